Source: an optimization exercise on an open RTL-to-GDS flow (aim: small area, a short achievable clock period and few clock cycles). Production flows keep margins and buffers that such runs may drop. Where RTL was checked, it was by simulation tests only, not by an equivalence proof against the original. Order is by start time. A run may have started before the one above it ended, and the first run may already hold edits. Some runs may be left out. An edit can pass the tests and still lose a function that they never use. For run 2, only the layout was checked, not whether the RTL still works. Power figures rest on the tool's default switching activity, not on a simulated workload.

==> flow/design.v <==
module primality_core (
    input  wire        clk,
    input  wire        rst,
    input  wire        cmd_valid,
    output wire        cmd_ready,
    input  wire [2:0]  cmd_op,
    input  wire        cmd_dflt,
    input  wire [31:0] cmd_rounds,
    input  wire [63:0] cmd_a,
    input  wire [63:0] cmd_b,
    input  wire [63:0] cmd_m,
    output wire        wit_req,
    output wire [63:0] wit_n,
    input  wire        wit_valid,
    input  wire [63:0] wit_data,
    output wire        rsp_valid,
    input  wire        rsp_ready,
    output wire [63:0] rsp_data,
    output wire [2:0]  rsp_status,
    output wire        busy
);
    localparam [2:0] OP_MULMOD  = 3'd0,
                     OP_MODPOW  = 3'd1,
                     OP_FERMATW = 3'd2,
                     OP_MRW     = 3'd3,
                     OP_FERMAT  = 3'd4,
                     OP_MR      = 3'd5;
    localparam [2:0] ST_OK        = 3'd0,
                     ST_MOD_ZERO  = 3'd1,
                     ST_ILLEGAL   = 3'd2,
                     ST_WIT_RANGE = 3'd3;
    localparam [3:0] T_IDLE    = 4'd0,
                     T_DECODE  = 4'd1,
                     T_MM      = 4'd2,
                     T_ME      = 4'd3,
                     T_DECOMP  = 4'd4,
                     T_ROUND   = 4'd5,
                     T_WREQ    = 4'd6,
                     T_WCHK    = 4'd7,
                     T_F_POW   = 4'd8,
                     T_MR_POW  = 4'd9,
                     T_MR_LOOP = 4'd10,
                     T_MR_SQ   = 4'd11,
                     T_REND    = 4'd12,
                     T_RESP    = 4'd13;
    localparam [2:0] ME_IDLE = 3'd0,
                     ME_TEST = 3'd1,
                     ME_MULT = 3'd2,
                     ME_SQR  = 3'd3,
                     ME_DONE = 3'd4;
    localparam [1:0] MM_IDLE = 2'd0,
                     MM_RED  = 2'd1,
                     MM_MUL  = 2'd2,
                     MM_DONE = 2'd3;
    reg [3:0]  top_st;
    reg [2:0]  me_st;
    reg [1:0]  mm_st;
    reg [2:0]  op;         
    reg [63:0] ra, rb, rm;
    reg [31:0] rnds;       
    reg [63:0] res;
    reg [2:0]  stat;
    reg        wpass;
    reg [63:0] x, y, acc, bsave;    
    reg [63:0] pb, pe, pr;          
    reg [63:0] wa;                  
    reg [63:0] md;                  
    reg [5:0]  ms;                  
    reg [63:0] mxx;                 
    reg [5:0]  mj;                  
    function [63:0] addmod;
        input [63:0] a_in, b_in, m_in;
        reg   [63:0] t;
        begin
            t = m_in - b_in;
            addmod = (a_in >= t) ? a_in - t : a_in + b_in;
        end
    endfunction
    wire [63:0] one_m  = (rm == 64'd1) ? 64'd0 : 64'd1;    
    wire [63:0] n_m1   = rm - 64'd1;
    wire [63:0] n_m2   = rm - 64'd2;
    wire        is_fermat = (op == OP_FERMATW) || (op == OP_FERMAT);
    wire        is_single = (op == OP_FERMATW) || (op == OP_MRW);
    wire step_mm = (mm_st == MM_RED) || (mm_st == MM_MUL);
    wire step_me = !step_mm &&
                   ((me_st == ME_TEST) || (me_st == ME_MULT) || (me_st == ME_SQR));
    wire step_top = !step_mm && !step_me;
    reg        mm_start;
    reg [63:0] mm_sa, mm_sb;
    always @(*) begin
        mm_start = 1'b0;
        mm_sa    = pb;
        mm_sb    = pb;
        if (step_top && top_st == T_DECODE && op == OP_MULMOD && rm != 64'd0) begin
            mm_start = 1'b1;
            mm_sa    = ra;
            mm_sb    = rb;
        end else if (step_me && me_st == ME_TEST && pe != 64'd0) begin
            mm_start = 1'b1;
            if (pe[0]) begin
                mm_sa = pr;
                mm_sb = pb;
            end
        end else if (step_me && me_st == ME_MULT && mm_st == MM_DONE) begin
            mm_start = 1'b1;
        end
    end
    wire wit_ok = (wa >= 64'd2) && (wa <= n_m2);
    reg        me_start;
    reg [63:0] me_sb, me_se;
    always @(*) begin
        me_start = 1'b0;
        me_sb    = mxx;
        me_se    = 64'd2;
        if (step_top) begin
            case (top_st)
                T_DECODE:
                    if (op == OP_MODPOW && rm != 64'd0) begin
                        me_start = 1'b1;
                        me_sb    = ra;
                        me_se    = rb;
                    end
                T_WCHK:
                    if (wit_ok) begin
                        me_start = 1'b1;
                        me_sb    = wa;
                        me_se    = is_fermat ? n_m1 : md;
                    end
                T_MR_LOOP:
                    if (mj < ms) me_start = 1'b1;
                default: ;
            endcase
        end
    end
    always @(posedge clk) begin
        if (rst) begin
            top_st <= T_IDLE;
            me_st  <= ME_IDLE;
            mm_st  <= MM_IDLE;
            op     <= 3'd0;
            rm     <= 64'd0;
            rnds   <= 32'd0;
            res    <= 64'd0;
            stat   <= ST_OK;
            wpass  <= 1'b0;
        end else begin
            if (mm_start) begin
                acc <= 64'd0;
                if (mm_sa < rm) begin
                    x     <= mm_sa;
                    y     <= mm_sb;
                    mm_st <= MM_MUL;
                end else begin
                    x     <= one_m;
                    y     <= mm_sa;
                    bsave <= mm_sb;
                    mm_st <= MM_RED;
                end
            end
            if (me_start) begin
                pb    <= me_sb;
                pe    <= me_se;
                pr    <= one_m;
                me_st <= ME_TEST;
            end
            if (step_mm) begin
                if (y != 64'd0) begin
                    if (y[0]) acc <= addmod(acc, x, rm);
                    x <= addmod(x, x, rm);
                    y <= {1'b0, y[63:1]};
                end else if (mm_st == MM_RED) begin
                    x     <= acc;
                    y     <= bsave;
                    acc   <= 64'd0;
                    mm_st <= MM_MUL;
                end else begin
                    mm_st <= MM_DONE;
                end
            end
            if (step_me) begin
                case (me_st)
                    ME_TEST:
                        if (pe == 64'd0) me_st <= ME_DONE;
                        else if (pe[0])  me_st <= ME_MULT;    
                        else             me_st <= ME_SQR;     
                    ME_MULT: begin
                        pr    <= acc;                         
                        me_st <= ME_SQR;
                    end
                    ME_SQR: begin
                        pb    <= acc;
                        pe    <= {1'b0, pe[63:1]};
                        mm_st <= MM_IDLE;
                        me_st <= ME_TEST;
                    end
                    default: ;
                endcase
            end
            if (step_top) begin
                case (top_st)
                    T_IDLE:
                        if (cmd_valid) begin
                            op    <= cmd_op;
                            ra    <= cmd_a;
                            rb    <= cmd_b;
                            rm    <= cmd_m;
                            if (cmd_op == OP_FERMATW || cmd_op == OP_MRW)
                                rnds <= 32'd1;
                            else if (cmd_dflt)
                                rnds <= 32'd10;
                            else
                                rnds <= cmd_rounds;
                            stat   <= ST_OK;
                            res    <= 64'd0;
                            wpass  <= 1'b0;
                            top_st <= T_DECODE;
                        end
                    T_DECODE:
                        case (op)
                            OP_MULMOD:
                                if (rm == 64'd0) begin
                                    stat   <= ST_MOD_ZERO;
                                    res    <= 64'd0;
                                    top_st <= T_RESP;
                                end else begin
                                    top_st <= T_MM;       
                                end
                            OP_MODPOW:
                                if (rm == 64'd0) begin
                                    stat   <= ST_MOD_ZERO;
                                    res    <= 64'd0;
                                    top_st <= T_RESP;
                                end else begin
                                    top_st <= T_ME;       
                                end
                            OP_FERMATW, OP_MRW, OP_FERMAT, OP_MR:
                                if (rm <= 64'd1) begin
                                    res    <= 64'd0;
                                    top_st <= T_RESP;
                                end else if (rm <= 64'd3) begin
                                    res    <= 64'd1;
                                    top_st <= T_RESP;
                                end else if (!rm[0]) begin
                                    res    <= 64'd0;
                                    top_st <= T_RESP;
                                end else if (is_fermat) begin
                                    top_st <= T_ROUND;
                                end else begin
                                    md     <= n_m1;
                                    ms     <= 6'd0;
                                    top_st <= T_DECOMP;
                                end
                            default: begin                
                                stat   <= ST_ILLEGAL;
                                res    <= 64'd0;
                                top_st <= T_RESP;
                            end
                        endcase
                    T_MM: begin
                        res    <= acc;
                        mm_st  <= MM_IDLE;
                        top_st <= T_RESP;
                    end
                    T_ME: begin
                        res    <= pr;
                        me_st  <= ME_IDLE;
                        top_st <= T_RESP;
                    end
                    T_DECOMP:
                        if (!md[0]) begin
                            md <= {1'b0, md[63:1]};
                            ms <= ms + 6'd1;
                        end else begin
                            top_st <= T_ROUND;
                        end
                    T_ROUND:
                        if (rnds == 32'd0) begin
                            res    <= 64'd1;
                            top_st <= T_RESP;
                        end else begin
                            rnds <= rnds - 32'd1;
                            if (is_single) begin
                                wa     <= ra;
                                top_st <= T_WCHK;
                            end else begin
                                top_st <= T_WREQ;
                            end
                        end
                    T_WREQ:
                        if (wit_valid) begin
                            wa     <= wit_data;
                            top_st <= T_WCHK;
                        end
                    T_WCHK:
                        if (!wit_ok) begin
                            stat   <= ST_WIT_RANGE;
                            res    <= 64'd0;
                            top_st <= T_RESP;
                        end else begin
                            wpass  <= 1'b0;              
                            top_st <= is_fermat ? T_F_POW : T_MR_POW;
                        end
                    T_F_POW: begin
                        wpass  <= (pr == 64'd1);
                        me_st  <= ME_IDLE;
                        top_st <= T_REND;
                    end
                    T_MR_POW: begin
                        mxx   <= pr;
                        me_st <= ME_IDLE;
                        if (pr == 64'd1 || pr == n_m1) begin
                            wpass  <= 1'b1;
                            top_st <= T_REND;
                        end else begin
                            mj     <= 6'd1;
                            top_st <= T_MR_LOOP;
                        end
                    end
                    T_MR_LOOP:
                        if (mj >= ms) begin
                            wpass  <= 1'b0;
                            top_st <= T_REND;
                        end else begin
                            top_st <= T_MR_SQ;           
                        end
                    T_MR_SQ: begin
                        mxx   <= pr;
                        mj    <= mj + 6'd1;
                        me_st <= ME_IDLE;
                        if (pr == n_m1) begin
                            wpass  <= 1'b1;
                            top_st <= T_REND;
                        end else begin
                            top_st <= T_MR_LOOP;
                        end
                    end
                    T_REND:
                        if (!wpass) begin
                            res    <= 64'd0;
                            top_st <= T_RESP;
                        end else begin
                            top_st <= T_ROUND;
                        end
                    T_RESP:
                        if (rsp_ready) top_st <= T_IDLE;
                    default: top_st <= T_IDLE;
                endcase
            end
        end
    end
    assign cmd_ready  = (top_st == T_IDLE);
    assign wit_req    = (top_st == T_WREQ);
    assign wit_n      = rm;
    assign rsp_valid  = (top_st == T_RESP);
    assign rsp_data   = res;
    assign rsp_status = stat;
    assign busy       = (top_st != T_IDLE);
endmodule
==> flow/run.sh <==
#!/bin/bash
# synth_recipe.tcl (not shown) runs the flow's synth.tcl, then flattens the netlist and writes it again
# the make line also repeats each setting of config.mk as NAME=value (left out here)
make -C /OpenROAD-flow-scripts/flow DESIGN_CONFIG=/design/flow/config.mk WORK_HOME=/design/flow/orfs CLKGATE_MAP_FILE= SYNTH_SCRIPT=/design/flow/synth_recipe.tcl finish
==> flow/config.mk <==
export PLATFORM = sky130hd
export DESIGN_NAME = primality_core
export DESIGN_NICKNAME = primality_core
export VERILOG_FILES = /design/flow/design.v
export SDC_FILE = /design/flow/constraint.sdc
export NUM_CORES = 4
export LEC_CHECK = 0
export CAP_MARGIN = 20
export CORE_MARGIN = 2
export CORE_UTILIZATION = 40
export SLEW_MARGIN = 20
==> flow/constraint.sdc <==
create_clock -name core_clock -period 12.0 [get_ports {clk}]
set_input_delay 2.4000 -clock core_clock [delete_from_list [all_inputs] [get_ports {clk}]]
set_output_delay 2.4000 -clock core_clock [all_outputs]
set_load 0.01 [all_outputs]
==> flow_summary_export.csv, run 1 <==
group,metric,value,unit
status,status,"timing/DRC/antenna clean",
logic_synthesis,synth_most_common_cell,"nand2_1",
sta,slew_violations,0,
sta,setup_viol,0,
clock_network,cts.sinks,955,
sta,finClkSkew,0.0811,ns
min_path,hold_depth,2,
sta,fin_crit_sh,83.2,%
final_layout,area_growth,15.3,%
sta,worstMarginPinSlew,1.38,ns
logic_synthesis,syn_inst,8043,
drt,antenna_left,0,
placed_design,dp_hpwl,281000,um
min_path,min_delay_worst_endpoint,"rm[29]",
logic_synthesis,ys_top_cells_by_count,"1098 x nand2_1, 780 x edfxtp_1, 703 x o21ai_0, 595 x a21oi_1, 546 x nor2_1",
drt,dr_total_vias,70600,
floorplanning,die_area,179000,sq um
logic_synthesis,synth.top_cells.by_area,"edfxtp_1 33%, ha_1 7.1%, nand2_1 5.9%",
floorplanning,die_height,423,um
logic_synthesis,netlist_area,70200,sq um
global_route,grt_pass1_vias,64700,
sta,rsz0062_at_grt,"false",
min_path,hold_class,"reg -> reg",
floorplanning,fp.dieW,423,um
floorplanning,start_util,40.3,%
sta,finalHoldViolCount,0,
final_layout,fillCellCount,16700,
clock_network,cts_tree,"built",
logic_synthesis,synth_top_area_share,33.4,%
clock_network,cts_resized,0,
sta,fin_crit,9.98,ns
drt,dr.pass1.iters,7,
drt,initialDrtViolationCount,10800,
clock_network,root_buffer,"clkbuf_16",
final_layout,drive_above_1_share,6.64,%
clock_network,cts_buffer_depth,3,
global_route,antenna_found_initial,25,
worst_setup_path,arrival,10.42,ns
worst_setup_path,rr_startpoint,"rm[9]",
logic_synthesis,yosys_warnings,1,
sta,setup_tns,0,ns
worst_setup_path,crit_type,"reg -> reg",
sta,slew_headroom,7.70,%
worst_setup_path,critical_path_required,12.44,ns
floorplanning,core,174000,sq um
run,drv_cap,0,
logic_synthesis,ys.flop_type,"edfxtp_1",
worst_setup_path,crit_fanout,109,
placed_design,portBuffers,430,
worst_setup_path,reg2reg_slack,2.02,ns
drt,post-route-drc-count,0,
global_route,grt_usage,39.0,%
min_path,min-delay-start,"rm[29]",
logic_synthesis,yosysTopAreaCell,"edfxtp_1",
drt,wl_per_cell,34.1,um
logic_synthesis,synthArstFlopShare,0,%
logic_synthesis,ys_seq_area_share,38.4,%
clock_network,post_cts_buffers,0,
worst_setup_path,reg2reg_to,"bsave[5]",
clock_network,postCtsHoldBufs,0,
logic_synthesis,yosysUniqueCellTypes,102,
drt,wirelength,363000,um
global_route,grt_pass1_wl,499000,um
placed_design,place.gp.congestion,1.09,
floorplanning,ios,432,
worst_setup_path,ff2ff_path_depth,19,
worst_setup_path,endpoint_kind,"register",
global_route,overflow,0,
logic_synthesis,syn_avg_cell_area,8.72,sq um
drt,routed_via_density,6.62,
global_route,grt_max_degree,116,
worst_setup_path,start_kind,"register",
clock_network,numCtsBuffers,115,
logic_synthesis,syn-num-nets,8740,
logic_synthesis,synth-edff-count,780,
final_layout,nNetsFinal,8931,
clock_network,clk_latency,0.83,ns
clock_network,clk_pin_slew,0.06,ns
sta,max_freq,100,MHz
logic_synthesis,synth.ff_latch_count,955,
clock_network,htreeDepth,3,
floorplanning,rows,153,
[per-stage QoR]
| stage | hold slack (ns) | cells | area [sq um] | setup WS (ns) | util, % |
|---|---|---|---|---|---|
| 2_1_floorplan | 0.421 | 8043 | 70200 | 0.762 | - |
| 3_3_place_gp | 0.456 | 10400 | 77000 | 2.17 | 44.2 |
| 3_5_place_dp | 0.468 | 10400 | 77000 | 2.58 | 44.3 |
| 4_1_cts | 0.478 | 10700 | 80900 | 2.61 | 46.5 |
| 5_1_grt | 0.501 | 10700 | 80900 | 2.17 | 46.5 |
| 6_report | 0.478 | 10700 | 80900 | 2.02 | 46.5 |
[layout make-up]
type | instances | area (sq um) | share of cell area, %
flip-flops and latches | 955 | 26900 | 33.3
well taps | 2325 | 2910 | 3.60
clock buffers | 159 | 3260 | 4.03
inverters | 283 | 1080 | 1.33
diodes | 11 | 27.5 | 0.0340
clock inverters | 51 | 577 | 0.713
repair buffers | 620 | 5770 | 7.13
multi-input cells | 6259 | 40400 | 49.9
[metal layers]
metal  track usage (%)  vias to the layer above  share of wire, %
met5                 0                        -             0.025
met2              56.1                     4686                41
met4              20.4                       16               6.3
met1              53.2                    34600                40
li1                  -                    30500                 -
met3              10.5                      830                12
[worst max path at each step]
stage,cells past startpoint,end,slack (ns),from
after floorplan,4,wa[0],0.76,rst
after global placement,20,bsave[7],2.17,rm[9]
after detailed placement,20,bsave[4],2.58,rm[9]
after CTS,20,bsave[10],2.61,rm[9]
after global routing,20,bsave[15],2.17,rm[21]
final,19,bsave[5],2.02,rm[9]
[cells in the final DEF, fill, tap and decap left out, drive strengths merged, types with 37 or more instances in the layout]
master         count
mux2i             88
buf              191
o21a              96
nand3            200
nand4            117
clkbuf           159
o221ai            44
nor4             149
clkdlybuf4s50    429
ha               396
inv              287
dfxtp            175
a21oi            595
nor3             114
o211ai            81
nor2             547
edfxtp           780
o21ai            726
a31oi             94
xor2             124
nand2           1098
a211oi           167
o21bai            51
nor2b             57
a22o              78
a221o             45
a22oi            164
nand3b            68
mux2              67
xnor2            266
a21o             196
nand2b            84
or3               37
and3              45
o22ai             79
[cells by family after synthesis]
kind of cell	synth area share (%)
xor+xnor	5.23
mux	2.33
other cells	0.00535
simple gates	17.8
fa+ha+maj	7.19
buf+inv	4.67
compound gates	24.4
flops	38.4
[worst max-delay path, stage by stage (launching register included)]
cell and delay (ns):
dfxtp_1 0.54, nor4_2 0.64, nand2_1 0.46, nor3_2 0.97, a31oi_1 0.45, nand4_1 0.70, buf_12 0.45, nor2_1 0.08
a21oi_1 0.93, ha_1 0.27, nand4_1 0.12, nor2_1 0.15, nand2_1 0.17, nor3_2 0.75, nand3_1 0.16, nor2_1 0.19
nand3_1 0.36, nand2_4 0.51, and3_2 0.83, buf_4 0.55
Testbench counts, summed over its fixed seeds: cycles 7,699,930.
Power of run 1 is not shown: the default activity estimate is doubtful for this run.
==> run 2: changes to the inputs <==
==> flow/design.v (replaced) <==
module primality_core (
    input  wire        clk,
    input  wire        rst,
    input  wire        cmd_valid,
    output wire        cmd_ready,
    input  wire [2:0]  cmd_op,
    input  wire        cmd_dflt,
    input  wire [31:0] cmd_rounds,
    input  wire [63:0] cmd_a,
    input  wire [63:0] cmd_b,
    input  wire [63:0] cmd_m,
    output wire        wit_req,
    output wire [63:0] wit_n,
    input  wire        wit_valid,
    input  wire [63:0] wit_data,
    output wire        rsp_valid,
    input  wire        rsp_ready,
    output wire [63:0] rsp_data,
    output wire [2:0]  rsp_status,
    output wire        busy
);
    localparam integer K  = 4;                  
    localparam integer NC = (66 + K - 1) / K;   
    localparam integer RB = K * NC;             
    localparam integer TW = 67 + K;             
    localparam [2:0] OP_MULMOD  = 3'd0,
                     OP_MODPOW  = 3'd1,
                     OP_FERMATW = 3'd2,
                     OP_MRW     = 3'd3,
                     OP_FERMAT  = 3'd4,
                     OP_MR      = 3'd5;
    localparam [2:0] ST_OK        = 3'd0,
                     ST_MOD_ZERO  = 3'd1,
                     ST_ILLEGAL   = 3'd2,
                     ST_WIT_RANGE = 3'd3;
    localparam integer IDLE = 0,  DEC  = 1,  SKA  = 2,  SKB  = 3,
                       TZA  = 4,  TZB  = 5,  RED1 = 6,  RED2 = 7,
                       REDE = 8,  ROUND = 9, WREQ = 10, WC1  = 11,
                       WC2  = 12, MM   = 13, CPA  = 14, CK1  = 15,
                       CK2  = 16, EXP0 = 17, EXP1 = 18, GD1  = 19,
                       GD2  = 20, GADD = 21, GS1  = 22, GS2  = 23,
                       GEND = 24, RESP = 25, NS   = 26;
    reg [NS-1:0] st;
    reg [2:0]  op;
    reg [2:0]  stat;
    reg [31:0] rnds;
    reg [64:0] ra;               
    reg [63:0] rb;               
    reg [63:0] rm;               
    reg [64:0] yr;               
    reg [66:0] s_r;              
    reg [65:0] c_r;              
    reg        cin;              
    reg [K-1:0] xd;              
    reg [7:0]  cnt;
    reg [5:0]  j;                
    reg [5:0]  jtop;             
    reg [5:0]  ms;               
    reg [5:0]  mrj;              
    reg        inloop;
    reg        gen;              
    reg        gsq;              
    reg        mk_sq, mk_mul, mk_conv, mk_out;    
    reg        eb_r, el_r, xb_r;
    reg        f_one, f_hi;
    wire is_mulmod = (op == OP_MULMOD);
    wire is_modpow = (op == OP_MODPOW);
    wire is_fermat = (op == OP_FERMATW) || (op == OP_FERMAT);
    wire is_single = (op == OP_FERMATW) || (op == OP_MRW);
    wire is_mr     = (op == OP_MR) || (op == OP_MRW);
    wire is_test   = op[2] | op[1];
    wire [64:0] yop = ({65{mk_sq}}   & yr)
                    | ({65{mk_mul}}  & ra)
                    | ({65{mk_conv}} & {1'b0, rb})
                    | {64'd0, mk_out};
    reg [K-1:0] nn_d, nn_r, q, xp;
    wire [K-1:0] qv = s_r[K-1:0] + c_r[K-1:0] + {{(K-1){1'b0}}, cin} + xp;
    always @(*) begin
        case (rm[3:1])
            3'd0: nn_d = 4'd15;
            3'd1: nn_d = 4'd5;
            3'd2: nn_d = 4'd3;
            3'd3: nn_d = 4'd9;
            3'd4: nn_d = 4'd7;
            3'd5: nn_d = 4'd13;
            3'd6: nn_d = 4'd11;
            3'd7: nn_d = 4'd1;
            default: nn_d = 4'd0;
        endcase
    end
    always @(*) begin
        case ({qv, nn_r[3:1]})
            7'd0: q = 4'd0;
            7'd1: q = 4'd0;
            7'd2: q = 4'd0;
            7'd3: q = 4'd0;
            7'd4: q = 4'd0;
            7'd5: q = 4'd0;
            7'd6: q = 4'd0;
            7'd7: q = 4'd0;
            7'd8: q = 4'd1;
            7'd9: q = 4'd3;
            7'd10: q = 4'd5;
            7'd11: q = 4'd7;
            7'd12: q = 4'd9;
            7'd13: q = 4'd11;
            7'd14: q = 4'd13;
            7'd15: q = 4'd15;
            7'd16: q = 4'd2;
            7'd17: q = 4'd6;
            7'd18: q = 4'd10;
            7'd19: q = 4'd14;
            7'd20: q = 4'd2;
            7'd21: q = 4'd6;
            7'd22: q = 4'd10;
            7'd23: q = 4'd14;
            7'd24: q = 4'd3;
            7'd25: q = 4'd9;
            7'd26: q = 4'd15;
            7'd27: q = 4'd5;
            7'd28: q = 4'd11;
            7'd29: q = 4'd1;
            7'd30: q = 4'd7;
            7'd31: q = 4'd13;
            7'd32: q = 4'd4;
            7'd33: q = 4'd12;
            7'd34: q = 4'd4;
            7'd35: q = 4'd12;
            7'd36: q = 4'd4;
            7'd37: q = 4'd12;
            7'd38: q = 4'd4;
            7'd39: q = 4'd12;
            7'd40: q = 4'd5;
            7'd41: q = 4'd15;
            7'd42: q = 4'd9;
            7'd43: q = 4'd3;
            7'd44: q = 4'd13;
            7'd45: q = 4'd7;
            7'd46: q = 4'd1;
            7'd47: q = 4'd11;
            7'd48: q = 4'd6;
            7'd49: q = 4'd2;
            7'd50: q = 4'd14;
            7'd51: q = 4'd10;
            7'd52: q = 4'd6;
            7'd53: q = 4'd2;
            7'd54: q = 4'd14;
            7'd55: q = 4'd10;
            7'd56: q = 4'd7;
            7'd57: q = 4'd5;
            7'd58: q = 4'd3;
            7'd59: q = 4'd1;
            7'd60: q = 4'd15;
            7'd61: q = 4'd13;
            7'd62: q = 4'd11;
            7'd63: q = 4'd9;
            7'd64: q = 4'd8;
            7'd65: q = 4'd8;
            7'd66: q = 4'd8;
            7'd67: q = 4'd8;
            7'd68: q = 4'd8;
            7'd69: q = 4'd8;
            7'd70: q = 4'd8;
            7'd71: q = 4'd8;
            7'd72: q = 4'd9;
            7'd73: q = 4'd11;
            7'd74: q = 4'd13;
            7'd75: q = 4'd15;
            7'd76: q = 4'd1;
            7'd77: q = 4'd3;
            7'd78: q = 4'd5;
            7'd79: q = 4'd7;
            7'd80: q = 4'd10;
            7'd81: q = 4'd14;
            7'd82: q = 4'd2;
            7'd83: q = 4'd6;
            7'd84: q = 4'd10;
            7'd85: q = 4'd14;
            7'd86: q = 4'd2;
            7'd87: q = 4'd6;
            7'd88: q = 4'd11;
            7'd89: q = 4'd1;
            7'd90: q = 4'd7;
            7'd91: q = 4'd13;
            7'd92: q = 4'd3;
            7'd93: q = 4'd9;
            7'd94: q = 4'd15;
            7'd95: q = 4'd5;
            7'd96: q = 4'd12;
            7'd97: q = 4'd4;
            7'd98: q = 4'd12;
            7'd99: q = 4'd4;
            7'd100: q = 4'd12;
            7'd101: q = 4'd4;
            7'd102: q = 4'd12;
            7'd103: q = 4'd4;
            7'd104: q = 4'd13;
            7'd105: q = 4'd7;
            7'd106: q = 4'd1;
            7'd107: q = 4'd11;
            7'd108: q = 4'd5;
            7'd109: q = 4'd15;
            7'd110: q = 4'd9;
            7'd111: q = 4'd3;
            7'd112: q = 4'd14;
            7'd113: q = 4'd10;
            7'd114: q = 4'd6;
            7'd115: q = 4'd2;
            7'd116: q = 4'd14;
            7'd117: q = 4'd10;
            7'd118: q = 4'd6;
            7'd119: q = 4'd2;
            7'd120: q = 4'd15;
            7'd121: q = 4'd13;
            7'd122: q = 4'd11;
            7'd123: q = 4'd9;
            7'd124: q = 4'd7;
            7'd125: q = 4'd5;
            7'd126: q = 4'd3;
            7'd127: q = 4'd1;
            default: q = 4'd0;
        endcase
    end
    function [2*TW-1:0] csa;
        input [TW-1:0] a, b, c;
        begin
            csa = {((a & b) | (a & c) | (b & c)) << 1, a ^ b ^ c};
        end
    endfunction
    wire [TW-1:0] ys = {{(TW-65){1'b0}}, yop};
    wire [TW-1:0] ns = {{(TW-64){1'b0}}, rm};
    wire [TW-1:0] r_s  = {{(TW-66){1'b0}}, s_r[65:0]};
    wire [TW-1:0] r_c  = {{(TW-66){1'b0}}, c_r} | {{(TW-1){1'b0}}, cin};
    wire [TW-1:0] r_x0 = xd[0] ? ys        : {TW{1'b0}};
    wire [TW-1:0] r_x1 = xd[1] ? (ys << 1) : {TW{1'b0}};
    wire [TW-1:0] r_x2 = xd[2] ? (ys << 2) : {TW{1'b0}};
    wire [TW-1:0] r_x3 = xd[3] ? (ys << 3) : {TW{1'b0}};
    wire [TW-1:0] r_q0 = q[0]  ? ns        : {TW{1'b0}};
    wire [TW-1:0] r_q1 = q[1]  ? (ns << 1) : {TW{1'b0}};
    wire [TW-1:0] r_q2 = q[2]  ? (ns << 2) : {TW{1'b0}};
    wire [TW-1:0] r_q3 = q[3]  ? (ns << 3) : {TW{1'b0}};
    wire [2*TW-1:0] a1 = csa(r_s, r_c, r_x0);
    wire [2*TW-1:0] a2 = csa(r_x1, r_x2, r_x3);
    wire [2*TW-1:0] a3 = csa(a1[TW-1:0], a1[2*TW-1:TW], a2[TW-1:0]);
    wire [2*TW-1:0] a4 = csa(a3[TW-1:0], a3[2*TW-1:TW], a2[2*TW-1:TW]);
    wire [2*TW-1:0] b1 = csa(r_q0, r_q1, r_q2);
    wire [2*TW-1:0] b2 = csa(a4[TW-1:0], a4[2*TW-1:TW], r_q3);
    wire [2*TW-1:0] b3 = csa(b1[TW-1:0], b1[2*TW-1:TW], b2[TW-1:0]);
    wire [2*TW-1:0] b4 = csa(b3[TW-1:0], b3[2*TW-1:TW], b2[2*TW-1:TW]);
    wire [TW-1:0] ta = b4[TW-1:0];
    wire [TW-1:0] tb = b4[2*TW-1:TW];
    wire [65:0] mm_s   = ta[K +: 66];
    wire [65:0] mm_c   = tb[K +: 66];
    wire        mm_cin = |ta[K-1:0];
    wire        bred = st[RED1] & ra[63] & !is_test;
    wire [66:0] ad_p = st[CPA]            ? s_r :
                       (st[RED1] | st[GD1]) ? {1'b0, yr, bred} :
                       st[WC1]            ? {3'b000, rm} :
                                            {2'b00, yr};
    wire [66:0] ad_q = st[CPA]  ? {1'b0, c_r} :
                       st[GADD] ? (gsq ? {1'b0, c_r} : {2'b00, ra}) :
                       st[WC1]  ? ~{2'b00, ra} :
                                  ~{3'b000, rm};
    wire        ad_ci = st[CPA] ? cin : !st[GADD];
    wire [67:0] sum2 = {ad_p, ad_ci} + {ad_q, ad_ci};
    wire [66:0] sum  = sum2[67:1];
    wire       ebit  = is_modpow ? rb[j] : (rm[j] & (j != 6'd0));
    wire [5:0] estop = is_mr ? ms : 6'd0;
    wire [K*NC+K-1:0] yr_pad = {{(K*NC+K-65){1'b0}}, yr};
    wire [63:0] one_m = (rm[63:1] == 63'd0) ? 64'd0 : 64'd1;
    wire red_last = (cnt == (is_test ? 8'd2 * RB - 8'd1 :
                             gen     ? 8'd63 : 8'd63 + RB));
    wire wit_ok = (ra[63:1] != 63'd0) && !s_r[66] && (s_r[65:1] != 65'd0);
    wire f_nm1 = f_hi & !s_r[0];
    wire f_eqn = f_hi & s_r[0];
    reg [NS-1:0] nx;
    reg          mm_go;           
    reg          mk_sq_n, mk_mul_n, mk_conv_n, mk_out_n;
    reg          g_go;            
    reg          gsq_n;
    reg          j_dec;
    reg          set_y0, set_y1, set_yone;
    reg          red_go;          
    reg          red_r2;          
    always @(*) begin
        nx = {NS{1'b0}};
        mm_go = 1'b0;
        mk_sq_n = 1'b0; mk_mul_n = 1'b0; mk_conv_n = 1'b0; mk_out_n = 1'b0;
        g_go = 1'b0; gsq_n = 1'b0;
        j_dec = 1'b0;
        set_y0 = 1'b0; set_y1 = 1'b0; set_yone = 1'b0;
        red_go = 1'b0; red_r2 = 1'b0;
        if (st[IDLE]) begin
            if (cmd_valid) nx[DEC] = 1'b1;
            else           nx[IDLE] = 1'b1;
        end
        if (st[DEC]) begin
            if (op[2:1] == 2'b11) begin
                set_y0 = 1'b1; nx[RESP] = 1'b1;
            end else if (!is_test) begin
                if (rm == 64'd0) begin
                    set_y0 = 1'b1; nx[RESP] = 1'b1;
                end else if (is_mulmod) begin
                    red_go = 1'b1;
                end else begin
                    nx[SKA] = 1'b1;
                end
            end else if (rm[63:1] == 63'd0) begin
                set_y0 = 1'b1; nx[RESP] = 1'b1;
            end else if (rm[63:2] == 62'd0) begin
                set_y1 = 1'b1; nx[RESP] = 1'b1;
            end else if (!rm[0]) begin
                set_y0 = 1'b1; nx[RESP] = 1'b1;
            end else begin
                nx[SKA] = 1'b1;
            end
        end
        if (st[SKA]) nx[SKB] = 1'b1;
        if (st[SKB]) begin
            if (eb_r) begin
                if (is_modpow)  red_go = 1'b1;
                else if (is_mr) nx[TZA] = 1'b1;
                else begin red_go = 1'b1; red_r2 = 1'b1; end
            end else if (j == 6'd0) begin
                set_yone = 1'b1; nx[RESP] = 1'b1;
            end else begin
                j_dec = 1'b1; nx[SKA] = 1'b1;
            end
        end
        if (st[TZA]) nx[TZB] = 1'b1;
        if (st[TZB]) begin
            if (eb_r) begin red_go = 1'b1; red_r2 = 1'b1; end
            else nx[TZA] = 1'b1;
        end
        if (red_go) nx[RED1] = 1'b1;
        if (st[RED1]) nx[RED2] = 1'b1;
        if (st[RED2]) begin
            if (red_last) nx[REDE] = 1'b1;
            else          nx[RED1] = 1'b1;
        end
        if (st[REDE]) begin
            if (is_test)        nx[ROUND] = 1'b1;
            else if (is_mulmod) nx[GD1] = 1'b1;
            else                nx[EXP0] = 1'b1;
        end
        if (st[EXP0]) nx[EXP1] = 1'b1;
        if (st[EXP1]) begin
            if (el_r) begin
                if (gen) nx[RESP] = 1'b1;
                else begin mm_go = 1'b1; mk_out_n = 1'b1; end
            end else begin
                j_dec = 1'b1;
                if (gen) begin g_go = 1'b1; gsq_n = 1'b1; end
                else begin mm_go = 1'b1; mk_sq_n = 1'b1; end
            end
        end
        if (st[ROUND]) begin
            if (rnds == 32'd0) begin
                set_y1 = 1'b1; nx[RESP] = 1'b1;
            end else if (is_single) nx[WC1] = 1'b1;
            else                    nx[WREQ] = 1'b1;
        end
        if (st[WREQ]) begin
            if (wit_valid) nx[WC1] = 1'b1;
            else           nx[WREQ] = 1'b1;
        end
        if (st[WC1]) nx[WC2] = 1'b1;
        if (st[WC2]) begin
            if (!wit_ok) begin
                set_y0 = 1'b1; nx[RESP] = 1'b1;
            end else begin
                mm_go = 1'b1; mk_conv_n = 1'b1;
            end
        end
        if (st[MM]) begin
            if (cnt[5:0] == NC - 1) nx[CPA] = 1'b1;
            else                    nx[MM] = 1'b1;
        end
        if (st[CPA]) begin
            if (mk_out) nx[CK1] = 1'b1;
            else begin
                mm_go = 1'b1;
                if (mk_sq && inloop)       mk_out_n = 1'b1;
                else if (mk_sq && eb_r)    mk_mul_n = 1'b1;
                else if (el_r)             mk_out_n = 1'b1;
                else begin j_dec = 1'b1;   mk_sq_n  = 1'b1; end
            end
        end
        if (st[CK1]) nx[CK2] = 1'b1;
        if (st[CK2]) begin
            if (is_modpow) nx[RESP] = 1'b1;
            else if (is_fermat) begin
                if (f_one) nx[ROUND] = 1'b1;
                else begin set_y0 = 1'b1; nx[RESP] = 1'b1; end
            end else if (!inloop) begin
                if (f_one || f_nm1) nx[ROUND] = 1'b1;
                else if (ms == 6'd1) begin set_y0 = 1'b1; nx[RESP] = 1'b1; end
                else begin mm_go = 1'b1; mk_sq_n = 1'b1; end
            end else begin
                if (f_nm1) nx[ROUND] = 1'b1;
                else if (mrj == ms - 6'd1) begin set_y0 = 1'b1; nx[RESP] = 1'b1; end
                else begin mm_go = 1'b1; mk_sq_n = 1'b1; end
            end
        end
        if (mm_go) nx[MM] = 1'b1;
        if (st[GD1]) nx[GD2] = 1'b1;
        if (st[GD2]) begin
            if (xb_r)                 nx[GADD] = 1'b1;
            else if (cnt[5:0] == 6'd63) nx[GEND] = 1'b1;
            else                      nx[GD1] = 1'b1;
        end
        if (st[GADD]) nx[GS1] = 1'b1;
        if (st[GS1])  nx[GS2] = 1'b1;
        if (st[GS2]) begin
            if (cnt[5:0] == 6'd63) nx[GEND] = 1'b1;
            else                   nx[GD1] = 1'b1;
        end
        if (st[GEND]) begin
            if (is_mulmod) nx[RESP] = 1'b1;
            else if (gsq && eb_r) begin g_go = 1'b1; gsq_n = 1'b0; end
            else if (el_r) nx[RESP] = 1'b1;
            else begin j_dec = 1'b1; g_go = 1'b1; gsq_n = 1'b1; end
        end
        if (g_go) nx[GD1] = 1'b1;
        if (st[RESP]) begin
            if (rsp_ready) nx[IDLE] = 1'b1;
            else           nx[RESP] = 1'b1;
        end
    end
    wire gsel_lt = s_r[66];         
    wire y_sum   = (st[CPA] & !mk_out) | st[GADD];
    wire y_sr    = (st[RED2] | st[GD2] | st[GS2]) & !gsel_lt;
    wire y_dbl   = (st[RED2] | st[GD2]) & gsel_lt;
    wire y_pow   = st[CK2] & is_modpow;
    reg [64:0] yr_d;
    wire [K-1:0] xd_d  = st[MM] ? yr_pad[K * (cnt[5:0] + 1) +: K] : yr_d[K-1:0];
    wire [K-1:0] ylo_d = !mm_go  ? yop[K-1:0] :
                         mk_sq_n  ? yr_d[K-1:0] :
                         mk_mul_n ? ra[K-1:0] :
                         mk_conv_n ? rb[K-1:0] : {{(K-1){1'b0}}, 1'b1};
    always @(*) begin
        if (y_sum)                        yr_d = sum[64:0];
        else if (y_sr)                    yr_d = s_r[64:0];
        else if (y_dbl)                   yr_d = {yr[63:0], st[RED2] & ra[63] & !is_test};
        else if (y_pow)                   yr_d = f_eqn ? 65'd0 : s_r[64:0];
        else if (st[WC1])                 yr_d = ra;
        else if (set_y0 | g_go | (st[REDE] & is_mulmod) | (red_go & !red_r2))
                                          yr_d = 65'd0;
        else if (set_y1 | red_r2)         yr_d = 65'd1;
        else if (set_yone)                yr_d = {1'b0, one_m};
        else                              yr_d = yr;
    end
    always @(posedge clk) begin
        yr <= yr_d;
        if (st[MM]) begin
            s_r <= {1'b0, mm_s};
            c_r <= mm_c;
            cin <= mm_cin;
        end else begin
            if ((st[CPA] & mk_out) | st[RED1] | st[GD1] | st[GS1] | st[WC1])
                s_r <= sum;
            else if (mm_go)
                s_r <= 67'd0;
            if (mm_go | st[CPA])
                c_r <= 66'd0;
            else if (st[REDE] & is_mulmod)
                c_r <= {2'b00, rb};
            else if (g_go)
                c_r <= {1'b0, yr};
            if (mm_go | st[CPA])
                cin <= 1'b0;
        end
        xd <= xd_d;
        xp <= xd_d * ylo_d;
        nn_r <= nn_d;
        if (st[IDLE]) begin
            ra <= {1'b0, cmd_a};
            rb <= cmd_b;
            rm <= cmd_m;
            op <= cmd_op;
            if (cmd_op == OP_FERMATW || cmd_op == OP_MRW) rnds <= 32'd1;
            else if (cmd_dflt)                            rnds <= 32'd10;
            else                                          rnds <= cmd_rounds;
        end else begin
            if (st[WREQ])
                ra <= {1'b0, wit_data};
            else if (st[CPA] & mk_conv)
                ra <= sum[64:0];
            else if (st[REDE] & !is_test)
                ra <= yr;
            else if (st[RED2] & !is_test)
                ra <= {ra[63:0], 1'b0};
            if (st[REDE] & is_test)
                rb <= yr[63:0];
            if (st[ROUND] && rnds != 32'd0)
                rnds <= rnds - 32'd1;
        end
    end
    always @(posedge clk) begin
        eb_r <= ebit;
        el_r <= (j == estop);
        xb_r <= c_r[6'd63 - cnt[5:0]];
        f_one <= (s_r[65:0] == 66'd1);
        f_hi  <= (s_r[65:1] == {2'b00, rm[63:1]});
        if (mm_go) begin
            mk_sq   <= mk_sq_n;
            mk_mul  <= mk_mul_n;
            mk_conv <= mk_conv_n;
            mk_out  <= mk_out_n;
        end
        if (st[MM])                       cnt <= cnt + 8'd1;
        else if (st[RED2] | st[GD2] & !xb_r | st[GS2])
                                          cnt <= cnt + 8'd1;
        else if (mm_go | g_go | red_go | (st[REDE] & is_mulmod))
                                          cnt <= 8'd0;
        if (g_go) gsq <= gsq_n;
        else if (st[REDE]) gsq <= 1'b0;
        if (st[DEC]) begin
            j      <= 6'd63;
            gen    <= is_mulmod | !rm[0];
            stat   <= (op[2:1] == 2'b11) ? ST_ILLEGAL :
                      (!is_test && rm == 64'd0) ? ST_MOD_ZERO : ST_OK;
        end else if (st[SKB] & eb_r) begin
            jtop <= j;
            j    <= 6'd1;
        end else if (st[TZB] & eb_r) begin
            ms <= j;
        end else if (st[TZB]) begin
            j <= j + 6'd1;
        end else if (st[REDE] | st[WC2]) begin
            j <= jtop;
        end else if (j_dec) begin
            j <= j - 6'd1;
        end
        if (st[WC2] & !wit_ok) stat <= ST_WIT_RANGE;
        if (st[WC2] | st[DEC]) inloop <= 1'b0;
        else if (st[CK2] & !inloop & mm_go) begin
            inloop <= 1'b1;
            mrj    <= 6'd1;
        end else if (st[CK2] & mm_go) begin
            mrj    <= mrj + 6'd1;
        end
        if (rst) begin
            st <= {{(NS-1){1'b0}}, 1'b1};
        end else begin
            st <= nx;
        end
    end
    assign cmd_ready  = st[IDLE];
    assign busy       = !st[IDLE];
    assign wit_req    = st[WREQ];
    assign wit_n      = rm;
    assign rsp_valid  = st[RESP];
    assign rsp_data   = yr[63:0];
    assign rsp_status = stat;
endmodule
==> flow/flow/run.sh (new file) <==
#!/bin/bash
set -euo pipefail
bash standard.sh SETUP_SLACK_MARGIN=8 finish > std_flow.log 2>&1
==> flow/standard.sh (new file) <==
#!/bin/bash
# synth_recipe.tcl (not shown) runs the flow's synth.tcl, then flattens the netlist and writes it again
# the make line also repeats each setting of config.mk as NAME=value (left out here)
make -C /OpenROAD-flow-scripts/flow DESIGN_CONFIG=/design/flow/config.mk WORK_HOME=/design/flow/orfs CLKGATE_MAP_FILE= SYNTH_SCRIPT=/design/flow/synth_recipe.tcl "${@:-finish}"
removed: flow/run.sh
==> flow_summary_export.csv, run 2 <==
group,metric,value,unit
status,status,"timing/DRC/antenna clean",
worst_setup_path,arrival,5.64,ns
drt,dr_total_vias,53600,
drt,route.met3.wl,33000,um
final_layout,nNetsFinal,7781,
worst_setup_path,endpoint_kind,"register",
sta,slew_headroom,14.8,%
final_layout,final_common_cell,"inv_1",
logic_synthesis,yosysTopAreaCell,"edfxtp_1",
sta,holdWs,0.447,ns
worst_setup_path,cp_slowest_cell,"fa_1",
floorplanning,rows,135,
floorplanning,die_area,139000,sq um
logic_synthesis,yosys.area_share.simple,17.5,%
global_route,grt_pass1_wl,364000,um
sta,fin_crit,5.19,ns
logic_synthesis,synthArstFlopShare,0,%
worst_setup_path,cpLargestDelayFamily,"adder cells",
clock_network,cts_buffer_depth,3,
clock_network,root_buffer,"clkbuf_16",
floorplanning,start_util,40.2,%
logic_synthesis,synthAdderAreaFrac,21.3,%
drt,initialDrtViolationCount,7580,
placed_design,dp_hpwl,169000,um
drt,wirelength,264000,um
logic_synthesis,ys_seq_area_share,27.1,%
logic_synthesis,yosysUniqueCellTypes,92,
clock_network,htreeDepth,3,
worst_setup_path,ff2ff_path_depth,18,
final_layout,regMostFlops,"s_r",
sta,max_freq,193,MHz
logic_synthesis,synth_top_area_share,25.0,%
sta,setup_tns,0,ns
placed_design,place.gp.congestion,0.998,
drt,antenna_left,0,
clock_network,clk_pin_slew,0.06,ns
logic_synthesis,synth-xor-area-share,2.79,%
worst_setup_path,cp.depth,18,
worst_setup_path,critical_path_required,12.45,ns
power,p_leak,30.0,nW
floorplanning,fp.dieW,373,um
worst_setup_path,crit_type,"reg -> reg",
final_layout,drive_above_1_share,28.2,%
logic_synthesis,synth-edff-count,453,
logic_synthesis,synth-compound-area-share,14.9,%
clock_network,numCtsBuffers,71,
power,p_per_area,188,nW/um^2
final_layout,layout_common_cells,"642 x inv_1, 583 x nand2_1, 507 x buf_4",
logic_synthesis,yosys_warnings,1,
global_route,grt_max_degree,89,
floorplanning,ios,432,
logic_synthesis,ys_top_cells_by_count,"725 x inv_1, 674 x nand2_1, 516 x fa_1, 453 x edfxtp_1, 416 x a21oi_1",
worst_setup_path,cpMostUsedCell,"fa_1",
floorplanning,core,135000,sq um
sta,slew_violations,0,
logic_synthesis,ys.flop_type,"edfxtp_1",
logic_synthesis,syn-num-nets,6932,
logic_synthesis,synth.top_cells.by_area,"edfxtp_1 25%, fa_1 19%, inv_1 5.0%",
final_layout,largest_reg_flops,67,
clock_network,cts_tree,"built",
final_layout,fillCellCount,12100,
logic_synthesis,syn_avg_cell_area,9.03,sq um
worst_setup_path,critPathMaxStageDelay,0.60,ns
final_layout,top_regs,"s_r (67), c_r (66)",
global_route,grt_pass1_vias,50600,
worst_setup_path,path_buf_inv,5,
drt,met2RoutedLength,114000,um
drt,wl_per_cell,30.3,um
clock_network,clk_latency,0.73,ns
worst_setup_path,start_kind,"register",
final_layout,instances_no_fill,8713,
sta,finalHoldViolCount,0,
global_route,grt_usage,36.3,%
power,totalPowerFinal,0.0138,W
logic_synthesis,syn_inst,6019,
final_layout,area_growth,35.3,%
power,vdd_ir_drop_max,215,uV
global_route,antenna_found_initial,22,
floorplanning,die_height,373,um
run,drv_cap,0,
drt,maxUsedRoutingLayer,"met5",
sta,worstMarginPinSlew,1.28,ns
drt,dr.pass1.iters,9,
placed_design,portBuffers,430,
sta,fin_crit_sh,43.2,%
logic_synthesis,synth_most_common_cell,"inv_1",
sta,rsz0062_at_grt,"true",
min_path,hold_class,"reg -> reg",
global_route,overflow,0,
drt,routed_via_density,6.15,
sta,finClkSkew,0.0542,ns
worst_setup_path,crit_fanout,8,
clock_network,postCtsHoldBufs,0,
logic_synthesis,synth_comb_area_leader,"adder cells",
drt,wl_met1,97000,um
logic_synthesis,netlist_area,54300,sq um
worst_setup_path,crit_chain,"fa_1, ha_4, inv_2, fa_2, xor2_1, nand2_1, xor2_1, a21oi_2, xnor2_4, buf_12, clkbuf_16, and2_4, fa_1, inv_1, fa_1, inv_2, fa_2, a22o_1",
clock_network,cts.sinks,510,
placed_design,dp_cells,7848,
drt,post-route-drc-count,0,
min_path,hold_depth,1,
logic_synthesis,synthMuxAreaShare,7.38,%
logic_synthesis,synth.ff_latch_count,510,
sta,setup_viol,0,
run 2: cell types whose count changed after synthesis, sizes merged, moves of 257 or more:
cell	change
edfxtp	-327
fa	+512
ha	-296
inv	+448
nand2	-424
nor2	-304
nor2b	+257
o21ai	-338
run 2: report_power, final:
| group | switching (W) | total [W] | internal (W) |
|---|---|---|---|
| combinational | 0.00516 | 0.00924 | 0.00408 |
| sequential | 0.000233 | 0.00232 | 0.00209 |
| clock | 0.000946 | 0.00223 | 0.00128 |
| total | 0.00633 | 0.0138 | 0.00745 |
run 2: cell families (layout without fill, tap and decap cells):
family	after synthesis	count (layout)
AND/OR/NAND/NOR	1899	1910
AO/OA/AOI/OAI	1305	1305
buffers and inverters	1218	2112
adder cells (fa/ha/maj)	617	617
flip-flops	510	510
multiplexers	299	299
XOR/XNOR	170	170
other	1	9
run 2: metal layers:
metal  global-route usage (%)  up-vias
met3                     9.01      937
li1                         -    22200
met1                     47.3    26500
met5                        0        -
met2                     55.2     3892
met4                     20.3       20
run 2: area by class of cell:
type	instances	area, sq um	area share, %
sequential	510	14800	20.1
clock buffer	84	1890	2.57
antenna	8	20.0	0.0272
inverter	726	2730	3.72
clock inverter	45	455	0.620
multi-input combinational	4302	38900	52.9
timing repair buffer	1257	12500	17.0
tap	1781	2230	3.03
run 2: stage by stage:
step | instance area [sq um] | worst slack, ns | utilization (%)
after global placement | 60000 | 5.85 | 44.4
after floorplan | 54900 | 7.18 | -
after detailed placement | 60100 | 5.90 | 44.4
after global routing | 73500 | 6.66 | 54.4
after CTS | 70000 | 6.88 | 51.8
final | 73500 | 6.81 | 54.4
run 2: path summary, 6_finish.rpt:
path | start | endpoint | slack [ns]
worst min-delay path | st[2] | st[3] | 0.45
worst min register to register | st[2] | st[3] | 0.45
worst max-delay path | s_r[0] | s_r[8] | 6.81
worst max register to register | s_r[0] | s_r[8] | 6.81
run 2: what timing repair did:
item	CTS	global route
resized for setup	1152	550
setup buffers	516	178
endpoints found under the setup margin	615	446
cloned	23	11
pin swaps	367	382
==> run 3: changes to the inputs <==
--- a/flow/design.v
+++ b/flow/design.v
@@ -435,2 +435,4 @@
     reg [64:0] yr_d;
+    wire [5:0]  r2_sh  = st[SKB] ? j : jtop;
+    wire [63:0] r2_one = 64'd1 << r2_sh;
     wire [K-1:0] xd_d  = st[MM] ? yr_pad[K * (cnt[5:0] + 1) +: K] : yr_d[K-1:0];
@@ -448,3 +450,4 @@
                                           yr_d = 65'd0;
-        else if (set_y1 | red_r2)         yr_d = 65'd1;
+        else if (red_r2)                  yr_d = {1'b0, r2_one};
+        else if (set_y1)                  yr_d = 65'd1;
         else if (set_yone)                yr_d = {1'b0, one_m};
@@ -513,2 +516,3 @@
                                           cnt <= cnt + 8'd1;
+        else if (red_r2)                  cnt <= {2'b00, r2_sh};
         else if (mm_go | g_go | red_go | (st[REDE] & is_mulmod))
==> flow/run.sh (new file) <==
#!/bin/bash
# synth_recipe.tcl (not shown) runs the flow's synth.tcl, then flattens the netlist and writes it again
# the make line also repeats each setting of config.mk as NAME=value (left out here)
make -C /OpenROAD-flow-scripts/flow DESIGN_CONFIG=/design/flow/config.mk WORK_HOME=/design/flow/orfs CLKGATE_MAP_FILE= SYNTH_SCRIPT=/design/flow/synth_recipe.tcl finish
--- a/flow/config.mk
+++ b/flow/config.mk
@@ -10,2 +10,3 @@
 export CORE_UTILIZATION = 40
+export SETUP_SLACK_MARGIN = 5
 export SLEW_MARGIN = 20
removed: flow/flow/run.sh
removed: flow/standard.sh
==> flow_summary_export.csv, run 3 <==
group,metric,value,unit
worst_setup_path,start_kind,"register",
sta,slew_headroom,14.5,%
clock_network,cts.sinks,510,
final_layout,seqCellArea,14800,sq um
drt,wirelength,251000,um
sta,max_freq,152,MHz
final_layout,nNetsFinal,7116,
floorplanning,start_util,40.2,%
clock_network,postCtsHoldBufs,0,
logic_synthesis,ys.flop_type,"edfxtp_1",
run,drv_cap,0,
clock_network,post_cts_buffers,0,
power,p_per_area,195,nW/um^2
drt,met2RoutedLength,111000,um
clock_network,cts_buffer_depth,3,
global_route,grt_max_degree,118,
final_layout,fillCellCount,13200,
worst_setup_path,critical_path_required,12.43,ns
placed_design,placed_area,60900,sq um
clock_network,clk_latency,0.74,ns
min_path,hold_class,"reg -> reg",
logic_synthesis,ys_seq_area_share,26.7,%
drt,wl_met1,97700,um
final_layout,largest_reg_flops,67,
floorplanning,die_height,375,um
drt,initialDrtViolationCount,6891,
final_layout,final_cell_area,63300,sq um
drt,route.met3.wl,28000,um
logic_synthesis,yosysTopAreaCell,"edfxtp_1",
sta,rsz0062_at_grt,"false",
worst_setup_path,crit_fanout,82,
floorplanning,ios,432,
floorplanning,die_area,141000,sq um
final_layout,final_common_cell,"inv_1",
clock_network,root_buffer,"clkbuf_16",
logic_synthesis,synth-edff-count,453,
global_route,antenna_found_initial,15,
logic_synthesis,syn_avg_cell_area,9.11,sq um
sta,fin_crit,6.57,ns
clock_network,numCtsBuffers,72,
clock_network,clk_pin_slew,0.06,ns
logic_synthesis,syn_inst,6057,
sta,finalHoldViolCount,0,
sta,setup_tns,0,ns
final_layout,top_regs,"s_r (67), c_r (66)",
global_route,grt_pass1_vias,49900,
drt,dr_total_vias,50700,
drt,routed_via_density,6.29,
worst_setup_path,crit_type,"reg -> reg",
clock_network,cts_tree,"built",
global_route,grt_pass1_wl,360000,um
logic_synthesis,yosysUniqueCellTypes,89,
floorplanning,rows,136,
logic_synthesis,synth_most_common_cell,"inv_1",
drt,antenna_left,0,
drt,wl_per_cell,31.1,um
sta,finClkSkew,0.0513,ns
logic_synthesis,yosys_warnings,1,
global_route,grt_usage,35.1,%
logic_synthesis,ys_top_cells_by_count,"728 x inv_1, 596 x nand2_1, 516 x fa_1, 453 x edfxtp_1, 435 x o21ai_0",
logic_synthesis,synth_top_area_share,24.7,%
floorplanning,core,137000,sq um
final_layout,regMostFlops,"s_r",
final_layout,multi_input_area,35700,sq um
logic_synthesis,synthArstFlopShare,0,%
global_route,overflow,0,
final_layout,drive_above_1_share,7.63,%
logic_synthesis,netlist_area,55200,sq um
sta,slew_violations,0,
final_layout,area_growth,14.7,%
worst_setup_path,arrival,7.00,ns
final_layout,layout_common_cells,"727 x inv_1, 590 x nand2_1, 516 x fa_1",
clock_network,htreeDepth,3,
placed_design,place.gp.congestion,1.03,
logic_synthesis,synth.top_cells.by_area,"edfxtp_1 25%, fa_1 19%, inv_1 5.0%",
logic_synthesis,synth.ff_latch_count,510,
sta,worstMarginPinSlew,1.27,ns
power,vdd_ir_drop_max,145,uV
floorplanning,fp.dieW,375,um
logic_synthesis,syn-num-nets,6970,
power,p_leak,25.3,nW
sta,fin_crit_sh,54.8,%
drt,dr.pass1.iters,10,
worst_setup_path,endpoint_kind,"register",
worst_setup_path,reg2reg_slack,5.43,ns
drt,post-route-drc-count,0,
placed_design,dp_hpwl,184000,um
status,status,"timing/DRC/antenna clean",
placed_design,portBuffers,430,
sta,setup_viol,0,
drt,maxUsedRoutingLayer,"met5",
## run 3: changes by cell type after synthesis, sizes merged, moves of 19 or more
cell / before / now
a211oi: 120 / 30
o21ai: 388 / 448
nand2: 674 / 596
nor2: 243 / 338
nor2b: 314 / 285
mux2i: 162 / 204
a32oi: 3 / 45
xnor2: 75 / 94
xor2: 93 / 73
a21oi: 416 / 253
a22oi: 18 / 83
a221oi: 11 / 69
nand3: 112 / 62
## run 3: final cells by class
cell class	instances	area share, %
Clock buffer	86	3.01
Timing Repair Buffer	575	8.54
Multi-Input combinational cell	4312	56.5
Tap cell	1794	3.55
Inverter	732	4.34
Antenna cell	5	0.0198
Clock inverter	46	0.739
Sequential cell	510	23.3
## run 3: what timing repair did
| action | CTS | global route |
|---|---|---|
| resized for setup | 0 | 2 |
| hold endpoints to repair | 0 | 0 |
| setup endpoints to repair | 0 | 12 |
## run 3: worst paths after layout
| path | start | to | depth (start not counted) |
|---|---|---|---|
| setup reg to reg | st[14] | ra[43] | 16 |
| hold reg to reg | st[4] | st[5] | 1 |
| hold / removal | st[4] | st[5] | 1 |
| setup / recovery | st[14] | ra[43] | 16 |
## run 3: report_power, final
part | internal (W) | switching (W) | leakage (nW)
Sequential | 0.00209 | 0.000326 | 4.86
Clock | 0.00129 | 0.000954 | 1.15
Combinational | 0.00312 | 0.00458 | 19.2
Total | 0.00651 | 0.00586 | 25.3
## run 3: critical path: stages, from the launching register on
cell	delay (ns)
dfxtp_4	0.73
buf_6	0.50
or2_2	0.20
buf_4	0.47
nand2_1	0.19
fa_1	0.50
a21o_1	0.20
a221oi_1	0.48
o31ai_1	0.22
and3_1	0.28
o31ai_2	0.65
a21oi_1	0.40
a21boi_0	0.43
o21ba_2	0.22
o21bai_1	0.10
xnor2_1	0.48
o221ai_1	0.20
## run 3: cell families after synthesis
logic type / after synthesis / synth area share (%)
AOI/OAI and AO/OA: 1321 / 15.6
xor gates and xnor gates: 168 / 2.69
adders and majority gates: 617 / 21.0
buffers and inverters: 1235 / 8.95
DFF: 510 / 26.7
muxes: 348 / 8.21
other: 1 / 0.00680
and+or+nand+nor: 1857 / 16.8
## run 3: metrics by stage
step	hold slack (ns)	cells	total power, W	worst slack, ns	util (%)
3_5_place_dp	0.424	7923	0.0101	5.14	44.4
2_1_floorplan	0.414	6057	0.00739	6.88	-
5_1_grt	0.456	8055	0.0136	5.16	46.1
3_3_place_gp	0.417	7921	0.00996	5.21	44.4
4_1_cts	0.437	8055	0.0124	5.12	46.1
6_report	0.436	8060	0.0124	5.43	46.1
## run 3: layer usage
metal | vias to the layer above | GRT usage (%)
met5 | - | 0
met4 | 4 | 16.6
met3 | 741 | 8.67
met2 | 3454 | 53.9
met1 | 25400 | 46.4
li1 | 21100 | -
Testbench counts for the RTL of run 3, summed over its fixed seeds: cycles 2,338,798.
==> run 4: changes to the inputs <==
--- a/flow/design.v
+++ b/flow/design.v
@@ -49,2 +49,3 @@
     reg [63:0] rm;               
+    reg [65:0] n3;               
     reg [64:0] yr;               
@@ -237,6 +238,5 @@
     wire [TW-1:0] r_x3 = xd[3] ? (ys << 3) : {TW{1'b0}};
-    wire [TW-1:0] r_q0 = q[0]  ? ns        : {TW{1'b0}};
-    wire [TW-1:0] r_q1 = q[1]  ? (ns << 1) : {TW{1'b0}};
-    wire [TW-1:0] r_q2 = q[2]  ? (ns << 2) : {TW{1'b0}};
-    wire [TW-1:0] r_q3 = q[3]  ? (ns << 3) : {TW{1'b0}};
+    wire [TW-1:0] n3s  = {{(TW-66){1'b0}}, n3};
+    wire [TW-1:0] r_m0 = q[1] ? (q[0] ? n3s : (ns << 1)) : (q[0] ? ns : {TW{1'b0}});
+    wire [TW-1:0] r_m1 = (q[3] ? (q[2] ? n3s : (ns << 1)) : (q[2] ? ns : {TW{1'b0}})) << 2;
     wire [2*TW-1:0] a1 = csa(r_s, r_c, r_x0);
@@ -245,8 +245,6 @@
     wire [2*TW-1:0] a4 = csa(a3[TW-1:0], a3[2*TW-1:TW], a2[2*TW-1:TW]);
-    wire [2*TW-1:0] b1 = csa(r_q0, r_q1, r_q2);
-    wire [2*TW-1:0] b2 = csa(a4[TW-1:0], a4[2*TW-1:TW], r_q3);
-    wire [2*TW-1:0] b3 = csa(b1[TW-1:0], b1[2*TW-1:TW], b2[TW-1:0]);
-    wire [2*TW-1:0] b4 = csa(b3[TW-1:0], b3[2*TW-1:TW], b2[2*TW-1:TW]);
-    wire [TW-1:0] ta = b4[TW-1:0];
-    wire [TW-1:0] tb = b4[2*TW-1:TW];
+    wire [2*TW-1:0] b1 = csa(a4[TW-1:0], a4[2*TW-1:TW], r_m0);
+    wire [2*TW-1:0] b2 = csa(b1[TW-1:0], b1[2*TW-1:TW], r_m1);
+    wire [TW-1:0] ta = b2[TW-1:0];
+    wire [TW-1:0] tb = b2[2*TW-1:TW];
     wire [65:0] mm_s   = ta[K +: 66];
@@ -258,2 +256,3 @@
                        st[WC1]            ? {3'b000, rm} :
+                       st[DEC]            ? {2'b00, rm, 1'b0} :
                                             {2'b00, yr};
@@ -262,4 +261,5 @@
                        st[WC1]  ? ~{2'b00, ra} :
+                       st[DEC]  ? {3'b000, rm} :
                                   ~{3'b000, rm};
-    wire        ad_ci = st[CPA] ? cin : !st[GADD];
+    wire        ad_ci = st[CPA] ? cin : !(st[GADD] | st[DEC]);
     wire [67:0] sum2 = {ad_p, ad_ci} + {ad_q, ad_ci};
@@ -478,2 +478,3 @@
         nn_r <= nn_d;
+        if (st[DEC]) n3 <= sum[65:0];
         if (st[IDLE]) begin
==> flow/flow/run.sh (new file) <==
#!/bin/bash
set -euo pipefail
bash standard.sh SETUP_SLACK_MARGIN=7 finish > std_flow.log 2>&1
==> flow/standard.sh (new file) <==
#!/bin/bash
# synth_recipe.tcl (not shown) runs the flow's synth.tcl, then flattens the netlist and writes it again
# the make line also repeats each setting of config.mk as NAME=value (left out here)
make -C /OpenROAD-flow-scripts/flow DESIGN_CONFIG=/design/flow/config.mk WORK_HOME=/design/flow/orfs CLKGATE_MAP_FILE= SYNTH_SCRIPT=/design/flow/synth_recipe.tcl "${@:-finish}"
--- a/flow/config.mk
+++ b/flow/config.mk
@@ -10,3 +10,2 @@
 export CORE_UTILIZATION = 40
-export SETUP_SLACK_MARGIN = 5
 export SLEW_MARGIN = 20
removed: flow/run.sh
==> flow_summary_export.csv, run 4 <==
group,metric,value,unit
logic_synthesis,ys_seq_area_share,29.7,%
floorplanning,die_area,144000,sq um
global_route,grt_usage,36.0,%
clock_network,root_buffer,"clkbuf_16",
logic_synthesis,synth_most_common_cell,"nand2_1",
sta,max_freq,197,MHz
clock_network,cts_tree,"built",
final_layout,area_growth,21.0,%
clock_network,clk_pin_slew,0.06,ns
floorplanning,die_height,379,um
global_route,overflow,0,
placed_design,dp_cells,8084,
worst_setup_path,crit_fanout,10,
final_layout,final_cell_area,68100,sq um
logic_synthesis,ys_top_cells_by_count,"648 x nand2_1, 519 x edfxtp_1, 493 x a21oi_1, 482 x inv_1, 457 x o21ai_0",
drt,routed_via_density,6.43,
final_layout,layout_common_cells,"641 x nand2_1, 519 x edfxtp_1, 481 x inv_1",
global_route,grt_util_met3,11.2,%
worst_setup_path,ff2ff_path_depth,22,
sta,rsz0062_at_grt,"true",
global_route,use_met1,45.9,%
clock_network,cts_buffer_depth,3,
logic_synthesis,synthArstFlopShare,0,%
logic_synthesis,yosysUniqueCellTypes,91,
global_route,antenna_found_initial,19,
min_path,hold_depth,1,
placed_design,portBuffers,430,
global_route,grt_pass1_wl,374000,um
sta,fin_crit,5.08,ns
power,p_leak,25.4,nW
worst_setup_path,rr_startpoint,"st[1]",
logic_synthesis,ys.flop_type,"edfxtp_1",
worst_setup_path,arrival,5.54,ns
drt,wl_per_cell,31.8,um
logic_synthesis,synth_top_area_share,27.7,%
worst_setup_path,start_kind,"register",
drt,wirelength,268000,um
sta,setup_tns,0,ns
clock_network,postCtsHoldBufs,0,
worst_setup_path,reg2reg_slack,6.92,ns
final_layout,regMostFlops,"s_r",
worst_setup_path,path_buf_inv,5,
global_route,busiest_layer,"met2",
sta,setup_viol,0,
placed_design,place.gp.congestion,1.06,
sta,slew_violations,0,
min_path,min_delay_worst_endpoint,"st[3]",
global_route,grt_pass1_vias,51200,
placed_design,placed_area,62200,sq um
logic_synthesis,synth-edff-count,519,
status,status,"timing/DRC/antenna clean",
logic_synthesis,synth.top_cells.by_area,"edfxtp_1 28%, fa_1 14%, a21oi_1 4.4%",
power,vdd_ir_drop_max,343,uV
logic_synthesis,yosys_warnings,1,
sta,finalHoldViolCount,0,
placed_design,dp_hpwl,185000,um
logic_synthesis,syn_inst,6173,
global_route,grt_max_degree,134,
power,p_per_area,175,nW/um^2
floorplanning,rows,137,
floorplanning,fp.dieW,379,um
min_path,min-delay-start,"st[2]",
floorplanning,start_util,40.3,%
clock_network,numCtsBuffers,80,
clock_network,clk_latency,0.75,ns
floorplanning,core,140000,sq um
logic_synthesis,yosysTopAreaCell,"edfxtp_1",
worst_setup_path,endpoint_kind,"register",
final_layout,final_common_cell,"nand2_1",
worst_setup_path,cpLargestDelayFamily,"compound AO/OA/AOI/OAI gates",
final_layout,nNetsFinal,7281,
logic_synthesis,syn_avg_cell_area,9.12,sq um
clock_network,cts.sinks,576,
final_layout,instances_no_fill,8441,
drt,dr.pass1.iters,7,
worst_setup_path,cp_slowest_cell,"dfxtp_4",
logic_synthesis,synth.ff_latch_count,576,
worst_setup_path,crit_chain,"buf_12, buf_12, buf_4, clkbuf_16, xor2_1, mux2_2, nor2_1, a21oi_1, o21ai_0, ha_2, inv_1, o21bai_1, a21o_1, a221oi_4, o21ai_1, a221o_1, a41o_4, a211oi_4, o21ai_4, a21oi_2, xor2_2, o21ai_0",
clock_network,htreeDepth,3,
global_route,grtUsageMet2,53.7,%
sta,finClkSkew,0.0451,ns
final_layout,top_regs,"s_r (67), c_r (66), n3 (66)",
drt,initialDrtViolationCount,8537,
min_path,hold_class,"reg -> reg",
sta,slew_headroom,15.1,%
run,drv_cap,0,
worst_setup_path,reg2reg_to,"s_r[60]",
final_layout,drive_above_1_share,14.9,%
sta,worstMarginPinSlew,1.27,ns
drt,antenna_left,0,
worst_setup_path,crit_type,"reg -> reg",
sta,fin_crit_sh,42.3,%
drt,post-route-drc-count,0,
floorplanning,ios,432,
worst_setup_path,critical_path_required,12.47,ns
worst_setup_path,critPathMaxStageDelay,0.42,ns
logic_synthesis,syn-num-nets,6959,
logic_synthesis,netlist_area,56300,sq um
final_layout,largest_reg_flops,67,
drt,dr_total_vias,54300,
[run 4: cell count changes after synthesis, sizes merged, moves of 54 or more]
cell,before,now
a21oi,253,495
xor2,73,148
o21ai,448,502
edfxtp,453,519
nor2,338,421
and2,277,32
inv,728,483
mux2,67,196
fa,516,391
[run 4: through the flow]
| step | hold slack [ns] | util (%) | worst slack [ns] | total power (W) |
|---|---|---|---|---|
| final | 0.441 | 48.8 | 6.92 | 0.0119 |
| after global routing | 0.455 | 48.8 | 6.83 | 0.0124 |
| after CTS | 0.437 | 47.5 | 6.92 | 0.0114 |
| after detailed placement | 0.424 | 44.5 | 5.37 | 0.00833 |
| after global placement | 0.420 | 44.5 | 5.33 | 0.00831 |
| after floorplan | 0.413 | - | 7.01 | 0.00631 |
[run 4: timing repair]
action	4_1_cts	5_1_grt
setup buffers	70	112
gates cloned	15	8
hold endpoints to repair	0	0
endpoints found under the setup margin	353	202
gates resized for setup	116	153
pin swaps	28	86
[run 4: layout make-up]
type,count,area [sq um]
fillers,13200,71400
multi-input cells,4556,36600
flip-flops and latches,576,16800
repair buffers,796,7990
well taps,1876,2350
clock buffers,95,2060
inverters,485,1820
clock inverters,50,513
diodes,7,17.5
[run 4: cells by family after synthesis]
kind of cell | count (synthesis) | share of synthesized area, %
fa+ha+maj | 490 | 16.1
flops | 576 | 29.7
simple gates | 1782 | 15.1
buf+inv | 1046 | 7.50
compound gates | 1566 | 17.3
xor+xnor | 247 | 3.87
other cells | 1 | 0.00666
mux | 465 | 10.4
[run 4: worst max-delay path by stage]
stage / to / depth (start not counted) / slack, ns / from
3_3_place_gp: cin / 16 / 5.33 / s_r[0]
2_1_floorplan: ra[57] / 22 / 7.01 / st[1]
4_1_cts: s_r[59] / 12 / 6.92 / mk_sq
3_5_place_dp: s_r[59] / 15 / 5.37 / s_r[0]
5_1_grt: yr[60] / 21 / 6.83 / st[1]
6_report: s_r[60] / 22 / 6.92 / st[1]
[run 4: where the power goes]
group / internal, W / switching (W)
Sequential: 0.00241 / 0.000326
Clock: 0.00140 / 0.00107
Combinational: 0.00260 / 0.00409
Total: 0.00642 / 0.00549
[run 4: metal layers]
metal | vias to the layer above | routed length [um]
met1 | 26700 | 98100
met5 | - | 322
met3 | 1036 | 35800
met4 | 24 | 19400
li1 | 22400 | -
met2 | 4092 | 115000
Testbench counts for the RTL of run 4, summed over its fixed seeds: cycles 2,338,798.
==> run 5: changes to the inputs <==
--- a/flow/design.v
+++ b/flow/design.v
@@ -41,3 +41,4 @@
                        GD2  = 20, GADD = 21, GS1  = 22, GS2  = 23,
-                       GEND = 24, RESP = 25, NS   = 26;
+                       GEND = 24, RESP = 25, N3   = 26,
+                       NS   = 27;
     reg [NS-1:0] st;
@@ -253,13 +254,9 @@
     wire        bred = st[RED1] & ra[63] & !is_test;
-    wire [66:0] ad_p = st[CPA]            ? s_r :
-                       (st[RED1] | st[GD1]) ? {1'b0, yr, bred} :
-                       st[WC1]            ? {3'b000, rm} :
-                       st[DEC]            ? {2'b00, rm, 1'b0} :
-                                            {2'b00, yr};
+    wire [66:0] ad_p = st[CPA]                      ? s_r :
+                       (st[RED1] | st[GD1] | st[N3]) ? {1'b0, yr, bred} :
+                                                      {2'b00, yr};
     wire [66:0] ad_q = st[CPA]  ? {1'b0, c_r} :
                        st[GADD] ? (gsq ? {1'b0, c_r} : {2'b00, ra}) :
-                       st[WC1]  ? ~{2'b00, ra} :
-                       st[DEC]  ? {3'b000, rm} :
                                   ~{3'b000, rm};
-    wire        ad_ci = st[CPA] ? cin : !(st[GADD] | st[DEC]);
+    wire        ad_ci = st[CPA] ? cin : !st[GADD];
     wire [67:0] sum2 = {ad_p, ad_ci} + {ad_q, ad_ci};
@@ -272,3 +269,3 @@
                              gen     ? 8'd63 : 8'd63 + RB));
-    wire wit_ok = (ra[63:1] != 63'd0) && !s_r[66] && (s_r[65:1] != 65'd0);
+    wire wit_ok = (ra[63:1] != 63'd0) && s_r[66] && !(&s_r[65:0]);
     wire f_nm1 = f_hi & !s_r[0];
@@ -302,6 +299,4 @@
                     set_y0 = 1'b1; nx[RESP] = 1'b1;
-                end else if (is_mulmod) begin
-                    red_go = 1'b1;
                 end else begin
-                    nx[SKA] = 1'b1;
+                    nx[N3] = 1'b1;
                 end
@@ -314,5 +309,9 @@
             end else begin
-                nx[SKA] = 1'b1;
+                nx[N3] = 1'b1;
             end
         end
+        if (st[N3]) begin
+            if (is_mulmod) red_go = 1'b1;
+            else           nx[SKA] = 1'b1;
+        end
         if (st[SKA]) nx[SKB] = 1'b1;
@@ -437,5 +436,6 @@
     wire [63:0] r2_one = 64'd1 << r2_sh;
-    wire [K-1:0] xd_d  = st[MM] ? yr_pad[K * (cnt[5:0] + 1) +: K] : yr_d[K-1:0];
+    wire [K-1:0] yr_lo_d = st[CPA] ? sum[K-1:0] : yr[K-1:0];
+    wire [K-1:0] xd_d  = st[MM] ? yr_pad[K * (cnt[5:0] + 1) +: K] : yr_lo_d;
     wire [K-1:0] ylo_d = !mm_go  ? yop[K-1:0] :
-                         mk_sq_n  ? yr_d[K-1:0] :
+                         mk_sq_n  ? yr_lo_d :
                          mk_mul_n ? ra[K-1:0] :
@@ -447,3 +447,2 @@
         else if (y_pow)                   yr_d = f_eqn ? 65'd0 : s_r[64:0];
-        else if (st[WC1])                 yr_d = ra;
         else if (set_y0 | g_go | (st[REDE] & is_mulmod) | (red_go & !red_r2))
@@ -453,2 +452,5 @@
         else if (set_yone)                yr_d = {1'b0, one_m};
+        else if (st[DEC])                 yr_d = {rm, 1'b0};
+        else if (st[ROUND])               yr_d = ra;
+        else if (st[WREQ])                yr_d = {1'b0, wit_data};
         else                              yr_d = yr;
@@ -478,3 +480,3 @@
         nn_r <= nn_d;
-        if (st[DEC]) n3 <= sum[65:0];
+        if (st[N3]) n3 <= sum[65:0];
         if (st[IDLE]) begin
@@ -553,5 +555,15 @@
     end
-    assign cmd_ready  = st[IDLE];
-    assign busy       = !st[IDLE];
-    assign wit_req    = st[WREQ];
+    reg busy_r, nwreq_r;
+    always @(posedge clk) begin
+        if (rst) begin
+            busy_r  <= 1'b0;
+            nwreq_r <= 1'b1;
+        end else begin
+            busy_r  <= !nx[IDLE];
+            nwreq_r <= !nx[WREQ];
+        end
+    end
+    assign cmd_ready  = !busy_r;
+    assign busy       = busy_r;
+    assign wit_req    = !nwreq_r;
     assign wit_n      = rm;
==> flow_summary_export.csv, run 5 <==
group,metric,value,unit
status,status,"timing/DRC/antenna clean",
global_route,grt_pass1_vias,51000,
power,p_per_area,164,nW/um^2
drt,met2RoutedLength,116000,um
power,power.clock.fraction,22.9,%
sta,fin_crit,5.15,ns
sta,setup_tns,0,ns
final_layout,utilization,48.0,%
power,p_leak,25.2,nW
logic_synthesis,synth.ff_latch_count,579,
global_route,grt_pass1_wl,386000,um
worst_setup_path,critPathMaxStageDelay,0.70,ns
final_layout,fillCellCount,12800,
final_layout,final_common_cell,"nand2_1",
worst_setup_path,start_kind,"register",
logic_synthesis,synth_top_area_share,28.4,%
worst_setup_path,startpoint,"ra[7]",
sta,holdWs,0.438,ns
drt,initialDrtViolationCount,8626,
sta,finalHoldViolCount,0,
final_layout,nNetsFinal,6977,
drt,post-route-drc-count,0,
worst_setup_path,crit_chain,"nor4_1, buf_4, nand4_1, or4_1, o211ai_2, nor2_2, a311oi_4, inv_2, nor2_1, a21oi_2, nor2_1, ha_1, ha_1, ha_1, xor2_1, xnor2_1, xnor2_1, xnor3_1",
final_layout,regMostFlops,"s_r",
worst_setup_path,cpLargestDelayFamily,"simple AND/OR/NAND/NOR gates",
worst_setup_path,reg2reg_to,"xp[3]",
sta,fin_ws,6.85,ns
placed_design,portBuffers,430,
logic_synthesis,syn-num-nets,6672,
floorplanning,die_height,376,um
run,drv_cap,0,
logic_synthesis,yosysUniqueCellTypes,99,
power,switching_share,44.1,%
logic_synthesis,synth.top_cells.by_area,"edfxtp_1 28%, fa_1 14%, mux2i_1 4.8%",
final_layout,largest_reg_flops,67,
clock_network,clk_latency,0.73,ns
power,pwr-share-comb,52.1,%
worst_setup_path,critical_path_required,12.59,ns
worst_setup_path,arrival,5.74,ns
clock_network,htreeDepth,3,
logic_synthesis,synthArstFlopShare,0,%
global_route,antenna_found_initial,20,
clock_network,cts.sinks,579,
final_layout,drive_above_1_share,13.6,%
worst_setup_path,ff2ff_path_depth,18,
logic_synthesis,synth-edff-count,523,
power,switching_power,0.00475,W
final_layout,area_growth,19.2,%
floorplanning,ios,432,
worst_setup_path,rr_startpoint,"ra[7]",
drt,wirelength,279000,um
final_layout,layout_common_cells,"653 x nand2_1, 523 x edfxtp_1, 480 x inv_1",
min_path,hold_class,"reg -> reg",
drt,dr.pass1.iters,9,
sta,fin_crit_sh,42.9,%
worst_setup_path,reg2reg_slack,6.85,ns
worst_setup_path,endpoint_kind,"register",
logic_synthesis,ys_seq_area_share,30.5,%
floorplanning,start_util,40.2,%
logic_synthesis,syn_inst,5886,
logic_synthesis,syn_avg_cell_area,9.38,sq um
worst_setup_path,path_buf_inv,2,
clock_network,clk_pin_slew,0.06,ns
drt,maxUsedRoutingLayer,"met5",
worst_setup_path,crit_fanout,11,
power,p_seq_share,25.0,%
sta,finClkSkew,0.0420,ns
drt,antenna_left,0,
logic_synthesis,ys.flop_type,"edfxtp_1",
logic_synthesis,ys_top_cells_by_count,"658 x nand2_1, 523 x edfxtp_1, 480 x inv_1, 410 x a21oi_1, 394 x clkbuf_1",
global_route,grt_usage,38.1,%
floorplanning,rows,136,
floorplanning,fp.dieW,376,um
floorplanning,core,137000,sq um
drt,wl_met1,102000,um
global_route,grt_max_degree,74,
drt,routed_via_density,6.65,
placed_design,dpl_worst_slack,5.29,ns
sta,max_freq,194,MHz
logic_synthesis,yosys_warnings,1,
min_path,hold_depth,1,
logic_synthesis,synth_most_common_cell,"nand2_1",
sta,rsz0062_at_grt,"true",
min_path,min_delay_worst_endpoint,"st[18]",
sta,worstMarginPinSlew,1.16,ns
drt,dr_total_vias,53600,
power,vdd_ir_drop_max,318,uV
final_layout,top_regs,"s_r (67), c_r (66), n3 (66)",
clock_network,cts_buffer_depth,3,
sta,slew_headroom,22.6,%
sta,slew_violations,0,
clock_network,numCtsBuffers,78,
clock_network,postCtsHoldBufs,0,
worst_setup_path,cp_slowest_cell,"edfxtp_1",
clock_network,cts_tree,"built",
worst_setup_path,crit_type,"reg -> reg",
global_route,overflow,0,
floorplanning,die_area,141000,sq um
clock_network,root_buffer,"clkbuf_16",
logic_synthesis,netlist_area,55200,sq um
worst_setup_path,cpMostUsedCell,"ha_1",
logic_synthesis,yosysTopAreaCell,"edfxtp_1",
min_path,min-delay-start,"st[17]",
drt,route.met3.wl,39000,um
drt,wl_per_cell,34.6,um
placed_design,dp_hpwl,195000,um
placed_design,place.gp.congestion,1.02,
sta,setup_viol,0,
power,power.internal,0.00602,W
[run 5: area by class of cell]
type                    count  area [sq um]  share of cell area (%)
flip-flops and latches    579         16900                    25.6
inverters                 483          1810                    2.75
clock buffers              99          2110                    3.21
diodes                     18          45.0                  0.0684
well taps                1794          2240                    3.41
clock inverters            41           422                   0.640
multi-input cells        4305         35200                    53.4
repair buffers            744          7150                    10.9
[run 5: power groups by stage]
stage	sequential (W)	clock, W	combinational, W
2_1_floorplan	0.00255	0	0.00341
3_3_place_gp	0.00271	0	0.00491
3_5_place_dp	0.00271	0	0.00503
4_1_cts	0.00267	0.00247	0.00530
5_1_grt	0.00269	0.00253	0.00615
6_report	0.00269	0.00246	0.00561
[run 5: logic make-up (layout without fill, tap and decap cells)]
| family | Yosys count | count (layout) | synth area share (%) |
|---|---|---|---|
| and+or+nand+nor | 1723 | 1726 | 15.5 |
| AOI/OAI and AO/OA | 1438 | 1438 | 16.7 |
| buffers and inverters | 1005 | 1367 | 7.43 |
| DFF | 579 | 579 | 30.5 |
| adders and majority gates | 490 | 490 | 16.4 |
| muxes | 483 | 483 | 10.8 |
| xor gates and xnor gates | 167 | 167 | 2.67 |
| other | 1 | 19 | 0.00679 |
[run 5: stage by stage]
step | std cells | power, W | cell area (sq um)
6_report | 8063 | 0.0108 | 65900
4_1_cts | 7976 | 0.0104 | 64800
3_5_place_dp | 7764 | 0.00774 | 61100
2_1_floorplan | 5886 | 0.00597 | 55200
3_3_place_gp | 7764 | 0.00763 | 61100
5_1_grt | 8045 | 0.0114 | 65800
[run 5: timing repair]
action	4_1_cts	5_1_grt
pin swaps	49	62
endpoints found under the setup margin	374	311
cloned	6	7
setup buffers	66	62
gates resized for setup	103	101
[run 5: per-layer routing]
layer | GRT usage, % | vias up
met4 | 23.4 | 16
met3 | 12.9 | 1082
met1 | 49.0 | 26500
li1 | - | 21600
met2 | 55.2 | 4463
met5 | 0 | -
[run 5: worst max path at each step]
stage / endpoint / slack [ns] / cells past startpoint
3_5_place_dp: cin / 5.29 / 15
5_1_grt: xp[3] / 6.88 / 17
3_3_place_gp: cin / 5.46 / 15
6_report: xp[3] / 6.85 / 18
2_1_floorplan: s_r[62] / 7.01 / 16
4_1_cts: cin / 6.90 / 15
Testbench counts for the RTL of run 5, summed over its fixed seeds: cycles 2,339,118.
==> run 6: changes to the inputs <==
--- a/flow/config.mk
+++ b/flow/config.mk
@@ -7,2 +7,3 @@
 export LEC_CHECK = 0
+export ABC_AREA = 1
 export CAP_MARGIN = 20
==> flow_summary_export.csv, run 6 <==
group,metric,value,unit
logic_synthesis,synth-edff-count,523,
worst_setup_path,start_kind,"register",
run,drv_cap,0,
floorplanning,start_util,40.3,%
worst_setup_path,critical_path_required,12.60,ns
final_layout,top_regs,"s_r (67), c_r (66), n3 (66)",
logic_synthesis,synthMuxAreaShare,0,%
logic_synthesis,synthArstFlopShare,0,%
final_layout,nNetsFinal,8969,
logic_synthesis,yosys.area_share.simple,21.0,%
sta,holdWs,0.409,ns
final_layout,final_cell_area,67500,sq um
placed_design,placed_area,63200,sq um
final_layout,layout_common_cells,"1983 x nand2_1, 1266 x inv_1, 1066 x o21ai_0",
floorplanning,fp.dieW,384,um
placed_design,place.gp.congestion,1.09,
worst_setup_path,endpoint_kind,"register",
sta,setup_tns,0,ns
global_route,grt_usage,43.0,%
logic_synthesis,ys_seq_area_share,29.1,%
global_route,grt_pass1_vias,60000,
final_layout,fillCellCount,14600,
worst_setup_path,crit_fanout,33,
clock_network,cts_buffer_depth,3,
logic_synthesis,yosys_warnings,1,
drt,dr_total_vias,64000,
floorplanning,core,143000,sq um
logic_synthesis,synth_comb_area_leader,"simple AND/OR/NAND/NOR gates",
final_layout,instances_no_fill,10200,
sta,fin_crit,5.12,ns
clock_network,cts.sinks,579,
power,p_per_area,166,nW/um^2
global_route,overflow,0,
sta,rsz0062_at_grt,"true",
sta,finClkSkew,0.0345,ns
logic_synthesis,synth_top_area_share,27.2,%
logic_synthesis,ys.flop_type,"edfxtp_1",
final_layout,regMostFlops,"s_r",
final_layout,final_common_cell,"nand2_1",
drt,dr.pass1.iters,9,
logic_synthesis,synth-xor-area-share,1.64,%
clock_network,clk_latency,0.73,ns
drt,initialDrtViolationCount,10500,
sta,max_freq,195,MHz
drt,post-route-drc-count,0,
logic_synthesis,synth-compound-area-share,20.3,%
worst_setup_path,arrival,5.72,ns
logic_synthesis,netlist_area,57800,sq um
placed_design,portBuffers,430,
drt,wl_per_cell,32.3,um
drt,routed_via_density,6.30,
placed_design,dp_cells,9943,
sta,setup_viol,0,
floorplanning,ios,432,
floorplanning,rows,139,
sta,slew_headroom,11.9,%
placed_design,dp_hpwl,236000,um
global_route,grt_max_degree,90,
sta,finalHoldViolCount,0,
floorplanning,die_area,147000,sq um
logic_synthesis,yosysUniqueCellTypes,62,
global_route,grt_pass1_wl,451000,um
power,vdd_ir_drop_max,291,uV
floorplanning,die_height,384,um
sta,fin_crit_sh,42.7,%
final_layout,largest_reg_flops,67,
sta,worstMarginPinSlew,1.32,ns
global_route,antenna_found_initial,23,
logic_synthesis,syn_inst,8015,
logic_synthesis,syn-num-nets,8801,
logic_synthesis,synth.ff_latch_count,579,
min_path,hold_class,"reg -> reg",
logic_synthesis,synth_most_common_cell,"nand2_1",
clock_network,htreeDepth,3,
status,status,"timing/DRC/antenna clean",
clock_network,postCtsHoldBufs,0,
logic_synthesis,yosysTopAreaCell,"edfxtp_1",
final_layout,drive_above_1_share,5.56,%
sta,slew_violations,0,
clock_network,numCtsBuffers,81,
worst_setup_path,crit_type,"reg -> reg",
power,p_leak,29.3,nW
clock_network,root_buffer,"clkbuf_16",
final_layout,area_growth,16.8,%
clock_network,cts_tree,"built",
clock_network,clk_pin_slew,0.05,ns
logic_synthesis,synthAdderAreaFrac,15.7,%
drt,antenna_left,0,
logic_synthesis,synth.top_cells.by_area,"edfxtp_1 27%, fa_1 14%, nand2_1 13%",
final_layout,utilization,47.0,%
drt,wirelength,329000,um
logic_synthesis,ys_top_cells_by_count,"1994 x nand2_1, 1278 x inv_1, 1075 x o21ai_0, 523 x edfxtp_1, 497 x nor2_1",
logic_synthesis,syn_avg_cell_area,7.21,sq um
==> run 6: cell types whose count changed in the layout (fill, tap and decap cells not counted), moves of 77 or more <==
cell	before	now
a222oi_1	88	0
and2_1	87	5
buf_4	275	122
inv_1	480	1266
mux2_2	140	0
mux2i_1	264	0
mux4_2	78	0
nand2_1	653	1983
nand3_1	67	215
nor2_1	249	481
nor2b_1	277	0
nor3_1	49	126
o21ai_0	358	1066
==> run 6: cell families (layout without fill, tap and decap cells) <==
| logic type | after synthesis | in the layout |
|---|---|---|
| fa+ha+maj | 489 | 489 |
| simple gates | 2999 | 3008 |
| other cells | 1 | 7 |
| flops | 579 | 579 |
| xor+xnor | 108 | 108 |
| buf+inv | 1809 | 2033 |
| compound gates | 2030 | 2031 |
==> run 6: area by class of cell <==
type	instances	area [sq um]	share of cell area [%]
Antenna cell	6	15.0	0.0222
Clock buffer	103	2190	3.25
Clock inverter	46	522	0.773
Inverter	1300	4980	7.38
Multi-Input combinational cell	5637	34700	51.4
Sequential cell	579	16900	25.0
Tap cell	1903	2380	3.53
Timing Repair Buffer	583	5820	8.62
Timing Repair inverter	1	8.76	0.0130
==> run 6: worst max-delay path: stages (launching register included) <==
cell	delay, ns
edfxtp_1	0.42
clkinvlp_4	0.41
buf_6	0.39
nand2_2	0.41
o21ai_0	0.13
a21oi_1	0.57
nand2_1	0.41
nand2_1	0.17
a21oi_1	0.11
a22o_1	0.36
inv_1	0.10
nor2_1	0.05
ha_1	0.30
ha_1	0.28
ha_1	0.19
xnor2_1	0.17
nand4_1	0.11
nand2_1	0.13
inv_1	0.04
nand2_1	0.07
nand2_1	0.05
nand2_1	0.05
nand2_1	0.04
==> run 6: final timing paths <==
check,slack (ns),cells after the start,endpoint,from
worst min register to register,0.41,2,st[18],st[17]
worst min-delay path,0.41,2,st[18],st[17]
worst max register to register,6.88,22,xp[3],cnt[0]
worst max-delay path,6.88,22,xp[3],cnt[0]
==> run 6: where the power goes <==
part / leakage [nW] / internal (W) / switching, W
Sequential: 5.50 / 0.00240 / 0.000240
Combinational: 22.5 / 0.00206 / 0.00392
Clock: 1.32 / 0.00153 / 0.00107
==> run 6: stage by stage <==
step	total power (W)	setup WS, ns
after global routing	0.0118	6.93
after detailed placement	0.00788	5.06
after floorplan	0.00602	7.36
after global placement	0.00781	5.21
final	0.0112	6.88
after CTS	0.0107	7.01
==> run 6: metal layers <==
metal	share of wire (%)	vias to the layer above	GRT usage [%]
met3	14	1239	13.2
li1	-	26800	-
met2	42	5242	63.8
met4	8.1	16	27.6
met5	0.076	-	0
met1	36	30700	54.1
==> run 6: timing repair <==
item,CTS,global route
endpoints found under the setup margin,456,231
pin swaps,10,2
setup buffers,22,20
cloned,11,6
gates resized for setup,81,124
==> run 7: changes to the inputs <==
==> flow/flow/run.sh (replaced) <==
#!/bin/bash
set -euo pipefail
bash standard.sh SETUP_SLACK_MARGIN=6.5 finish > std_flow.log 2>&1
--- a/flow/config.mk
+++ b/flow/config.mk
@@ -7,3 +7,2 @@
 export LEC_CHECK = 0
-export ABC_AREA = 1
 export CAP_MARGIN = 20
==> flow_summary_export.csv, run 7 <==
group,metric,value,unit
status,status,"timing/DRC/antenna clean",
global_route,grt_max_degree,130,
logic_synthesis,syn_avg_cell_area,9.38,sq um
logic_synthesis,synth_most_common_cell,"nand2_1",
placed_design,place.gp.congestion,1.01,
floorplanning,ios,432,
placed_design,dp_cells,7737,
final_layout,area_growth,16.5,%
sta,rsz0062_at_grt,"true",
global_route,overflow,0,
worst_setup_path,arrival,6.14,ns
worst_setup_path,critical_path_required,12.59,ns
placed_design,portBuffers,430,
drt,dr_total_vias,53000,
sta,setup_viol,0,
logic_synthesis,synth.top_cells.by_area,"edfxtp_1 28%, fa_1 14%, mux2i_1 4.8%",
worst_setup_path,cp_slowest_cell,"or4_1",
clock_network,numCtsBuffers,81,
power,totalPowerFinal,0.0107,W
power,vdd_ir_drop_max,287,uV
final_layout,nNetsFinal,6851,
floorplanning,rows,136,
sta,slew_violations,0,
global_route,grt_pass1_vias,51200,
drt,wirelength,277000,um
floorplanning,core,137000,sq um
drt,initialDrtViolationCount,8584,
final_layout,layout_common_cells,"653 x nand2_1, 523 x edfxtp_1, 480 x inv_1",
worst_setup_path,cpMostUsedCell,"ha_1",
worst_setup_path,crit_type,"reg -> reg",
worst_setup_path,startpoint,"ra[7]",
worst_setup_path,endpoint_kind,"register",
clock_network,postCtsHoldBufs,0,
global_route,grt_pass1_wl,386000,um
drt,post-route-drc-count,0,
logic_synthesis,netlist_area,55200,sq um
clock_network,clk_latency,0.76,ns
final_layout,top_regs,"s_r (67), c_r (66), n3 (66)",
drt,dr.pass1.iters,10,
floorplanning,die_area,141000,sq um
clock_network,cts_buffer_depth,3,
global_route,antenna_found_initial,29,
logic_synthesis,yosysTopAreaCell,"edfxtp_1",
final_layout,drive_above_1_share,10.7,%
logic_synthesis,synth_top_area_share,28.4,%
logic_synthesis,ys.flop_type,"edfxtp_1",
power,p_per_area,167,nW/um^2
placed_design,dpl_worst_slack,4.87,ns
clock_network,cts.sinks,579,
sta,finClkSkew,0.0523,ns
logic_synthesis,syn-num-nets,6672,
clock_network,clk_pin_slew,0.06,ns
floorplanning,die_height,376,um
worst_setup_path,rr_startpoint,"ra[7]",
final_layout,final_common_cell,"nand2_1",
global_route,grt_usage,38.2,%
drt,routed_via_density,6.67,
sta,fin_crit,5.55,ns
sta,worstMarginPinSlew,1.20,ns
min_path,hold_class,"reg -> reg",
logic_synthesis,synthArstFlopShare,0,%
worst_setup_path,critPathMaxStageDelay,0.66,ns
logic_synthesis,yosys_warnings,1,
clock_network,cts_tree,"built",
worst_setup_path,crit_fanout,12,
run,drv_cap,0,
worst_setup_path,crit_chain,"buf_12, nor4_4, buf_4, nand4_1, or4_1, o211ai_2, nor2_2, a311oi_4, buf_4, inv_4, nor2_1, a21oi_1, nor2_1, ha_1, ha_1, ha_1, xor2_1, xnor2_1, xnor2_1, xnor3_1",
sta,finalHoldViolCount,0,
drt,wl_per_cell,34.9,um
final_layout,regMostFlops,"s_r",
logic_synthesis,synth-edff-count,523,
sta,slew_headroom,20.1,%
final_layout,utilization,46.8,%
logic_synthesis,yosysUniqueCellTypes,99,
logic_synthesis,syn_inst,5886,
logic_synthesis,ys_top_cells_by_count,"658 x nand2_1, 523 x edfxtp_1, 480 x inv_1, 410 x a21oi_1, 394 x clkbuf_1",
sta,fin_crit_sh,46.3,%
logic_synthesis,ys_seq_area_share,30.5,%
min_path,min-delay-start,"st[15]",
sta,max_freq,180,MHz
power,p_leak,24.4,nW
final_layout,instances_no_fill,7943,
drt,antenna_left,0,
placed_design,dp_hpwl,194000,um
final_layout,fillCellCount,13000,
worst_setup_path,start_kind,"register",
clock_network,htreeDepth,3,
sta,fin_ws,6.45,ns
sta,setup_tns,0,ns
logic_synthesis,synth.ff_latch_count,579,
floorplanning,start_util,40.2,%
floorplanning,fp.dieW,376,um
clock_network,root_buffer,"clkbuf_16",
final_layout,largest_reg_flops,67,
-- run 7: path summary, 6_finish.rpt --
kind	slack [ns]	endpoint	cells past startpoint
worst max-delay path	6.45	xp[3]	20
worst min-delay path	0.45	st[16]	1
worst max register to register	6.45	xp[3]	20
worst min register to register	0.45	st[16]	1
-- run 7: per-layer routing --
metal / wire length (um) / track usage [%]
met1: 101000 / 48.5
met2: 116000 / 55.6
met5: 177 / 0
met3: 38500 / 13.1
met4: 21200 / 24.1
-- run 7: cell families (layout without fill, tap and decap cells) --
family	Yosys count	after routing	share of synthesized area, %
xor+xnor	167	167	2.67
flops	579	579	30.5
simple gates	1723	1728	15.5
mux	483	483	10.8
compound gates	1438	1438	16.7
fa+ha+maj	490	490	16.4
buf+inv	1005	1246	7.43
other cells	1	18	0.00679
-- run 7: worst max-delay path, delay by kind of cell (launching register included) --
kind	cells	cell delay, ns
and+or+nand+nor	6	2.07
xor gates and xnor gates	4	0.88
buffers and inverters	4	0.76
adders and majority gates	3	0.71
AOI/OAI and AO/OA	3	0.54
DFF	1	0.41
-- run 7: power breakdown --
part / internal [W] / switching (W)
registers: 0.00239 / 0.000312
clock network: 0.00144 / 0.00109
logic: 0.00212 / 0.00339
total: 0.00595 / 0.00480
-- run 7: layout make-up --
class | instances | area [sq um] | share of cell area (%)
antenna | 17 | 42.5 | 0.0661
clock buffer | 103 | 2240 | 3.49
clock inverter | 47 | 415 | 0.646
inverter | 483 | 1820 | 2.82
multi-input combinational | 4307 | 34700 | 54.0
sequential | 579 | 16900 | 26.2
tap | 1794 | 2240 | 3.49
timing repair buffer | 613 | 5940 | 9.23
-- run 7: timing repair --
| item | CTS | global route |
|---|---|---|
| gates cloned | 4 | 3 |
| gates resized for setup | 35 | 34 |
| setup endpoints to repair | 317 | 217 |
| pin swaps | 5 | 7 |
| setup buffers | 12 | 19 |
-- run 7: stage by stage --
step / hold WS (ns) / cell area, sq um
after floorplan: 0.414 / 55200
after global placement: 0.418 / 60900
after detailed placement: 0.427 / 60900
after CTS: 0.440 / 63900
after global routing: 0.461 / 64300
final: 0.445 / 64300

-- separate check: timing with driven ports --
Ports are ideal in the flow. The routed layouts listed here were re-timed in OpenROAD.
Step 1 (the two cells are an assumption about what drives the block):
set clk [get_ports {clk}]
set_driving_cell -lib_cell sky130_fd_sc_hd__clkbuf_16 $clk
set_driving_cell -lib_cell sky130_fd_sc_hd__buf_2 [delete_from_list [all_inputs] $clk]
Step 2 adds t to the input delays and takes it off the output delays; t is the mean of the earliest and latest rising clock arrival at the registers after step 1. Input paths then give back, and output paths get back, about the clock's delay inside the block.
a / b / c = ideal / step 1 / step 2; a / b = the first two.
| run | t, ns | setup WS [ns] | hold WS [ns] | clock arrival spread, ns |
|---|---|---|---|---|
| run 1 | 0.877 | 2.018 / 2.018 / 2.018 | 0.478 / 0.478 / 0.478 | 0.082 / 0.081 |
| run 2 | 0.788 | 6.814 / 6.814 / 6.814 | 0.447 / 0.447 / 0.447 | 0.054 / 0.054 |
| run 3 | 0.794 | 5.429 / 5.429 / 5.429 | 0.436 / 0.436 / 0.436 | 0.051 / 0.051 |
| run 4 | 0.814 | 6.923 / 6.923 / 6.923 | 0.441 / 0.441 / 0.441 | 0.045 / 0.046 |
| run 5 | 0.802 | 6.850 / 6.850 / 6.850 | 0.438 / 0.438 / 0.438 | 0.042 / 0.043 |
| run 6 | 0.793 | 6.877 / 6.877 / 6.877 | 0.409 / 0.409 / 0.409 | 0.034 / 0.034 |
| run 7 | 0.808 | 6.448 / 6.448 / 6.448 | 0.445 / 0.445 / 0.445 | 0.053 / 0.052 |
After both steps every run listed still meets setup and hold.
